Source: an optimization exercise on an open RTL-to-GDS flow (aim: small area). Production flows keep margins and buffers that such runs may drop. At most, simulation tests tie the RTL to the original design; equivalence was not proved. Order is by start time. A run may have started before the one above it ended, and the first run may already hold edits. Not every run is shown, and edits may drop behaviour that the tests do not exercise. The RTL of run 1 was laid out without a check of its function. The clock port is modelled as an ideal driver; clocking choices that lean on that would not hold on a real chip. No activity file was given, so power comes from the tool's default toggle rates.

==> flow/design.v <==
module crc8_byte (
    input  wire [7:0] crc_in,
    input  wire [7:0] data,
    output reg  [7:0] crc_out
);
    integer i;
    reg [7:0] r;
    always @(*) begin
        r = crc_in ^ data;
        for (i = 0; i < 8; i = i + 1) begin
            if (r[7])
                r = {r[6:0], 1'b0} ^ 8'h07;
            else
                r = {r[6:0], 1'b0};
        end
        crc_out = r;
    end
endmodule
module seq_track #(
    parameter M = 60
) (
    input  wire       have_last,
    input  wire [7:0] last,
    input  wire [7:0] r,
    output reg  [7:0] gap
);
    localparam [8:0] MOD = M;
    reg [8:0] expected;
    reg [8:0] wrap;
    always @(*) begin
        expected = ({1'b0, last} % MOD) + 9'd1;
        wrap     = (MOD - expected) + {1'b0, r};
        if (!have_last || {1'b0, r} == expected)
            gap = 8'd0;
        else if ({1'b0, r} > expected)
            gap = r - expected[7:0];
        else
            gap = wrap[7:0];
    end
endmodule
module sat_ctr #(
    parameter W = 12
) (
    input  wire         clk,
    input  wire         rst,
    input  wire         inc,
    input  wire [7:0]   inc_amt,
    output reg  [W-1:0] value
);
    wire [W:0] sum = {1'b0, value} + {{(W+1-8){1'b0}}, inc_amt};
    always @(posedge clk) begin
        if (rst)
            value <= {W{1'b0}};
        else if (inc) begin
            if (sum[W])
                value <= {W{1'b1}};
            else
                value <= sum[W-1:0];
        end
    end
endmodule
module link_rx #(
    parameter CNT_W = 12
) (
    input  wire              clk,
    input  wire              rst,
    input  wire              ser_valid,
    input  wire [7:0]        ser_data,
    input  wire              msg_valid,
    input  wire [7:0]        msg_data,
    input  wire              msg_last,
    input  wire [1:0]        msg_kind,
    input  wire [3:0]        stat_sel,
    output reg  [CNT_W-1:0]  stat_data,
    output reg               ser_pix_valid,
    output reg  [7:0]        ser_pix_data,
    output reg               ser_evt_valid,
    output reg  [1:0]        ser_evt_code,
    output reg  [7:0]        ser_evt_ctr,
    output reg  [7:0]        ser_evt_gap,
    output reg               msg_pix_valid,
    output reg  [7:0]        msg_pix_data,
    output reg               msg_evt_valid,
    output reg  [1:0]        msg_evt_kind,
    output reg  [1:0]        msg_evt_code,
    output reg  [7:0]        msg_evt_ctr,
    output reg  [7:0]        msg_evt_gap,
    output reg  [103:0]      msg_evt_data
);
    localparam [8:0] SEARCH_BUDGET = 9'd400;
    localparam [7:0] READ_LEN      = 8'd198;
    localparam [1:0] KIND_LEDD  = 2'd0;
    localparam [1:0] KIND_PARAM = 2'd1;
    localparam [1:0] KIND_BTN   = 2'd2;
    localparam [1:0] EVT_ACCEPT  = 2'd0;
    localparam [1:0] EVT_CORRUPT = 2'd1;
    localparam [1:0] EVT_SYNC    = 2'd2;    
    localparam [1:0] EVT_BADLEN  = 2'd2;    
    localparam [1:0] EVT_BADMAG  = 2'd3;    
    reg        fs_reading;       
    reg        have_sync0;
    reg [8:0]  search_n;         
    reg [7:0]  read_n;           
    reg [7:0]  ser_crc;
    reg [7:0]  ser_ctr;
    reg        leds_have_last;
    reg [7:0]  leds_last;
    wire [7:0] ser_crc_next;
    crc8_byte u_ser_crc (.crc_in(ser_crc), .data(ser_data), .crc_out(ser_crc_next));
    wire [7:0] leds_gap;
    seq_track #(.M(60)) u_leds_track (
        .have_last(leds_have_last), .last(leds_last), .r(ser_ctr), .gap(leds_gap)
    );
    reg        s_accept, s_corrupt, s_syncfail;
    reg        s_fs_n, s_sync0_n;
    reg [8:0]  s_n_n;
    reg [8:0]  s_n_eff;
    always @(*) begin
        s_accept   = 1'b0;
        s_corrupt  = 1'b0;
        s_syncfail = 1'b0;
        s_fs_n     = fs_reading;
        s_sync0_n  = have_sync0;
        s_n_n      = search_n;
        s_n_eff    = search_n;
        if (ser_valid) begin
            if (fs_reading) begin
                if (read_n == READ_LEN - 8'd1) begin
                    s_fs_n = 1'b0;
                    s_n_n  = 9'd0;
                    if (ser_crc == ser_data)
                        s_accept = 1'b1;
                    else
                        s_corrupt = 1'b1;
                end
            end else if (have_sync0 && ser_data == 8'h55) begin
                s_fs_n    = 1'b1;
                s_sync0_n = 1'b0;
            end else begin
                if (search_n == SEARCH_BUDGET) begin
                    s_syncfail = 1'b1;
                    s_n_eff    = 9'd0;
                end
                s_n_n     = s_n_eff + 9'd1;
                s_sync0_n = (ser_data == 8'hAA);
                if (s_n_n == SEARCH_BUDGET && ser_data != 8'hAA) begin
                    s_syncfail = 1'b1;
                    s_n_n      = 9'd0;
                end
            end
        end
    end
    always @(posedge clk) begin
        if (rst) begin
            fs_reading     <= 1'b0;
            have_sync0     <= 1'b0;
            search_n       <= 9'd0;
            read_n         <= 8'd0;
            ser_crc        <= 8'd0;
            ser_ctr        <= 8'd0;
            leds_have_last <= 1'b0;
            leds_last      <= 8'd0;
            ser_pix_valid  <= 1'b0;
            ser_pix_data   <= 8'd0;
            ser_evt_valid  <= 1'b0;
            ser_evt_code   <= 2'd0;
            ser_evt_ctr    <= 8'd0;
            ser_evt_gap    <= 8'd0;
        end else begin
            fs_reading    <= s_fs_n;
            have_sync0    <= s_sync0_n;
            search_n      <= s_n_n;
            ser_pix_valid <= 1'b0;
            ser_evt_valid <= 1'b0;
            if (ser_valid) begin
                if (!fs_reading) begin
                    if (s_fs_n) begin
                        read_n  <= 8'd0;
                        ser_crc <= 8'h36;
                    end
                end else begin
                    read_n <= read_n + 8'd1;
                    if (read_n < READ_LEN - 8'd1)
                        ser_crc <= ser_crc_next;
                    if (read_n < 8'd196) begin
                        ser_pix_valid <= 1'b1;
                        ser_pix_data  <= ser_data;
                    end
                    if (read_n == 8'd196)
                        ser_ctr <= ser_data;
                end
            end
            if (s_syncfail) begin
                ser_evt_valid <= 1'b1;
                ser_evt_code  <= EVT_SYNC;
                ser_evt_ctr   <= 8'd0;
                ser_evt_gap   <= 8'd0;
            end else if (s_corrupt) begin
                ser_evt_valid <= 1'b1;
                ser_evt_code  <= EVT_CORRUPT;
                ser_evt_ctr   <= 8'd0;
                ser_evt_gap   <= 8'd0;
            end else if (s_accept) begin
                ser_evt_valid  <= 1'b1;
                ser_evt_code   <= EVT_ACCEPT;
                ser_evt_ctr    <= ser_ctr;
                ser_evt_gap    <= leds_gap;
                leds_last      <= ser_ctr;
                leds_have_last <= 1'b1;
            end
        end
    end
    reg [7:0]  m_len;            
    reg [1:0]  m_kind;
    reg [7:0]  m_crc;
    reg [7:0]  m_byte0;
    reg        m_magic_ok;
    reg [7:0]  m_buf [2:15];     
    reg        ledd_have_last;
    reg [7:0]  ledd_last;
    reg        param_have_last;
    reg [7:0]  param_last;
    wire       m_first    = (m_len == 8'd0);
    wire [1:0] m_kind_cur = m_first ? msg_kind : m_kind;
    wire [7:0] m_crc_cur  = m_first ? 8'd0 : m_crc;
    wire [7:0] m_crc_next;
    crc8_byte u_msg_crc (.crc_in(m_crc_cur), .data(msg_data), .crc_out(m_crc_next));
    reg [7:0]  m_exp_len;
    reg [15:0] m_exp_magic;
    always @(*) begin
        case (m_kind_cur)
            KIND_LEDD:  begin m_exp_len = 8'd201; m_exp_magic = 16'hAA55; end
            KIND_PARAM: begin m_exp_len = 8'd17;  m_exp_magic = 16'hAA55; end
            default:    begin m_exp_len = 8'd7;   m_exp_magic = 16'h5AA5; end
        endcase
    end
    wire [7:0] m_ctr = (m_kind_cur == KIND_LEDD) ? m_buf[2] : m_buf[3];
    wire [7:0] ledd_gap;
    wire [7:0] param_gap;
    seq_track #(.M(60))  u_ledd_track (
        .have_last(ledd_have_last), .last(ledd_last), .r(m_ctr), .gap(ledd_gap)
    );
    seq_track #(.M(255)) u_param_track (
        .have_last(param_have_last), .last(param_last), .r(m_ctr), .gap(param_gap)
    );
    wire [7:0] m_len_final = (m_len == 8'd255) ? 8'd255 : m_len + 8'd1;
    wire       m_end       = msg_valid && msg_last;
    wire       m_bad_len   = (m_len_final != m_exp_len);
    wire       m_bad_magic = !m_magic_ok;
    wire       m_bad_crc   = (m_crc_cur != msg_data);
    reg  [1:0] m_code;
    always @(*) begin
        if (m_bad_len)
            m_code = EVT_BADLEN;
        else if (m_bad_magic)
            m_code = EVT_BADMAG;
        else if (m_bad_crc)
            m_code = EVT_CORRUPT;
        else
            m_code = EVT_ACCEPT;
    end
    wire m_accept = m_end && (m_code == EVT_ACCEPT);
    wire m_invalid = m_end && (m_code == EVT_BADLEN || m_code == EVT_BADMAG);
    wire m_corrupt = m_end && (m_code == EVT_CORRUPT);
    integer k;
    always @(posedge clk) begin
        if (rst) begin
            m_len           <= 8'd0;
            m_kind          <= 2'd0;
            m_crc           <= 8'd0;
            m_byte0         <= 8'd0;
            m_magic_ok      <= 1'b0;
            for (k = 2; k <= 15; k = k + 1)
                m_buf[k] <= 8'd0;
            ledd_have_last  <= 1'b0;
            ledd_last       <= 8'd0;
            param_have_last <= 1'b0;
            param_last      <= 8'd0;
            msg_pix_valid   <= 1'b0;
            msg_pix_data    <= 8'd0;
            msg_evt_valid   <= 1'b0;
            msg_evt_kind    <= 2'd0;
            msg_evt_code    <= 2'd0;
            msg_evt_ctr     <= 8'd0;
            msg_evt_gap     <= 8'd0;
            msg_evt_data    <= 104'd0;
        end else begin
            msg_pix_valid <= 1'b0;
            msg_evt_valid <= 1'b0;
            if (msg_valid) begin
                m_kind <= m_kind_cur;
                m_crc  <= m_crc_next;
                if (m_end)
                    m_len <= 8'd0;
                else if (m_len != 8'd255)
                    m_len <= m_len + 8'd1;
                if (m_len == 8'd0)
                    m_byte0 <= msg_data;
                if (m_len == 8'd1)
                    m_magic_ok <= ({msg_data, m_byte0} == m_exp_magic);
                if (m_len >= 8'd2 && m_len <= 8'd15)
                    m_buf[m_len[3:0]] <= msg_data;
                if (m_kind_cur == KIND_LEDD && m_len >= 8'd4 && m_len <= 8'd199) begin
                    msg_pix_valid <= 1'b1;
                    msg_pix_data  <= msg_data;
                end
            end
            if (m_end) begin
                msg_evt_valid <= 1'b1;
                msg_evt_kind  <= m_kind_cur;
                msg_evt_code  <= m_code;
                msg_evt_ctr   <= 8'd0;
                msg_evt_gap   <= 8'd0;
                msg_evt_data  <= 104'd0;
                if (m_accept) begin
                    case (m_kind_cur)
                        KIND_LEDD: begin
                            msg_evt_ctr    <= m_ctr;
                            msg_evt_gap    <= ledd_gap;
                            ledd_last      <= m_ctr;
                            ledd_have_last <= 1'b1;
                        end
                        KIND_PARAM: begin
                            msg_evt_ctr     <= m_ctr;
                            msg_evt_gap     <= param_gap;
                            param_last      <= m_ctr;
                            param_have_last <= 1'b1;
                            msg_evt_data    <= {m_buf[15], m_buf[14], m_buf[13], m_buf[12],
                                                m_buf[11], m_buf[10], m_buf[9],  m_buf[8],
                                                m_buf[7],  m_buf[6],  m_buf[5],  m_buf[4],
                                                m_buf[2]};
                        end
                        default: begin
                            msg_evt_data <= {72'd0, m_buf[5], m_buf[4], m_buf[3], m_buf[2]};
                        end
                    endcase
                end
            end
        end
    end
    wire m_ledd  = (m_kind_cur == KIND_LEDD);
    wire m_param = (m_kind_cur == KIND_PARAM);
    wire m_btn   = !m_ledd && !m_param;
    wire [CNT_W-1:0] c_leds_acc, c_leds_skip, c_leds_cor, c_sync_fail;
    wire [CNT_W-1:0] c_ledd_acc, c_ledd_skip, c_ledd_cor, c_ledd_inv;
    wire [CNT_W-1:0] c_param_acc, c_param_skip, c_param_cor, c_param_inv;
    wire [CNT_W-1:0] c_btn_acc, c_btn_cor, c_btn_inv;
    sat_ctr #(.W(CNT_W)) u_c0  (.clk(clk), .rst(rst), .inc(s_accept),            .inc_amt(8'd1),      .value(c_leds_acc));
    sat_ctr #(.W(CNT_W)) u_c1  (.clk(clk), .rst(rst), .inc(s_accept),            .inc_amt(leds_gap),  .value(c_leds_skip));
    sat_ctr #(.W(CNT_W)) u_c2  (.clk(clk), .rst(rst), .inc(s_corrupt),           .inc_amt(8'd1),      .value(c_leds_cor));
    sat_ctr #(.W(CNT_W)) u_c3  (.clk(clk), .rst(rst), .inc(s_syncfail),          .inc_amt(8'd1),      .value(c_sync_fail));
    sat_ctr #(.W(CNT_W)) u_c4  (.clk(clk), .rst(rst), .inc(m_accept && m_ledd),  .inc_amt(8'd1),      .value(c_ledd_acc));
    sat_ctr #(.W(CNT_W)) u_c5  (.clk(clk), .rst(rst), .inc(m_accept && m_ledd),  .inc_amt(ledd_gap),  .value(c_ledd_skip));
    sat_ctr #(.W(CNT_W)) u_c6  (.clk(clk), .rst(rst), .inc(m_corrupt && m_ledd), .inc_amt(8'd1),      .value(c_ledd_cor));
    sat_ctr #(.W(CNT_W)) u_c7  (.clk(clk), .rst(rst), .inc(m_invalid && m_ledd), .inc_amt(8'd1),      .value(c_ledd_inv));
    sat_ctr #(.W(CNT_W)) u_c8  (.clk(clk), .rst(rst), .inc(m_accept && m_param), .inc_amt(8'd1),      .value(c_param_acc));
    sat_ctr #(.W(CNT_W)) u_c9  (.clk(clk), .rst(rst), .inc(m_accept && m_param), .inc_amt(param_gap), .value(c_param_skip));
    sat_ctr #(.W(CNT_W)) u_c10 (.clk(clk), .rst(rst), .inc(m_corrupt && m_param),.inc_amt(8'd1),      .value(c_param_cor));
    sat_ctr #(.W(CNT_W)) u_c11 (.clk(clk), .rst(rst), .inc(m_invalid && m_param),.inc_amt(8'd1),      .value(c_param_inv));
    sat_ctr #(.W(CNT_W)) u_c12 (.clk(clk), .rst(rst), .inc(m_accept && m_btn),   .inc_amt(8'd1),      .value(c_btn_acc));
    sat_ctr #(.W(CNT_W)) u_c13 (.clk(clk), .rst(rst), .inc(m_corrupt && m_btn),  .inc_amt(8'd1),      .value(c_btn_cor));
    sat_ctr #(.W(CNT_W)) u_c14 (.clk(clk), .rst(rst), .inc(m_invalid && m_btn),  .inc_amt(8'd1),      .value(c_btn_inv));
    always @(*) begin
        case (stat_sel)
            4'd0:  stat_data = c_leds_acc;
            4'd1:  stat_data = c_leds_skip;
            4'd2:  stat_data = c_leds_cor;
            4'd3:  stat_data = c_sync_fail;
            4'd4:  stat_data = c_ledd_acc;
            4'd5:  stat_data = c_ledd_skip;
            4'd6:  stat_data = c_ledd_cor;
            4'd7:  stat_data = c_ledd_inv;
            4'd8:  stat_data = c_param_acc;
            4'd9:  stat_data = c_param_skip;
            4'd10: stat_data = c_param_cor;
            4'd11: stat_data = c_param_inv;
            4'd12: stat_data = c_btn_acc;
            4'd13: stat_data = c_btn_cor;
            4'd14: stat_data = c_btn_inv;
            default: stat_data = {{(CNT_W-5){1'b0}}, fs_reading, have_sync0,
                                  param_have_last, ledd_have_last, leds_have_last};
        endcase
    end
endmodule
==> flow/run.sh <==
#!/bin/bash
# synth_recipe.tcl (not shown) runs the flow's synth.tcl, then flattens the netlist and writes it again
# the make line also repeats each setting of config.mk as NAME=value (left out here)
make -C /OpenROAD-flow-scripts/flow DESIGN_CONFIG=/design/flow/config.mk WORK_HOME=/design/flow/orfs CLKGATE_MAP_FILE= SYNTH_SCRIPT=/design/flow/synth_recipe.tcl finish
==> flow/config.mk <==
export PLATFORM = sky130hd
export DESIGN_NAME = link_rx
export DESIGN_NICKNAME = link_rx
export VERILOG_FILES = /design/flow/design.v
export SDC_FILE = /design/flow/constraint.sdc
export NUM_CORES = 4
export LEC_CHECK = 0
export CAP_MARGIN = 20
export CORE_MARGIN = 2
export CORE_UTILIZATION = 40
export SLEW_MARGIN = 20
==> flow/constraint.sdc <==
create_clock -name core_clock -period 10.0 [get_ports {clk}]
set_input_delay 2.0000 -clock core_clock [delete_from_list [all_inputs] [get_ports {clk}]]
set_output_delay 2.0000 -clock core_clock [all_outputs]
set_load 0.01 [all_outputs]
==> results of run 1 <==
[placed cells by master, fill, tap and decap left out, drive strengths merged, types with 9 or more instances in the layout]
cell type / Yosys / routed
buf: 25 / 29
a31oi: 36 / 36
or3: 13 / 13
xnor2: 83 / 83
o31ai: 9 / 9
edfxtp: 112 / 112
and3: 70 / 70
nor4: 28 / 28
ha: 105 / 105
a22oi: 77 / 77
nand4: 46 / 46
clkbuf: 139 / 74
o21ai: 124 / 124
inv: 114 / 114
a211oi: 72 / 72
fa: 12 / 12
a21oi: 192 / 192
dfxtp: 431 / 431
nor2b: 26 / 26
and2: 145 / 145
nand3: 83 / 83
nor2: 271 / 271
clkinv: 0 / 25
a221oi: 17 / 17
o21a: 14 / 14
nand2b: 17 / 17
xor2: 50 / 50
nor3: 104 / 104
a21o: 12 / 12
mux2i: 69 / 69
a311oi: 27 / 27
nand2: 249 / 249
and4: 18 / 18
a22o: 97 / 97
clkdlybuf4s50: 0 / 199
[per-layer routing]
metal | track usage, % | part of all wire, %
met4 | 7.01 | 2.8
met3 | 3.22 | 6.3
met1 | 30.9 | 44
met5 | 0 | 0.0096
met2 | 38.3 | 47
[Yosys cell counts, drive strengths merged (8+ instances only)]
cell,count
dfxtp,431
nor2,271
nand2,249
a21oi,192
and2,145
clkbuf,139
o21ai,124
inv,114
edfxtp,112
ha,105
nor3,104
a22o,97
nand3,83
xnor2,83
a22oi,77
a211oi,72
and3,70
mux2i,69
xor2,50
nand4,46
a31oi,36
nor4,28
a311oi,27
nor2b,26
buf,25
and4,18
a221oi,17
nand2b,17
o21a,14
or3,13
a21o,12
fa,12
o31ai,9
and4b,8
nand3b,8
o211ai,8
or2,8
[cell type report]
type	instances	area, µm²	share of cell area [%]
Sequential cell	543	12000	36.8
Clock buffer	74	1600	4.93
Clock inverter	36	404	1.24
Tap cell	931	1160	3.58
Multi-Input combinational cell	2234	14700	45.2
Timing Repair Buffer	228	2230	6.85
Inverter	114	428	1.31
[worst reg2reg max path, stage by stage (launching register included)]
cell and delay (ps):
dfxtp_1 420, inv_1 130, ha_1 210, nor3b_1 400, nand2_1 310, a21oi_2 200, buf_4 280, mux2i_1 450
inv_1 250, ha_1 310, fa_1 400, nor3_1 200, a211oi_1 180, a211oi_1 450, nor2_1 230, o31a_1 360
nor2_1 110, ha_1 280, o21ai_0 230, a21oi_1 90, o41ai_1 440, nor2_1 280, a211oi_1 290, nor3_1 80
[logic make-up (layout without fill, tap and decap cells)]
group	count (synthesis)	in the layout	share of synthesized area, %
AOI/OAI and AO/OA	773	773	19.4
other	1	4	0.0135
buffers and inverters	278	452	3.92
xor gates and xnor gates	133	133	4.20
adders and majority gates	119	119	5.68
and+or+nand+nor	1132	1132	20.9
muxes	73	73	2.65
DFF	543	543	43.2
[worst paths after layout]
path	cells after the start	to
hold / removal	2	ser_evt_ctr[6]
hold reg to reg	2	ser_evt_ctr[6]
setup / recovery	21	u_c5.value[5]
setup reg to reg	23	u_c5.value[5]
[per-stage QoR]
stage | util [%] | power (mW) | setup WS (ps) | hold WS (ps) | instances
2_1_floorplan | - | 2.57 | 3310 | 436 | 3055
3_3_place_gp | 44.5 | 2.67 | 2290 | 438 | 4050
3_5_place_dp | 44.5 | 2.68 | 2170 | 441 | 4050
4_1_cts | 47.5 | 4.93 | 2750 | 451 | 4160
5_1_grt | 47.5 | 5.06 | 2330 | 470 | 4160
6_report | 47.5 | 4.89 | 2760 | 449 | 4160
[power breakdown]
part | internal (mW) | total [mW] | switching [mW]
clock | 1.32 | 2.26 | 0.940
sequential | 2.26 | 2.28 | 0.0215
combinational | 0.125 | 0.351 | 0.226
total | 3.71 | 4.89 | 1.19
==> metrics.md, run 1 <==
| Metric | Value |
|---|---|
| Peak supply drop | 0.152 mV |
| Global-route wire length before repair | 130000 µm |
| Worst r2r src | m_len[0] |
| Post-CTS Resized | 0 |
| Library cells used by synthesis | 93 |
| Worst-path clk slew | 60 ps |
| Area Overhead vs Synth | 17.4% |
| Die area | 71500 µm² |
| Max Root-Sink Buffers | 3 |
| Final WL | 83700 µm |
| Post-Syn Area | 27700 µm² |
| CP top delay family | compound AO/OA/AOI/OAI gates |
| CP required | 10460 ps |
| Drt initial violations | 2137 |
| Sequential-to-total area share from yosys stat | 43.2% |
| Remaining antenna violation count | 0 |
| Clock sink count | 543 |
| Number of global-route vias before repair | 22800 |
| Worst Setup SP | msg_kind[1] |
| Ratio of cells with drive above 1 in the final layout | 5.57% |
| Drt drc | 0 |
| Syn avg cell area | 9.09 µm² |
| Tot GR Track Use | 23.0% |
| TNS Setup | 0 ps |
| Initial antenna violation count | 1 |
| Initial Utilization | 40.4% |
| Number of synthesized flops with an enable pin | 112 |
| Pwr per Cell Area | 150 nW/µm² |
| Peak Freq | 0.138 GHz |
| RSZ-0062 raised after global routing | no |
| Top Registers | m_buf x112, msg_evt_data x104 |
| Critical Path Source Type | input pin |
| Core ar. | 68600 µm² |
| Gr ovfl total | 0 |
| Largest Register | m_buf |
| N_diodes | 0 |
| Via Count | 23900 |
| Port bufs | 200 |
| Final period util | 72.4% |
| Final net count | 3324 |
| Max-cap violation count | 0 |
| DIE WIDTH | 267 µm |
| Worst path slowest cell | clkdlybuf4s50_1 |
| Fin. Hold Viols | 0 |
| Synth Flop Type | dfxtp_1 |
| H-tree depth | 2 |
| Synth async-reset ratio | 0% |
| Max incr delay on CP | 510 ps |
| Synth Register Bits | 543 |
| CTS tree | built |
| Area leader, netlist | dfxtp_1 |
| Min-Delay Path Class | reg2reg |
| Share of the synthesized area in the top cell type | 31.1% |
| I/O pin count | 201 |
| Post-DP HPWL | 61100 µm |
| Hold buffers post-CTS | 0 |
| Status | no timing/DRC/antenna violations |
| Die Y | 267 µm |
| Largest net degree at the start of global routing | 164 |
| Warnings, synthesis | 5 |
| Placed Area | 30500 µm² |
| Setup CP Type | in2reg |
| WP data arrival | 7700 ps |
| R2R Setup Slk | 3240 ps |
| Largest register FFs | 112 |
| Post-CTS Setup Repair Bufs | 0 |
| Worst slew margin | 24.8% |
| CP bufs+invs | 3 |
| Top post-synthesis cells by area | dfxtp_1 31%, edfxtp_1 12%, ha_1 4.7% |
| Gate count after technology mapping | 3052 |
| Via-per-instance ratio | 5.74 |
| Final setup viols | 0 |
| TritonCTS Buffers | 59 |
| Pleak | 11.7 nW |
| Final min period | 7240 ps |
| Wire per inst | 20.1 µm |
| Routability Congestion | 0.963 |
| Drt pass-1 iters | 6 |
| CTS root buf | clkbuf_16 |
| Row count | 96 |
| Slew Viols, Final | 0 |
| Skew-Pair Late Insertion Delay | 650 ps |
| Max Fanout on Critical Path | 15 |
| Crit path cell chain | clkdlybuf4s50_1, nor4_1, a21oi_2, buf_4, mux2i_1, inv_1, ha_1, fa_1, nor3_1, a211oi_1, a211oi_1, nor2_1, o31a_1, nor2_1, ha_1, o21ai_0, a21oi_1, o41ai_1, nor2_1, a211oi_1, nor3_1 |
| Worst slew pin tran | 1120 ps |
| Crit. End Element | flip-flop |
| Hold Crit Start | ser_evt_ctr[6] |
| Clock skew | 43.8 ps |
| Fill count | 6413 |
| Post-Layout Inst Area | 32600 µm² |
==> run 2, diff against run 1 <==
==> flow/design.v (replaced) <==
module crc8_byte (
    input  wire [7:0] crc_in,
    input  wire [7:0] data,
    output reg  [7:0] crc_out
);
    integer i;
    reg [7:0] r;
    always @(*) begin
        r = crc_in ^ data;
        for (i = 0; i < 8; i = i + 1) begin
            if (r[7])
                r = {r[6:0], 1'b0} ^ 8'h07;
            else
                r = {r[6:0], 1'b0};
        end
        crc_out = r;
    end
endmodule
module seq_track (
    input  wire       have_last,
    input  wire [7:0] m,
    input  wire [7:0] r,
    input  wire [7:0] madd,
    output wire [7:0] gap
);
    wire [8:0] d = {1'b0, r} + {1'b0, ~m};
    wire [7:0] g = d[7:0] + (d[8] ? 8'd0 : madd);
    assign gap = have_last ? g : 8'd0;
endmodule
module mod60 (
    input  wire [7:0] r,
    output wire [5:0] m
);
    wire [4:0] s = {3'b0, r[7:6]} + {1'b0, r[5:2]};
    wire       ge = (s >= 5'd15);
    wire [3:0] q = ge ? (s[3:0] + 4'd1) : s[3:0];
    assign m = {q, r[1:0]};
endmodule
module sat_ctr #(
    parameter W = 12
) (
    input  wire         clk,
    input  wire         rst,
    input  wire         inc,
    output reg  [W-1:0] value
);
    always @(posedge clk) begin
        if (rst)
            value <= {W{1'b0}};
        else if (inc && value != {W{1'b1}})
            value <= value + 1'b1;
    end
endmodule
module sat_add #(
    parameter W = 12
) (
    input  wire         clk,
    input  wire         rst,
    input  wire         inc,
    input  wire [7:0]   inc_amt,
    output reg  [W-1:0] value
);
    wire [7:0] amt = inc ? inc_amt : 8'd0;
    wire [W:0] sum = {1'b0, value} + {{(W+1-8){1'b0}}, amt};
    always @(posedge clk) begin
        if (rst)
            value <= {W{1'b0}};
        else
            value <= sum[W] ? {W{1'b1}} : sum[W-1:0];
    end
endmodule
module link_rx #(
    parameter CNT_W = 12
) (
    input  wire              clk,
    input  wire              rst,
    input  wire              ser_valid,
    input  wire [7:0]        ser_data,
    input  wire              msg_valid,
    input  wire [7:0]        msg_data,
    input  wire              msg_last,
    input  wire [1:0]        msg_kind,
    input  wire [3:0]        stat_sel,
    output reg  [CNT_W-1:0]  stat_data,
    output reg               ser_pix_valid,
    output wire [7:0]        ser_pix_data,
    output wire              ser_evt_valid,
    output wire [1:0]        ser_evt_code,
    output wire [7:0]        ser_evt_ctr,
    output wire [7:0]        ser_evt_gap,
    output reg               msg_pix_valid,
    output wire [7:0]        msg_pix_data,
    output reg               msg_evt_valid,
    output wire [1:0]        msg_evt_kind,
    output reg  [1:0]        msg_evt_code,
    output wire [7:0]        msg_evt_ctr,
    output wire [7:0]        msg_evt_gap,
    output wire [103:0]      msg_evt_data
);
    localparam [1:0] KIND_LEDD  = 2'd0;
    localparam [1:0] KIND_PARAM = 2'd1;
    reg        fs_reading;       
    reg        have_sync0;
    reg [8:0]  s_cnt;            
    reg [7:0]  s_byte;           
    reg [7:0]  ser_crc;          
    reg [1:0]  s_evt;            
    reg        leds_have_last;
    reg [5:0]  leds_m;           
    wire s_crc_pos = (s_cnt == 9'd197);
    wire s_ctr_pos = (s_cnt == 9'd196);
    wire s_is_aa   = (ser_data == 8'hAA);
    wire [7:0] ser_crc_next;
    crc8_byte u_ser_crc (.crc_in(ser_crc), .data(ser_data), .crc_out(ser_crc_next));
    wire [7:0] leds_gap;
    seq_track u_leds_track (
        .have_last(leds_have_last), .m({2'b00, leds_m}), .r(s_byte), .madd(8'd60), .gap(leds_gap)
    );
    wire [5:0] leds_m_new;
    mod60 u_leds_mod (.r(s_byte), .m(leds_m_new));
    wire s_rd_byte  = ser_valid && fs_reading;
    wire s_end      = s_rd_byte && s_crc_pos;
    wire s_accept   = s_end && (ser_crc == ser_data);
    wire s_corrupt  = s_end && (ser_crc != ser_data);
    wire s_found    = ser_valid && !fs_reading && have_sync0 && (ser_data == 8'h55);
    wire s_search   = ser_valid && !fs_reading && !(have_sync0 && ser_data == 8'h55);
    wire s_full     = (s_cnt == 9'd400);
    wire s_fail_now = (s_cnt == 9'd399) && !s_is_aa;
    wire s_syncfail = s_search && (s_full || s_fail_now);
    always @(posedge clk) begin
        if (rst) begin
            fs_reading     <= 1'b0;
            have_sync0     <= 1'b0;
            s_cnt          <= 9'd0;
            s_evt          <= 2'b00;
            leds_have_last <= 1'b0;
            ser_pix_valid  <= 1'b0;
        end else begin
            ser_pix_valid <= s_rd_byte && (s_cnt < 9'd196);
            s_evt         <= s_accept ? 2'b11 : s_corrupt ? 2'b01 : s_syncfail ? 2'b10 : 2'b00;
            if (s_found)
                fs_reading <= 1'b1;
            else if (s_end)
                fs_reading <= 1'b0;
            if (s_found)
                have_sync0 <= 1'b0;
            else if (s_search)
                have_sync0 <= s_is_aa;
            if (s_found || s_end || (s_search && s_fail_now))
                s_cnt <= 9'd0;
            else if (s_search && s_full)
                s_cnt <= 9'd1;
            else if (ser_valid)
                s_cnt <= s_cnt + 9'd1;
            if (s_accept) begin
                leds_have_last <= 1'b1;
                leds_m         <= leds_m_new;
            end
        end
        if (!(fs_reading && s_crc_pos))
            s_byte <= ser_data;
        if (!fs_reading)
            ser_crc <= 8'h36;                
        else if (ser_valid)
            ser_crc <= s_crc_pos ? leds_gap : ser_crc_next;
    end
    assign ser_pix_data  = s_byte;
    assign ser_evt_valid = s_evt[1] | s_evt[0];
    assign ser_evt_code  = {~s_evt[0], ~s_evt[1]};
    assign ser_evt_ctr   = s_byte;
    assign ser_evt_gap   = ser_crc;
    reg [7:0]  m_len;            
    reg [1:0]  m_kind;
    reg [7:0]  m_crc;            
    reg        m_magic_ok;
    reg [7:0]  m_byte;           
    reg [7:0]  m_ctr;            
    reg [7:0]  m_dat [0:12];     
    reg        ledd_have_last;
    reg [5:0]  ledd_m;           
    reg        param_have_last;
    reg [7:0]  param_m;          
    wire       m_first    = (m_len == 8'd0);
    wire [1:0] m_kind_cur = m_first ? msg_kind : m_kind;
    wire [7:0] m_crc_cur  = m_first ? 8'd0 : m_crc;
    wire [7:0] m_crc_next;
    crc8_byte u_msg_crc (.crc_in(m_crc_cur), .data(msg_data), .crc_out(m_crc_next));
    wire m_ledd  = (m_kind_cur == KIND_LEDD);
    wire m_param = (m_kind_cur == KIND_PARAM);
    wire m_btn   = m_kind_cur[1];
    wire [7:0] m_exp_last = m_btn ? 8'd6 : m_param ? 8'd16 : 8'd200;
    wire [7:0] m_magic0   = m_btn ? 8'hA5 : 8'h55;
    wire [7:0] m_magic1   = m_btn ? 8'h5A : 8'hAA;
    wire       mk_ledd = (m_kind == KIND_LEDD);
    wire [7:0] m_gap;
    seq_track u_msg_track (
        .have_last(mk_ledd ? ledd_have_last : param_have_last),
        .m(mk_ledd ? {2'b00, ledd_m} : param_m),
        .r(m_ctr),
        .madd(mk_ledd ? 8'd60 : 8'd255),
        .gap(m_gap)
    );
    wire [5:0] ledd_m_new;
    mod60 u_ledd_mod (.r(m_ctr), .m(ledd_m_new));
    wire [7:0] param_m_new = (m_ctr == 8'd255) ? 8'd0 : m_ctr;
    wire       m_end       = msg_valid && msg_last;
    wire       m_bad_len   = (m_len != m_exp_last);
    wire       m_bad_magic = !m_magic_ok;
    wire       m_bad_crc   = (m_crc_cur != msg_data);
    wire [1:0] m_code = m_bad_len ? 2'd2 : m_bad_magic ? 2'd3 : m_bad_crc ? 2'd1 : 2'd0;
    wire m_accept  = m_end && !m_bad_len && !m_bad_magic && !m_bad_crc;
    wire m_invalid = m_end && (m_bad_len || m_bad_magic);
    wire m_corrupt = m_end && !m_bad_len && !m_bad_magic && m_bad_crc;
    wire       m_low  = (m_len[7:4] == 4'd0);
    wire [3:0] m_pos  = m_len[3:0];
    wire       mk_btn = m_kind[1];
    integer k;
    always @(posedge clk) begin
        if (rst) begin
            m_len           <= 8'd0;
            ledd_have_last  <= 1'b0;
            param_have_last <= 1'b0;
            msg_pix_valid   <= 1'b0;
            msg_evt_valid   <= 1'b0;
        end else begin
            msg_pix_valid <= msg_valid && m_ledd && (m_len >= 8'd4) && (m_len <= 8'd199);
            msg_evt_valid <= m_end;
            if (m_end)
                m_len <= 8'd0;
            else if (msg_valid && m_len != 8'd208)
                m_len <= m_len + 8'd1;
            if (m_accept && m_ledd) begin
                ledd_have_last <= 1'b1;
                ledd_m         <= ledd_m_new;
            end
            if (m_accept && m_param) begin
                param_have_last <= 1'b1;
                param_m         <= param_m_new;
            end
        end
        msg_evt_code <= m_code;
        m_byte       <= msg_data;
        if (msg_valid) begin
            if (m_first)
                m_kind <= msg_kind;
            m_crc <= msg_last ? m_gap : m_crc_next;
            if (m_len == 8'd0)
                m_magic_ok <= (msg_data == m_magic0);
            if (m_len == 8'd1)
                m_magic_ok <= m_magic_ok && (msg_data == m_magic1);
            if (m_low) begin
                if (m_pos == 4'd2)
                    m_dat[0] <= msg_data;
                if ((m_pos == 4'd3 && !mk_ledd) || (m_pos == 4'd2 && mk_ledd))
                    m_ctr <= msg_data;
                for (k = 1; k <= 3; k = k + 1)
                    if ((m_pos == k + 3 && !mk_btn) || (m_pos == k + 2 && mk_btn))
                        m_dat[k] <= msg_data;
                for (k = 4; k <= 12; k = k + 1)
                    if (m_pos == k + 3)
                        m_dat[k] <= msg_data;
            end
        end
    end
    assign msg_pix_data = m_byte;
    assign msg_evt_kind = m_kind;
    assign msg_evt_ctr  = m_ctr;
    assign msg_evt_gap  = m_crc;
    assign msg_evt_data = {m_dat[12], m_dat[11], m_dat[10], m_dat[9], m_dat[8], m_dat[7],
                           m_dat[6], m_dat[5], m_dat[4], m_dat[3], m_dat[2], m_dat[1],
                           m_dat[0]};
    wire [CNT_W-1:0] c_leds_acc, c_leds_skip, c_leds_cor, c_sync_fail;
    wire [CNT_W-1:0] c_ledd_acc, c_ledd_skip, c_ledd_cor, c_ledd_inv;
    wire [CNT_W-1:0] c_param_acc, c_param_skip, c_param_cor, c_param_inv;
    wire [CNT_W-1:0] c_btn_acc, c_btn_cor, c_btn_inv;
    sat_ctr #(.W(CNT_W)) u_c0  (.clk(clk), .rst(rst), .inc(s_accept),                         .value(c_leds_acc));
    sat_add #(.W(CNT_W)) u_c1  (.clk(clk), .rst(rst), .inc(s_accept),   .inc_amt(leds_gap), .value(c_leds_skip));
    sat_ctr #(.W(CNT_W)) u_c2  (.clk(clk), .rst(rst), .inc(s_corrupt),                        .value(c_leds_cor));
    sat_ctr #(.W(CNT_W)) u_c3  (.clk(clk), .rst(rst), .inc(s_syncfail),                       .value(c_sync_fail));
    sat_ctr #(.W(CNT_W)) u_c4  (.clk(clk), .rst(rst), .inc(m_accept && m_ledd),               .value(c_ledd_acc));
    sat_add #(.W(CNT_W)) u_c5  (.clk(clk), .rst(rst), .inc(m_accept && m_ledd), .inc_amt(m_gap), .value(c_ledd_skip));
    sat_ctr #(.W(CNT_W)) u_c6  (.clk(clk), .rst(rst), .inc(m_corrupt && m_ledd),              .value(c_ledd_cor));
    sat_ctr #(.W(CNT_W)) u_c7  (.clk(clk), .rst(rst), .inc(m_invalid && m_ledd),              .value(c_ledd_inv));
    sat_ctr #(.W(CNT_W)) u_c8  (.clk(clk), .rst(rst), .inc(m_accept && m_param),              .value(c_param_acc));
    sat_add #(.W(CNT_W)) u_c9  (.clk(clk), .rst(rst), .inc(m_accept && m_param), .inc_amt(m_gap), .value(c_param_skip));
    sat_ctr #(.W(CNT_W)) u_c10 (.clk(clk), .rst(rst), .inc(m_corrupt && m_param),             .value(c_param_cor));
    sat_ctr #(.W(CNT_W)) u_c11 (.clk(clk), .rst(rst), .inc(m_invalid && m_param),             .value(c_param_inv));
    sat_ctr #(.W(CNT_W)) u_c12 (.clk(clk), .rst(rst), .inc(m_accept && m_btn),                .value(c_btn_acc));
    sat_ctr #(.W(CNT_W)) u_c13 (.clk(clk), .rst(rst), .inc(m_corrupt && m_btn),               .value(c_btn_cor));
    sat_ctr #(.W(CNT_W)) u_c14 (.clk(clk), .rst(rst), .inc(m_invalid && m_btn),               .value(c_btn_inv));
    always @(*) begin
        case (stat_sel)
            4'd0:  stat_data = c_leds_acc;
            4'd1:  stat_data = c_leds_skip;
            4'd2:  stat_data = c_leds_cor;
            4'd3:  stat_data = c_sync_fail;
            4'd4:  stat_data = c_ledd_acc;
            4'd5:  stat_data = c_ledd_skip;
            4'd6:  stat_data = c_ledd_cor;
            4'd7:  stat_data = c_ledd_inv;
            4'd8:  stat_data = c_param_acc;
            4'd9:  stat_data = c_param_skip;
            4'd10: stat_data = c_param_cor;
            4'd11: stat_data = c_param_inv;
            4'd12: stat_data = c_btn_acc;
            4'd13: stat_data = c_btn_cor;
            4'd14: stat_data = c_btn_inv;
            default: stat_data = {{(CNT_W-5){1'b0}}, fs_reading, have_sync0,
                                  param_have_last, ledd_have_last, leds_have_last};
        endcase
    end
endmodule
==> run 2 against run 1 <==
Largest power group is now clock. Critical path depth decreased by 13. Maximum frequency increased by 2.5%. Area after synthesis decreased by 28%. Still clean on timing, DRC and antenna. Wire length decreased by 23%. Critical endpoint is now stat_data[0]. Worst hold slack improved by 66 ps. Count of clock-buffer cells in the layout decreased by 18.
==> metrics.md, run 2 <==
| Metric | Value |
|---|---|
| Clock skew | 26.6 ps (-17.2 ps) |
| Post-Layout Inst Area | 24000 µm² (-26%) |
| Most numerous cell in the Yosys netlist | nor2_1 |
| Final period util | 70.7% (-1.8 points) |
| TNS Setup | 0 ps (unchanged) |
| XOR/XNOR Fraction of Synth Area | 7.33% (+3.1 points) |
| Post-Syn Area | 19900 µm² (-28%) |
| Multiplexer share of the synthesized area | 2.90% (+0.25 points) |
| Final WL | 64900 µm (-23%) |
| Post-DP HPWL | 48600 µm (-20%) |
| Placed cells | 2876 (-29%) |
| Drt pass-1 iters | 8 (+2) |
| Max Fanout on Critical Path | 12 (-3) |
| Warnings, synthesis | 5 (unchanged) |
| Internal power | 2.71 mW (-27%) |
| Placed Area | 22500 µm² (-26%) |
| Switch share | 24.4% (+0.17 points) |
| Initial Utilization | 40.6% (+0.14 points) |
| Port bufs | 200 (unchanged) |
| Pleak | 8.54 nW (-27%) |
| Synth Flop Type | dfxtp_1 |
| Share of the synthesized area in the top cell type | 22.8% (-8.3 points) |
| Max-cap violation count | 0 (unchanged) |
| Final Power | 3.59 mW (-27%) |
| Setup CP Type | in2out |
| Compound-cell area share of the yosys netlist | 13.5% (-5.9 points) |
| Post-CTS Setup Repair Bufs | 0 (unchanged) |
| Largest family of logic cells by synthesized area | simple AND/OR/NAND/NOR gates |
| Fin. Hold Viols | 0 (unchanged) |
| Fill count | 4594 (-28%) |
| Library cells used by synthesis | 86 (-7.5%) |
| Fin cells | 2953 (-29%) |
| Peak Freq | 0.142 GHz (+2.5%) |
| Remaining antenna violation count | 0 (unchanged) |
| DIE WIDTH | 227 µm (-15%) |
| GRT Max-Usage Layer | met2 |
| Peak supply drop | 0.116 mV (-24%) |
| Die area | 51600 µm² (-28%) |
| Largest net degree at the start of global routing | 95 (-42%) |
| Final net count | 2372 (-29%) |
| Critical Path Source Type | input pin |
| Commonest non-fill, non-tap cell in the layout | nor2_1 |
| Net Switching | 0.877 mW (-26%) |
| Gate count after technology mapping | 2087 (-32%) |
| Worst slew pin tran | 1180 ps (+64.8 ps) |
| Via-per-instance ratio | 5.72 (-0.32%) |
| Status | no timing/DRC/antenna violations |
| Crit. End Element | primary output |
| Max Root-Sink Buffers | 3 (unchanged) |
| Post-CTS Resized | 0 (unchanged) |
| Final min period | 7070 ps (-176 ps) |
| H-tree depth | 2 (unchanged) |
| Initial antenna violation count | 0 (-1) |
| Clock sink count | 376 (-31%) |
| Pwr per Cell Area | 149 nW/µm² (-0.59%) |
| Simple-Gate Fraction of Synth Area | 21.3% (+0.39 points) |
| Worst-path clk slew | 60 ps (about the same) |
| CTS root buf | clkbuf_16 |
| Global-route wire length before repair | 96600 µm (-26%) |
| Drt initial violations | 1299 (-39%) |
| Finished Core Util | 48.9% (+1.5 points) |
| Hold buffers post-CTS | 0 (unchanged) |
| Area leader, netlist | edfxtp_1 |
| WP data arrival | 5070 ps (-2630 ps) |
| Most frequent cells after synthesis | 230 x nor2_1, 225 x dfxtp_1, 151 x edfxtp_1 |
| TritonCTS Buffers | 43 (-27%) |
| Min-Delay Path Class | reg2reg |
| Synth async-reset ratio | 0% (unchanged) |
| Multi-input gate area | 10100 µm² (-31%) |
| Register share of total power | 45.3% (-1.4 points) |
| Largest Register | m_dat |
| Drt drc | 0 (unchanged) |
| Grt met1 use | 33.4% (+2.6 points) |
| Worst slew margin | 20.9% (-3.8 points) |
| Skew-Pair Late Insertion Delay | 600 ps (-50 ps) |
| Via Count | 16900 (-29%) |
| Met3 usage | 4.16% (+0.94 points) |
| Largest register FFs | 104 (-7.1%) |
| Number of synthesized flops with an enable pin | 151 (+35%) |
| Routability Congestion | 0.967 (+0.47%) |
| Synth Register Bits | 376 (-31%) |
| Core ar. | 49100 µm² (-28%) |
| Tot GR Track Use | 24.6% (+1.6 points) |
| Syn avg cell area | 9.54 µm² (+5.0%) |
| RSZ-0062 raised after global routing | no |
| N_diodes | 0 (unchanged) |
| Gr ovfl total | 0 (unchanged) |
| Ratio of cells with drive above 1 in the final layout | 6.99% (+1.4 points) |
| Clock power share | 46.0% (-0.2 points) |
| Area Overhead vs Synth | 20.6% |
| Top post-synthesis cells by area | edfxtp_1 23%, dfxtp_1 23%, ha_1 5.0% |
| Combinational power share | 8.8% (+1.6 points) |
| Slew Viols, Final | 0 (unchanged) |
| Most frequent cells in the layout | 229 x nor2_1, 225 x dfxtp_1, 199 x clkdlybuf4s50_1 |
| Die Y | 227 µm (-15%) |
| I/O pin count | 201 (unchanged) |
| CP required | 8000 ps (-2460 ps) |
| Sequential-to-total area share from yosys stat | 45.4% (+2.2 points) |
| Final setup viols | 0 (unchanged) |
| Adder-Cell Fraction of Synth Area | 5.83% (+0.16 points) |
| Routing usage on met2 | 38.8% (+0.46 points) |
| CTS tree | built |
| Wire per inst | 22.0 µm (+9.1%) |
| Reg area | 9040 µm² (-25%) |
| Number of global-route vias before repair | 15800 (-31%) |
| Row count | 81 (-16%) |
-- run 2: path summary, 6_finish.rpt --
| check | from | to | slack [ps] | depth (start not counted) |
|---|---|---|---|---|
| max | stat_sel[3] | stat_data[0] | 2930 | 8 |
| min | u_c0.value[11] | u_c0.value[11] | 510 | 2 |
| max reg2reg | m_len[0] | u_c5.value[0] | 4130 | 17 |
| min reg2reg | u_c0.value[11] | u_c0.value[11] | 510 | 2 |
-- run 2: metal layers --
layer,vias to the layer above,wire length [µm]
met5,-,0
met4,0,2800
met3,129,4370
met2,558,28500
met1,8209,29200
li1,7990,-
-- run 2: cell families after synthesis --
logic type,Yosys count
xor+xnor,165
buf+inv,180
compound gates,400
fa+ha+maj,88
simple gates,825
mux,53
flops,376
-- run 2: layout make-up --
class / instances / area share, %
Clock inverter: 21 / 1.24
Timing Repair Buffer: 227 / 9.19
Sequential cell: 376 / 37.6
Multi-Input combinational cell: 1531 / 42.3
Tap cell: 664 / 3.46
Clock buffer: 56 / 4.98
Inverter: 78 / 1.22
-- run 2: critical path, stage by stage --
cell	delay [ps]
clkdlybuf4s50_1	570
nand2b_1	290
nor2_1	920
a22o_1	280
a221oi_1	50
nand3_1	170
o22a_1	210
clkdlybuf4s50_1	580
-- run 2: per-stage QoR --
stage                     hold WS (ps)  worst slack, ps
after floorplan                    439             4470
after global placement             495             3100
after detailed placement           496             3080
after CTS                          511             3060
after global routing               562             2920
final                              514             2930
-- run 2: power by group through the flow --
stage	combinational, mW	clock [mW]	sequential [mW]
global placement	0.306	0	1.66
finish	0.314	1.65	1.62
CTS	0.313	1.68	1.62
global route	0.343	1.73	1.63
floorplan	0.198	0	1.66
detailed placement	0.311	0	1.66
==> run 3, diff against run 2 <==
--- a/flow/design.v
+++ b/flow/design.v
@@ -17,23 +17,62 @@
     end
 endmodule
 module seq_track (
-    input  wire       have_last,
+    input  wire       en,
     input  wire [7:0] m,
     input  wire [7:0] r,
-    input  wire [7:0] madd,
+    input  wire [7:0] wadd,
     output wire [7:0] gap
 );
-    wire [8:0] d = {1'b0, r} + {1'b0, ~m};
-    wire [7:0] g = d[7:0] + (d[8] ? 8'd0 : madd);
-    assign gap = have_last ? g : 8'd0;
+    wire [7:0] b = ~m;
+    wire [8:0] c;
+    wire [7:0] d;
+    assign c[0] = 1'b0;
+    genvar i;
+    generate
+        for (i = 0; i < 8; i = i + 1) begin : g
+            assign d[i]   = r[i] ^ b[i] ^ c[i];
+            assign c[i+1] = (r[i] & b[i]) | (c[i] & (r[i] ^ b[i]));
+        end
+    endgenerate
+    wire [7:0] a = wadd & {8{~c[8]}};
+    wire [8:0] k;
+    wire [7:0] h;
+    assign k[0] = 1'b0;
+    generate
+        for (i = 0; i < 8; i = i + 1) begin : g2
+            assign h[i]   = d[i] ^ a[i] ^ k[i];
+            assign k[i+1] = (d[i] & a[i]) | (k[i] & (d[i] ^ a[i]));
+        end
+    endgenerate
+    assign gap = h & {8{en}};
 endmodule
 module mod60 (
     input  wire [7:0] r,
     output wire [5:0] m
 );
-    wire [4:0] s = {3'b0, r[7:6]} + {1'b0, r[5:2]};
-    wire       ge = (s >= 5'd15);
-    wire [3:0] q = ge ? (s[3:0] + 4'd1) : s[3:0];
+    wire [4:0] c;
+    wire [3:0] s;
+    wire [1:0] x = r[7:6];
+    assign c[0] = 1'b0;
+    assign s[0] = r[2] ^ x[0];
+    assign c[1] = r[2] & x[0];
+    assign s[1] = r[3] ^ x[1] ^ c[1];
+    assign c[2] = (r[3] & x[1]) | (c[1] & (r[3] ^ x[1]));
+    assign s[2] = r[4] ^ c[2];
+    assign c[3] = r[4] & c[2];
+    assign s[3] = r[5] ^ c[3];
+    assign c[4] = r[5] & c[3];
+    wire ge = c[4] | (&s);
+    wire [3:0] q;
+    wire [4:0] k;
+    assign k[0] = ge;
+    genvar i;
+    generate
+        for (i = 0; i < 4; i = i + 1) begin : g
+            assign q[i]   = s[i] ^ k[i];
+            assign k[i+1] = s[i] & k[i];
+        end
+    endgenerate
     assign m = {q, r[1:0]};
 endmodule
 module sat_ctr #(
@@ -44,30 +83,42 @@
     input  wire         inc,
     output reg  [W-1:0] value
 );
-    always @(posedge clk) begin
-        if (rst)
-            value <= {W{1'b0}};
-        else if (inc && value != {W{1'b1}})
-            value <= value + 1'b1;
-    end
+    wire [W:0] c;
+    assign c[0] = inc & ~(&value);
+    genvar i;
+    generate
+        for (i = 0; i < W; i = i + 1) begin : g
+            assign c[i+1] = c[i] & value[i];
+            always @(posedge clk)
+                value[i] <= ~rst & (value[i] ^ c[i]);
+        end
+    endgenerate
 endmodule
 module sat_add #(
     parameter W = 12
 ) (
     input  wire         clk,
     input  wire         rst,
-    input  wire         inc,
-    input  wire [7:0]   inc_amt,
+    input  wire [7:0]   amt,
     output reg  [W-1:0] value
 );
-    wire [7:0] amt = inc ? inc_amt : 8'd0;
-    wire [W:0] sum = {1'b0, value} + {{(W+1-8){1'b0}}, amt};
-    always @(posedge clk) begin
-        if (rst)
-            value <= {W{1'b0}};
-        else
-            value <= sum[W] ? {W{1'b1}} : sum[W-1:0];
-    end
+    wire [W:0]   c;
+    wire [W-1:0] s;
+    assign c[0] = 1'b0;
+    genvar i;
+    generate
+        for (i = 0; i < W; i = i + 1) begin : g
+            if (i < 8) begin : f
+                assign s[i]   = value[i] ^ amt[i] ^ c[i];
+                assign c[i+1] = (value[i] & amt[i]) | (c[i] & (value[i] ^ amt[i]));
+            end else begin : h
+                assign s[i]   = value[i] ^ c[i];
+                assign c[i+1] = value[i] & c[i];
+            end
+            always @(posedge clk)
+                value[i] <= ~rst & (s[i] | c[W]);
+        end
+    endgenerate
 endmodule
 module link_rx #(
     parameter CNT_W = 12
@@ -112,12 +163,6 @@
     wire s_is_aa   = (ser_data == 8'hAA);
     wire [7:0] ser_crc_next;
     crc8_byte u_ser_crc (.crc_in(ser_crc), .data(ser_data), .crc_out(ser_crc_next));
-    wire [7:0] leds_gap;
-    seq_track u_leds_track (
-        .have_last(leds_have_last), .m({2'b00, leds_m}), .r(s_byte), .madd(8'd60), .gap(leds_gap)
-    );
-    wire [5:0] leds_m_new;
-    mod60 u_leds_mod (.r(s_byte), .m(leds_m_new));
     wire s_rd_byte  = ser_valid && fs_reading;
     wire s_end      = s_rd_byte && s_crc_pos;
     wire s_accept   = s_end && (ser_crc == ser_data);
@@ -127,11 +172,32 @@
     wire s_full     = (s_cnt == 9'd400);
     wire s_fail_now = (s_cnt == 9'd399) && !s_is_aa;
     wire s_syncfail = s_search && (s_full || s_fail_now);
+    wire [7:0] leds_gap;
+    seq_track u_leds_track (
+        .en(leds_have_last && s_accept), .m({2'b00, leds_m}), .r(s_byte), .wadd(8'd60), .gap(leds_gap)
+    );
+    wire [5:0] leds_m_new;
+    mod60 u_leds_mod (.r(s_byte), .m(leds_m_new));
+    wire       s_restart = s_search && s_full;
+    wire       s_clr     = rst || s_found || s_end || (s_search && s_fail_now) || s_restart;
+    wire [9:0] s_cc;
+    wire [8:0] s_cnt_d;
+    assign s_cc[0] = ser_valid;
+    genvar gi;
+    generate
+        for (gi = 0; gi < 9; gi = gi + 1) begin : g_scnt
+            assign s_cc[gi+1] = s_cc[gi] & s_cnt[gi];
+            if (gi == 0) begin : b0
+                assign s_cnt_d[gi] = s_clr ? (s_restart && !rst) : (s_cnt[gi] ^ s_cc[gi]);
+            end else begin : bn
+                assign s_cnt_d[gi] = !s_clr && (s_cnt[gi] ^ s_cc[gi]);
+            end
+        end
+    endgenerate
     always @(posedge clk) begin
         if (rst) begin
             fs_reading     <= 1'b0;
             have_sync0     <= 1'b0;
-            s_cnt          <= 9'd0;
             s_evt          <= 2'b00;
             leds_have_last <= 1'b0;
             ser_pix_valid  <= 1'b0;
@@ -146,17 +212,12 @@
                 have_sync0 <= 1'b0;
             else if (s_search)
                 have_sync0 <= s_is_aa;
-            if (s_found || s_end || (s_search && s_fail_now))
-                s_cnt <= 9'd0;
-            else if (s_search && s_full)
-                s_cnt <= 9'd1;
-            else if (ser_valid)
-                s_cnt <= s_cnt + 9'd1;
             if (s_accept) begin
                 leds_have_last <= 1'b1;
                 leds_m         <= leds_m_new;
             end
         end
+        s_cnt <= s_cnt_d;
         if (!(fs_reading && s_crc_pos))
             s_byte <= ser_data;
         if (!fs_reading)
@@ -173,7 +234,6 @@
     reg [1:0]  m_kind;
     reg [7:0]  m_crc;            
     reg        m_magic_ok;
-    reg [7:0]  m_byte;           
     reg [7:0]  m_ctr;            
     reg [7:0]  m_dat [0:12];     
     reg        ledd_have_last;
@@ -191,15 +251,6 @@
     wire [7:0] m_exp_last = m_btn ? 8'd6 : m_param ? 8'd16 : 8'd200;
     wire [7:0] m_magic0   = m_btn ? 8'hA5 : 8'h55;
     wire [7:0] m_magic1   = m_btn ? 8'h5A : 8'hAA;
-    wire       mk_ledd = (m_kind == KIND_LEDD);
-    wire [7:0] m_gap;
-    seq_track u_msg_track (
-        .have_last(mk_ledd ? ledd_have_last : param_have_last),
-        .m(mk_ledd ? {2'b00, ledd_m} : param_m),
-        .r(m_ctr),
-        .madd(mk_ledd ? 8'd60 : 8'd255),
-        .gap(m_gap)
-    );
     wire [5:0] ledd_m_new;
     mod60 u_ledd_mod (.r(m_ctr), .m(ledd_m_new));
     wire [7:0] param_m_new = (m_ctr == 8'd255) ? 8'd0 : m_ctr;
@@ -211,13 +262,31 @@
     wire m_accept  = m_end && !m_bad_len && !m_bad_magic && !m_bad_crc;
     wire m_invalid = m_end && (m_bad_len || m_bad_magic);
     wire m_corrupt = m_end && !m_bad_len && !m_bad_magic && m_bad_crc;
+    wire       mk_ledd = (m_kind == KIND_LEDD);
+    wire [7:0] m_gap;
+    seq_track u_msg_track (
+        .en(m_accept && (mk_ledd ? ledd_have_last : (m_kind == KIND_PARAM) && param_have_last)),
+        .m(mk_ledd ? {2'b00, ledd_m} : param_m),
+        .r(m_ctr),
+        .wadd(mk_ledd ? 8'd60 : 8'd255),
+        .gap(m_gap)
+    );
     wire       m_low  = (m_len[7:4] == 4'd0);
     wire [3:0] m_pos  = m_len[3:0];
     wire       mk_btn = m_kind[1];
+    wire [8:0] m_lc;
+    wire [7:0] m_len_d;
+    wire       m_clr = rst || m_end;
+    assign m_lc[0] = msg_valid && !(m_len[7] && m_len[6] && m_len[4]);
+    generate
+        for (gi = 0; gi < 8; gi = gi + 1) begin : g_mlen
+            assign m_lc[gi+1]  = m_lc[gi] & m_len[gi];
+            assign m_len_d[gi] = !m_clr && (m_len[gi] ^ m_lc[gi]);
+        end
+    endgenerate
     integer k;
     always @(posedge clk) begin
         if (rst) begin
-            m_len           <= 8'd0;
             ledd_have_last  <= 1'b0;
             param_have_last <= 1'b0;
             msg_pix_valid   <= 1'b0;
@@ -225,10 +294,6 @@
         end else begin
             msg_pix_valid <= msg_valid && m_ledd && (m_len >= 8'd4) && (m_len <= 8'd199);
             msg_evt_valid <= m_end;
-            if (m_end)
-                m_len <= 8'd0;
-            else if (msg_valid && m_len != 8'd208)
-                m_len <= m_len + 8'd1;
             if (m_accept && m_ledd) begin
                 ledd_have_last <= 1'b1;
                 ledd_m         <= ledd_m_new;
@@ -239,7 +304,7 @@
             end
         end
         msg_evt_code <= m_code;
-        m_byte       <= msg_data;
+        m_len        <= m_len_d;
         if (msg_valid) begin
             if (m_first)
                 m_kind <= msg_kind;
@@ -248,8 +313,10 @@
                 m_magic_ok <= (msg_data == m_magic0);
             if (m_len == 8'd1)
                 m_magic_ok <= m_magic_ok && (msg_data == m_magic1);
+            if (mk_ledd)
+                m_dat[0] <= msg_data;
             if (m_low) begin
-                if (m_pos == 4'd2)
+                if (m_pos == 4'd2 && !mk_ledd)
                     m_dat[0] <= msg_data;
                 if ((m_pos == 4'd3 && !mk_ledd) || (m_pos == 4'd2 && mk_ledd))
                     m_ctr <= msg_data;
@@ -262,7 +329,7 @@
             end
         end
     end
-    assign msg_pix_data = m_byte;
+    assign msg_pix_data = m_dat[0];
     assign msg_evt_kind = m_kind;
     assign msg_evt_ctr  = m_ctr;
     assign msg_evt_gap  = m_crc;
@@ -274,15 +341,15 @@
     wire [CNT_W-1:0] c_param_acc, c_param_skip, c_param_cor, c_param_inv;
     wire [CNT_W-1:0] c_btn_acc, c_btn_cor, c_btn_inv;
     sat_ctr #(.W(CNT_W)) u_c0  (.clk(clk), .rst(rst), .inc(s_accept),                         .value(c_leds_acc));
-    sat_add #(.W(CNT_W)) u_c1  (.clk(clk), .rst(rst), .inc(s_accept),   .inc_amt(leds_gap), .value(c_leds_skip));
+    sat_add #(.W(CNT_W)) u_c1  (.clk(clk), .rst(rst), .amt(leds_gap),                       .value(c_leds_skip));
     sat_ctr #(.W(CNT_W)) u_c2  (.clk(clk), .rst(rst), .inc(s_corrupt),                        .value(c_leds_cor));
     sat_ctr #(.W(CNT_W)) u_c3  (.clk(clk), .rst(rst), .inc(s_syncfail),                       .value(c_sync_fail));
     sat_ctr #(.W(CNT_W)) u_c4  (.clk(clk), .rst(rst), .inc(m_accept && m_ledd),               .value(c_ledd_acc));
-    sat_add #(.W(CNT_W)) u_c5  (.clk(clk), .rst(rst), .inc(m_accept && m_ledd), .inc_amt(m_gap), .value(c_ledd_skip));
+    sat_add #(.W(CNT_W)) u_c5  (.clk(clk), .rst(rst), .amt(m_gap & {8{!m_kind[0]}}),        .value(c_ledd_skip));
     sat_ctr #(.W(CNT_W)) u_c6  (.clk(clk), .rst(rst), .inc(m_corrupt && m_ledd),              .value(c_ledd_cor));
     sat_ctr #(.W(CNT_W)) u_c7  (.clk(clk), .rst(rst), .inc(m_invalid && m_ledd),              .value(c_ledd_inv));
     sat_ctr #(.W(CNT_W)) u_c8  (.clk(clk), .rst(rst), .inc(m_accept && m_param),              .value(c_param_acc));
-    sat_add #(.W(CNT_W)) u_c9  (.clk(clk), .rst(rst), .inc(m_accept && m_param), .inc_amt(m_gap), .value(c_param_skip));
+    sat_add #(.W(CNT_W)) u_c9  (.clk(clk), .rst(rst), .amt(m_gap & {8{m_kind[0]}}),         .value(c_param_skip));
     sat_ctr #(.W(CNT_W)) u_c10 (.clk(clk), .rst(rst), .inc(m_corrupt && m_param),             .value(c_param_cor));
     sat_ctr #(.W(CNT_W)) u_c11 (.clk(clk), .rst(rst), .inc(m_invalid && m_param),             .value(c_param_inv));
     sat_ctr #(.W(CNT_W)) u_c12 (.clk(clk), .rst(rst), .inc(m_accept && m_btn),                .value(c_btn_acc));
==> run 3 against run 2 <==
Largest power group is now registers. Area after synthesis down 9.7%. Global-route usage fell by 3.2 points. Sequential cell count down 8.
==> metrics.md, run 3 <==
| Metric | Value |
|---|---|
| Status | no timing/DRC/antenna violations |
| Min-Delay Path Class | reg2reg |
| Largest Register | m_dat |
| DIE WIDTH | 216 µm (-4.9%) |
| Crit. End Element | flip-flop |
| Via-per-instance ratio | 5.35 (-6.5%) |
| Max incr delay on CP | 630 ps (-290 ps) |
| Fin. Hold Viols | 0 (unchanged) |
| Row count | 77 (-4.9%) |
| Switch share | 24.0% (-0.44 points) |
| Register share of total power | 46.9% (+1.6 points) |
| Final WL | 50400 µm (-22%) |
| Drt drc | 0 (unchanged) |
| Worst-path clk slew | 60 ps (about the same) |
| Top post-synthesis cells by area | edfxtp_1 25%, dfxtp_1 24%, ha_1 13% |
| Slew Viols, Final | 0 (unchanged) |
| Worst r2r src | m_kind[0] |
| Most frequent cells after synthesis | 217 x dfxtp_1, 184 x ha_1, 151 x edfxtp_1 |
| Routing usage on met2 | 35.6% (-3.2 points) |
| Combinational power share | 8.2% (-0.6 points) |
| Synth Register Bits | 368 (-2.1%) |
| Drt pass-1 iters | 5 (-3) |
| Fill count | 3973 (-14%) |
| Area leader, netlist | edfxtp_1 |
| WP data arrival | 9770 ps (+4700 ps) |
| Initial Utilization | 40.6% (about the same) |
| CTS tree | built |
| Sequential-to-total area share from yosys stat | 49.4% (+4.0 points) |
| Net Switching | 0.817 mW (-6.8%) |
| Number of global-route vias before repair | 12500 (-21%) |
| Initial antenna violation count | 0 (unchanged) |
| CP required | 10480 ps (+2480 ps) |
| Most frequent cells in the layout | 217 x dfxtp_1, 199 x clkdlybuf4s50_1, 184 x ha_1 |
| RSZ-0062 raised after global routing | no |
| Commonest non-fill, non-tap cell in the layout | dfxtp_1 |
| Post-CTS Setup Repair Bufs | 0 (unchanged) |
| Worst slew pin tran | 989 ps (-193 ps) |
| Reg area | 8880 µm² (-1.8%) |
| Synth Flop Type | dfxtp_1 |
| TritonCTS Buffers | 43 (unchanged) |
| Clock power share | 44.8% (-1.2 points) |
| Tot GR Track Use | 21.4% (-3.2 points) |
| Final setup viols | 0 (unchanged) |
| Worst path slowest cell | nor2_1 |
| Post-CTS Resized | 0 (unchanged) |
| Largest net degree at the start of global routing | 98 (+3.2%) |
| Worst slew margin | 34.1% (+13 points) |
| Max Fanout on Critical Path | 9 (-3) |
| Post-Syn Area | 18000 µm² (-9.7%) |
| Die Y | 216 µm (-4.9%) |
| Most numerous cell in the Yosys netlist | dfxtp_1 |
| Remaining antenna violation count | 0 (unchanged) |
| Multi-input gate area | 8440 µm² (-17%) |
| Largest register FFs | 104 (unchanged) |
| Routability Congestion | 0.945 (-2.3%) |
| Peak Freq | 0.108 GHz (-24%) |
| Die area | 46700 µm² (-9.5%) |
| Grt met1 use | 27.4% (-6.1 points) |
| Port bufs | 200 (unchanged) |
| Met3 usage | 4.98% (+0.82 points) |
| Warnings, synthesis | 5 (unchanged) |
| GRT Max-Usage Layer | met2 |
| Setup CP Type | reg2reg |
| Final Power | 3.41 mW (-5.1%) |
| Ratio of cells with drive above 1 in the final layout | 7.51% (+0.52 points) |
| Wire per inst | 21.3 µm (-2.9%) |
| Clock skew | 12.9 ps (-13.7 ps) |
| Syn avg cell area | 11.6 µm² (+21%) |
| H-tree depth | 2 (unchanged) |
| Hold Crit Start | ser_crc[5] |
| Share of the synthesized area in the top cell type | 25.2% (+2.4 points) |
| Pwr per Cell Area | 156 nW/µm² (+4.1%) |
| TNS Setup | 0 ps (unchanged) |
| Internal power | 2.59 mW (-4.5%) |
| Skew-Pair Late Insertion Delay | 570 ps (-30 ps) |
| Library cells used by synthesis | 76 (-12%) |
| Final period util | 92.9% (+22 points) |
| CP top delay family | adder cells |
| CTS root buf | clkbuf_16 |
| R2R depth | 31 (+14) |
| Synth async-reset ratio | 0% (unchanged) |
| Drt initial violations | 1103 (-15%) |
| Area Overhead vs Synth | 21.7% |
| Final min period | 9290 ps (+2220 ps) |
| Pleak | 8.83 nW (+3.4%) |
| R2R Setup Slk | 710 ps (-3420 ps) |
| Clock sink count | 368 (-2.1%) |
| Gate count after technology mapping | 1552 (-26%) |
| I/O pin count | 201 (unchanged) |
| Via Count | 12600 (-25%) |
| CP bufs+invs | 5 (+3) |
| Critical R2R Capture | u_c5.value[1] |
| Core ar. | 44300 µm² (-9.7%) |
| N_diodes | 0 (unchanged) |
| Final net count | 1993 (-16%) |
| Global-route wire length before repair | 76300 µm (-21%) |
| Max-cap violation count | 0 (unchanged) |
| Number of synthesized flops with an enable pin | 151 (unchanged) |
| Hold buffers post-CTS | 0 (unchanged) |
| Max Root-Sink Buffers | 3 (unchanged) |
| Critical Path Source Type | flip-flop |
| Gr ovfl total | 0 (unchanged) |
| Hold depth | 2 (unchanged) |
| Crit-path most repeated cell | fa_1 |
| Post-DP HPWL | 38200 µm (-21%) |
| WHS Endpoint | ser_crc[5] |
| Peak supply drop | 0.101 mV (-13%) |
==> run 3: worst register-to-register path: cells and delay by family, from the launching register on <==
family,cells,cell delay [ps]
simple gates,4,1090
fa+ha+maj,20,6940
flops,1,390
buf+inv,5,320
compound gates,1,200
mux,1,260
==> run 3: worst max path at each step <==
stage	startpoint	end	slack, ps	cells past startpoint
2_1_floorplan	m_kind[0]	u_c9.value[6]	1270	32
3_3_place_gp	m_kind[0]	u_c5.value[3]	920	33
5_1_grt	m_kind[0]	u_c5.value[4]	140	33
3_5_place_dp	m_kind[0]	u_c5.value[1]	650	31
4_1_cts	m_kind[0]	u_c9.value[1]	660	31
6_report	m_kind[0]	u_c5.value[1]	710	31
==> run 3: power groups by stage <==
stage / logic [mW] / clock network (mW) / registers (mW)
2_1_floorplan: 0.172 / 0 / 1.63
3_3_place_gp: 0.280 / 0 / 1.63
3_5_place_dp: 0.280 / 0 / 1.63
4_1_cts: 0.282 / 1.57 / 1.60
5_1_grt: 0.307 / 1.62 / 1.60
6_report: 0.281 / 1.53 / 1.60
==> run 3: kinds of logic (layout without fill, tap and decap cells) <==
group | after synthesis | count (layout) | share of synthesized area, %
buf+inv | 152 | 372 | 3.70
mux | 39 | 39 | 2.53
compound gates | 192 | 192 | 7.75
simple gates | 498 | 498 | 15.3
xor+xnor | 75 | 75 | 3.65
flops | 368 | 368 | 49.4
fa+ha+maj | 228 | 228 | 17.7
==> run 3: layout make-up <==
| type | instances | area share (%) |
|---|---|---|
| well taps | 592 | 3.38 |
| multi-input cells | 1032 | 38.6 |
| clock buffers | 59 | 5.61 |
| flip-flops and latches | 368 | 40.6 |
| clock inverters | 20 | 0.709 |
| repair buffers | 224 | 9.97 |
| inverters | 69 | 1.18 |
==> run 3: routing by layer <==
| layer | wire length (µm) | vias to the layer above |
|---|---|---|
| met5 | 56 | - |
| met4 | 1660 | 2 |
| met3 | 3580 | 96 |
| met2 | 23800 | 467 |
| met1 | 21300 | 6163 |
| li1 | - | 5913 |
==> run 3: through the flow <==
stage | util, % | cells | setup slack, ps | cell area [µm²] | hold WS, ps
6_report | 49.4 | 2364 | 715 | 21900 | 539
3_3_place_gp | 46.2 | 2284 | 923 | 20500 | 527
3_5_place_dp | 46.2 | 2284 | 652 | 20500 | 530
5_1_grt | 49.4 | 2364 | 135 | 21900 | 558
2_1_floorplan | - | 1552 | 1270 | 18000 | 443
4_1_cts | 49.3 | 2363 | 655 | 21900 | 542
==> run 4, diff against run 3 <==
==> flow/flow/run.sh (new file) <==
#!/bin/bash
# Own layout flow: the standard synthesis and ORFS flow, with smaller
# port buffers and a clock tree without dummy loads. Each step's full
# output goes to a log file of its own in this folder.
set -euo pipefail
bash standard.sh synth > synth.log 2>&1
bash standard.sh \
    "BUFFER_PORTS_ARGS=-buffer_cell sky130_fd_sc_hd__buf_1" \
    "CTS_ARGS=-sink_clustering_enable -repair_clock_nets -dont_use_dummy_load" \
    finish > finish.log 2>&1
==> flow/standard.sh (new file) <==
#!/bin/bash
# synth_recipe.tcl (not shown) runs the flow's synth.tcl, then flattens the netlist and writes it again
# the make line also repeats each setting of config.mk as NAME=value (left out here)
make -C /OpenROAD-flow-scripts/flow DESIGN_CONFIG=/design/flow/config.mk WORK_HOME=/design/flow/orfs CLKGATE_MAP_FILE= SYNTH_SCRIPT=/design/flow/synth_recipe.tcl "${@:-finish}"
removed: flow/run.sh
==> run 4 against run 3 <==
Synthesized cell count is the same. Sequential cell count is the same. Via count shrank 1.0%. Total power shrank 8.5%.
==> metrics.md, run 4 <==
| Metric | Value |
|---|---|
| Worst Setup SP | m_kind[0] |
| Final WL | 48600 µm (-3.7%) |
| Synth Flop Type | dfxtp_1 |
| Worst-path clk slew | 60 ps (about the same) |
| Pre-CTS setup slack | 1040 ps (+385 ps) |
| Synth Register Bits | 368 (unchanged) |
| Via Count | 12500 (-1.0%) |
| Worst path slowest cell | fa_1 |
| Crit path depth | 34 (+9.7%) |
| Row count | 77 (unchanged) |
| Drt drc | 0 (unchanged) |
| Most frequent cells in the layout | 217 x dfxtp_1, 196 x buf_1, 184 x ha_1 |
| Fin. Hold Viols | 0 (unchanged) |
| Worst r2r src | m_kind[0] |
| Gate count after technology mapping | 1552 (unchanged) |
| Remaining antenna violation count | 0 (unchanged) |
| Drt initial violations | 1015 (-8.0%) |
| TritonCTS Buffers | 41 (-4.7%) |
| Core ar. | 44300 µm² (unchanged) |
| GRT Max-Usage Layer | met2 |
| Grt met1 use | 26.9% (-0.49 points) |
| Crit-path most repeated cell | fa_1 |
| Most numerous cell in the Yosys netlist | dfxtp_1 |
| Clock skew | 73.3 ps (+60.4 ps) |
| CP required | 10460 ps (-20 ps) |
| Most frequent cells after synthesis | 217 x dfxtp_1, 184 x ha_1, 151 x edfxtp_1 |
| Peak Freq | 0.112 GHz (+4.1%) |
| R2R Setup Slk | 1080 ps (+370 ps) |
| Clock sink count | 368 (unchanged) |
| Critical R2R Capture | u_c9.value[6] |
| Number of global-route vias before repair | 12500 (+0.28%) |
| Initial Utilization | 40.6% (unchanged) |
| Area Overhead vs Synth | 12.9% |
| Critical Path Source Type | flip-flop |
| Share of the synthesized area in the top cell type | 25.2% (unchanged) |
| Final period util | 89.2% (-3.7 points) |
| H-tree depth | 2 (unchanged) |
| CTS root buf | clkbuf_16 |
| Peak supply drop | 0.0923 mV (-8.8%) |
| N_diodes | 0 (unchanged) |
| Sequential-to-total area share from yosys stat | 49.4% (unchanged) |
| Worst slew margin | 32.9% (-1.2 points) |
| Met3 usage | 4.07% (-0.90 points) |
| Gr ovfl total | 0 (unchanged) |
| Routing usage on met2 | 34.9% (-0.68 points) |
| I/O pin count | 201 (unchanged) |
| Drt pass-1 iters | 6 (+1) |
| Ratio of cells with drive above 1 in the final layout | 6.24% (-1.3 points) |
| Wire per inst | 20.9 µm (-2.1%) |
| RSZ-0062 raised after global routing | no |
| Max incr delay on CP | 460 ps (-170 ps) |
| Final setup viols | 0 (unchanged) |
| Die area | 46700 µm² (unchanged) |
| Slew Viols, Final | 0 (unchanged) |
| Port bufs | 200 (unchanged) |
| Pleak | 8.12 nW (-8.0%) |
| Tot GR Track Use | 20.9% (-0.55 points) |
| Largest Register | m_dat |
| Post-Syn Area | 18000 µm² (unchanged) |
| Setup WS post-layout | 1080 ps (+368 ps) |
| Die Y | 216 µm (unchanged) |
| Setup CP Type | reg2reg |
| Skew-Pair Late Insertion Delay | 580 ps (about the same) |
| Library cells used by synthesis | 76 (unchanged) |
| Via-per-instance ratio | 5.38 (+0.67%) |
| Initial antenna violation count | 1 (+1) |
| Hold buffers post-CTS | 0 (unchanged) |
| Final min period | 8920 ps (-368 ps) |
| Area leader, netlist | edfxtp_1 |
| Pwr per Cell Area | 154 nW/µm² (-1.3%) |
| DIE WIDTH | 216 µm (unchanged) |
| Post-CTS Resized | 0 (unchanged) |
| Syn avg cell area | 11.6 µm² (unchanged) |
| R2R depth | 34 (+9.7%) |
| Commonest non-fill, non-tap cell in the layout | dfxtp_1 |
| Crit path to | u_c9.value[6] |
| WP data arrival | 9380 ps (-390 ps) |
| Synth async-reset ratio | 0% (unchanged) |
| Routability Congestion | 0.921 (-2.5%) |
| Max Root-Sink Buffers | 3 (unchanged) |
| Global-route wire length before repair | 74500 µm (-2.4%) |
| Crit. End Element | flip-flop |
| Number of synthesized flops with an enable pin | 151 (unchanged) |
| Largest register FFs | 104 (unchanged) |
| TNS Setup | 0 ps (unchanged) |
| Max-cap violation count | 0 (unchanged) |
| Post-CTS Setup Repair Bufs | 0 (unchanged) |
| Max Fanout on Critical Path | 8 (-1) |
| Top post-synthesis cells by area | edfxtp_1 25%, dfxtp_1 24%, ha_1 13% |
| CP bufs+invs | 8 (+3) |
| Status | no timing/DRC/antenna violations |
| Warnings, synthesis | 5 (unchanged) |
| Worst slew pin tran | 1010 ps (+17.7 ps) |
| CTS tree | built |
| Post-DP HPWL | 36800 µm (-3.8%) |
| Min-Delay Path Class | reg2reg |
| CP top delay family | adder cells |
| Final net count | 1989 (-0.20%) |
| Largest net degree at the start of global routing | 94 (-4.1%) |
-- run 4: kinds of logic (layout without fill, tap and decap cells) --
kind of cell	after synthesis	count (layout)	share of synthesized area, %
DFF	368	368	49.4
adders and majority gates	228	228	17.7
xor gates and xnor gates	75	75	3.65
AOI/OAI and AO/OA	192	192	7.75
and+or+nand+nor	498	498	15.3
buffers and inverters	152	332	3.70
muxes	39	39	2.53
-- run 4: worst min-delay path by stage --
stage,startpoint,cells past startpoint,endpoint
2_1_floorplan,param_have_last,2,param_have_last
3_3_place_gp,m_ctr[1],0,ledd_m[1]
3_5_place_dp,m_ctr[1],0,ledd_m[1]
4_1_cts,m_ctr[1],0,ledd_m[1]
5_1_grt,m_ctr[1],0,ledd_m[1]
6_report,m_ctr[1],0,ledd_m[1]
-- run 4: worst register-to-register path, delay by kind of cell, from the launching register on --
| family | cells | cell delay [ps] |
|---|---|---|
| compound gates | 1 | 210 |
| fa+ha+maj | 20 | 6660 |
| buf+inv | 8 | 730 |
| flops | 1 | 380 |
| mux | 1 | 210 |
| simple gates | 4 | 600 |
-- run 4: cell type report --
cell class / instances / area, µm²
fillers: 4196 / 24000
multi-input cells: 1032 / 8470
repair buffers: 222 / 923
inverters: 69 / 259
flip-flops and latches: 368 / 8880
well taps: 592 / 741
clock buffers: 41 / 1030
-- run 4: per-stage QoR --
stage	instance area (µm²)	instances	util, %	hold WS, ps	power (mW)
CTS	20300	2324	45.7	524	3.15
detailed placement	19200	2283	43.4	510	1.88
global placement	19200	2283	43.4	502	1.88
floorplan	18000	1552	-	443	1.80
finish	20300	2324	45.8	523	3.12
global route	20300	2324	45.8	554	3.24
-- run 4: routing by layer --
layer / wire [µm] / up-vias
li1: - / 5891
met1: 20800 / 6154
met2: 23300 / 384
met3: 2860 / 79
met4: 1630 / 2
met5: 11 / -
-- run 4: report_power, final --
| group | total (mW) | internal, mW | switching, mW |
|---|---|---|---|
| Sequential | 1.60 | 1.58 | 0.0180 |
| Combinational | 0.255 | 0.0933 | 0.162 |
| Clock | 1.26 | 0.717 | 0.547 |
==> run 5, diff against run 4 <==
--- a/flow/design.v
+++ b/flow/design.v
@@ -120,6 +120,41 @@
         end
     endgenerate
 endmodule
+module sat_grp #(
+    parameter W = 12,
+    parameter N = 9
+) (
+    input  wire           clk,
+    input  wire           rst,
+    input  wire [N-1:0]   inc,
+    output reg  [N*W-1:0] value
+);
+    wire [W-1:0] cur;
+    genvar i, b;
+    generate
+        for (b = 0; b < W; b = b + 1) begin : g_sel
+            wire [N-1:0] t;
+            for (i = 0; i < N; i = i + 1) begin : g_and
+                assign t[i] = inc[i] & value[i*W + b];
+            end
+            assign cur[b] = |t;
+        end
+    endgenerate
+    wire [W:0]   c;
+    wire [W-1:0] nxt;
+    assign c[0] = ~(&cur);
+    generate
+        for (b = 0; b < W; b = b + 1) begin : g_inc
+            assign c[b+1] = c[b] & cur[b];
+            assign nxt[b] = ~rst & (cur[b] ^ c[b]);
+        end
+        for (i = 0; i < N; i = i + 1) begin : g_reg
+            always @(posedge clk)
+                if (rst || inc[i])
+                    value[i*W +: W] <= nxt;
+        end
+    endgenerate
+endmodule
 module link_rx #(
     parameter CNT_W = 12
 ) (
@@ -344,17 +379,17 @@
     sat_add #(.W(CNT_W)) u_c1  (.clk(clk), .rst(rst), .amt(leds_gap),                       .value(c_leds_skip));
     sat_ctr #(.W(CNT_W)) u_c2  (.clk(clk), .rst(rst), .inc(s_corrupt),                        .value(c_leds_cor));
     sat_ctr #(.W(CNT_W)) u_c3  (.clk(clk), .rst(rst), .inc(s_syncfail),                       .value(c_sync_fail));
-    sat_ctr #(.W(CNT_W)) u_c4  (.clk(clk), .rst(rst), .inc(m_accept && m_ledd),               .value(c_ledd_acc));
     sat_add #(.W(CNT_W)) u_c5  (.clk(clk), .rst(rst), .amt(m_gap & {8{!m_kind[0]}}),        .value(c_ledd_skip));
-    sat_ctr #(.W(CNT_W)) u_c6  (.clk(clk), .rst(rst), .inc(m_corrupt && m_ledd),              .value(c_ledd_cor));
-    sat_ctr #(.W(CNT_W)) u_c7  (.clk(clk), .rst(rst), .inc(m_invalid && m_ledd),              .value(c_ledd_inv));
-    sat_ctr #(.W(CNT_W)) u_c8  (.clk(clk), .rst(rst), .inc(m_accept && m_param),              .value(c_param_acc));
     sat_add #(.W(CNT_W)) u_c9  (.clk(clk), .rst(rst), .amt(m_gap & {8{m_kind[0]}}),         .value(c_param_skip));
-    sat_ctr #(.W(CNT_W)) u_c10 (.clk(clk), .rst(rst), .inc(m_corrupt && m_param),             .value(c_param_cor));
-    sat_ctr #(.W(CNT_W)) u_c11 (.clk(clk), .rst(rst), .inc(m_invalid && m_param),             .value(c_param_inv));
-    sat_ctr #(.W(CNT_W)) u_c12 (.clk(clk), .rst(rst), .inc(m_accept && m_btn),                .value(c_btn_acc));
-    sat_ctr #(.W(CNT_W)) u_c13 (.clk(clk), .rst(rst), .inc(m_corrupt && m_btn),               .value(c_btn_cor));
-    sat_ctr #(.W(CNT_W)) u_c14 (.clk(clk), .rst(rst), .inc(m_invalid && m_btn),               .value(c_btn_inv));
+    sat_grp #(.W(CNT_W), .N(9)) u_cm (
+        .clk(clk), .rst(rst),
+        .inc({m_invalid && m_btn,   m_corrupt && m_btn,   m_accept && m_btn,
+              m_invalid && m_param, m_corrupt && m_param, m_accept && m_param,
+              m_invalid && m_ledd,  m_corrupt && m_ledd,  m_accept && m_ledd}),
+        .value({c_btn_inv, c_btn_cor, c_btn_acc,
+                c_param_inv, c_param_cor, c_param_acc,
+                c_ledd_inv, c_ledd_cor, c_ledd_acc})
+    );
     always @(*) begin
         case (stat_sel)
             4'd0:  stat_data = c_leds_acc;
--- a/flow/flow/run.sh
+++ b/flow/flow/run.sh
@@ -6,5 +6,6 @@
 bash standard.sh synth > synth.log 2>&1
 bash standard.sh \
     "BUFFER_PORTS_ARGS=-buffer_cell sky130_fd_sc_hd__buf_1" \
-    "CTS_ARGS=-sink_clustering_enable -repair_clock_nets -dont_use_dummy_load" \
+    "CTS_ARGS=-sink_clustering_enable -repair_clock_nets -dont_use_dummy_load -buf_list sky130_fd_sc_hd__clkbuf_4" \
+    RECOVER_POWER=100 \
     finish > finish.log 2>&1
==> run 5 against run 4 <==
The layout now fails its checks (max-capacitance violations, max-slew violations). Largest cell class unchanged. Final cell count is 4.7% lower. Worst hold slack better by 12 ps. Via count is 0.77% lower. Count of clock-buffer cells in the layout is 54 higher. Critical path type unchanged. Design area is 4.8% lower. Non-clock buffer count is 11 higher.
==> metrics.md, run 5 <==
| Metric | Value |
|---|---|
| RSZ-0062 raised after global routing | no |
| Drt pass-1 iters | 8 (+2) |
| Fin cells | 2214 (-4.7%) |
| Sequential-to-total area share from yosys stat | 57.2% (+7.8 points) |
| Multi-input gate area | 6710 µm² (-21%) |
| Post-Syn Area | 17400 µm² (-3.1%) |
| Hold buffers post-CTS | 0 (unchanged) |
| Top post-synthesis cells by area | edfxtp_1 45%, dfxtp_1 13%, ha_1 6.9% |
| Critical R2R Capture | u_c5.value[7] |
| TritonCTS Buffers | 95 (+130%) |
| Largest Register | u_cm.value |
| CP required | 10610 ps (+150 ps) |
| Skew-Pair Late Insertion Delay | 830 ps (+250 ps) |
| Synth Flop Type | edfxtp_1 |
| Slew Viols, Final | 194 (+194) |
| Failed Checks | max-capacitance violations, max-slew violations |
| Core ar. | 43000 µm² (-3.0%) |
| Post-CTS Resized | 0 (unchanged) |
| Worst slew margin | -104% (-140 points) |
| Warnings, synthesis | 6 (+1) |
| Fill count | 4030 (-4.0%) |
| Final period util | 91.7% (+2.6 points) |
| R2R depth | 33 (-2.9%) |
| Synth Register Bits | 368 (unchanged) |
| DIE WIDTH | 213 µm (-1.6%) |
| TNS Setup | 0 ps (unchanged) |
| Status | failed layout checks |
| Number of global-route vias before repair | 12200 (-2.3%) |
| Drt drc | 0 (unchanged) |
| Crit. End Element | flip-flop |
| Setup CP Type | reg2reg |
| Most frequent cells after synthesis | 259 x edfxtp_1, 109 x dfxtp_1, 99 x nor2_1 |
| Gate count after technology mapping | 1382 (-11%) |
| Critical Path Source Type | flip-flop |
| Die Y | 213 µm (-1.6%) |
| Via Count | 12400 (-0.77%) |
| Commonest non-fill, non-tap cell in the layout | edfxtp_1 |
| Max Fanout on Critical Path | 15 (+7) |
| Synth async-reset ratio | 0% (unchanged) |
| Peak supply drop | 0.0686 mV (-26%) |
| WP data arrival | 9780 ps (+400 ps) |
| Placed cells | 2117 (-7.3%) |
| Largest register FFs | 108 (+3.8%) |
| WHS Endpoint | u_c1.value[11] |
| Library cells used by synthesis | 74 (-2.6%) |
| Final net count | 1796 (-9.7%) |
| Most frequent cells in the layout | 259 x edfxtp_1, 197 x buf_1, 109 x dfxtp_1 |
| R2R Setup Slk | 830 ps (-260 ps) |
| Area Overhead vs Synth | 11.0% |
| Wire per inst | 22.6 µm (+8.1%) |
| Worst-path clk slew | 70 ps (about the same) |
| Hold Crit Start | u_c1.value[11] |
| Die area | 45200 µm² (-3.1%) |
| Crit-path most repeated cell | fa_1 |
| Routability Congestion | 0.911 (-1.1%) |
| Post-CTS Setup Repair Bufs | 0 (unchanged) |
| Fin. Hold Viols | 0 (unchanged) |
| Largest net degree at the start of global routing | 68 (-28%) |
| Remaining antenna violation count | 0 (unchanged) |
| Initial Utilization | 40.5% (-0.055 points) |
| Min-Delay Path Class | reg2reg |
| Global-route wire length before repair | 74200 µm (-0.39%) |
| Final WL | 50000 µm (+3.0%) |
| Post-DP HPWL | 35300 µm (-4.1%) |
| Syn avg cell area | 12.6 µm² (+8.8%) |
| Final setup viols | 0 (unchanged) |
| Peak Freq | 0.109 GHz (-2.8%) |
| Tot GR Track Use | 22.2% (+1.4 points) |
| Clock sink count | 368 (unchanged) |
| Ratio of cells with drive above 1 in the final layout | 8.60% (+2.4 points) |
| CTS root buf | clkbuf_4 |
| Area leader, netlist | edfxtp_1 |
| Reg area | 9960 µm² (+12%) |
| Gr ovfl total | 0 (unchanged) |
| I/O pin count | 201 (unchanged) |
| Drt initial violations | 1124 (+11%) |
| Final min period | 9170 ps (+255 ps) |
| Clock skew | 130 ps (+57.1 ps) |
| Max incr delay on CP | 590 ps (+130 ps) |
| Via-per-instance ratio | 5.61 (+4.2%) |
| Most numerous cell in the Yosys netlist | edfxtp_1 |
| Max-cap violation count | 8 (+8) |
| Pleak | 7.00 nW (-14%) |
| Worst path slowest cell | edfxtp_1 |
| Row count | 76 (-1.3%) |
| CTS tree | built |
| Top Registers | u_cm.value x108, m_dat x104 |
| Initial antenna violation count | 3 (+2) |
| Hold depth | 2 (+2) |
| Number of synthesized flops with an enable pin | 259 (+72%) |
| Worst slew pin tran | 3030 ps (+2020 ps) |
| Pwr per Cell Area | 155 nW/µm² (+0.64%) |
| Max Root-Sink Buffers | 3 (unchanged) |
| Port bufs | 200 (unchanged) |
| Share of the synthesized area in the top cell type | 44.7% (+19 points) |
| H-tree depth | 3 (+1) |
| Worst r2r src | m_kind[1] |
## run 5: worst max-delay path, delay by kind of cell (launching register included)
kind	cells	cell delay, ps
muxes	1	230
DFF	1	590
and+or+nand+nor	4	950
buffers and inverters	7	590
AOI/OAI and AO/OA	1	200
adders and majority gates	20	6430
## run 5: power breakdown
group | internal, mW | total, mW | switching (mW)
clock network | 0.428 | 0.967 | 0.539
logic | 0.105 | 0.304 | 0.198
registers | 1.68 | 1.72 | 0.0349
total | 2.22 | 2.99 | 0.772
## run 5: kinds of logic (layout without fill, tap and decap cells)
family,count (synthesis),after routing,share of synthesized area (%)
compound gates,244,244,10.3
xor+xnor,58,58,2.92
fa+ha+maj,140,140,12.0
buf+inv,153,398,4.09
flops,368,368,57.2
mux,29,29,1.80
other cells,0,2,0
simple gates,390,390,11.7
## run 5: how the worst max path moves through the flow
stage | from | end | slack [ps]
after global routing | m_kind[1] | u_c5.value[7] | 250
final | m_kind[1] | u_c5.value[7] | 830
after global placement | m_kind[1] | u_c5.value[5] | 1260
after detailed placement | m_kind[1] | u_c5.value[7] | 1000
after floorplan | m_kind[0] | u_c5.value[1] | 1380
after CTS | m_kind[1] | u_c5.value[7] | 840
## run 5: per-layer routing
metal / vias up / GRT usage, % / share of wire [%]
met3: 111 / 5.95 / 10
met2: 673 / 34.3 / 46
met5: - / 0 / 0.024
met1: 6026 / 29.3 / 41
met4: 2 / 10.1 / 3.5
li1: 5602 / - / -
## run 5: stage by stage
stage	hold slack (ps)	instance area, µm²	worst slack, ps	util [%]	power [mW]
finish	535	19300	828	45.0	2.99
global route	569	19300	253	45.0	3.12
CTS	540	19500	844	45.3	3.02
detailed placement	525	18700	998	43.6	2.05
global placement	510	18700	1260	43.6	2.05
floorplan	438	17400	1380	-	1.94
## run 5: cell type report
| class | instances | share of cell area (%) |
|---|---|---|
| Antenna cell | 2 | 0.0259 |
| Clock buffer | 95 | 3.69 |
| Inverter | 70 | 1.36 |
| Multi-Input combinational cell | 861 | 34.7 |
| Sequential cell | 368 | 51.5 |
| Tap cell | 585 | 3.79 |
| Timing Repair Buffer | 233 | 4.89 |
==> run 6, diff against run 5 <==
==> flow/flow/run.sh (replaced) <==
#!/bin/bash
# Own layout flow. Steps, each with its full output in a log file here:
#  1. the standard synthesis (standard.sh synth), unchanged;
#  2. remap.sh: the combinational cells of that netlist re-mapped by ABC
#     with an area-oriented script; registers (and half/full adders) are
#     kept as they are, with their names and cell types;
#  3. the standard ORFS flow on the re-mapped netlist, with buf_1 port
#     buffers, a clock tree of clkbuf_4 without dummy loads (post_cts.tcl
#     upsizes any clock buffer whose flip-flops see a slow clock edge).
set -euo pipefail
here=$(pwd)
bash standard.sh synth > synth.log 2>&1
bash flow/remap.sh > remap.log 2>&1
bash standard.sh \
    "BUFFER_PORTS_ARGS=-buffer_cell sky130_fd_sc_hd__buf_1" \
    "CTS_ARGS=-sink_clustering_enable -repair_clock_nets -dont_use_dummy_load -buf_list sky130_fd_sc_hd__clkbuf_4 -sink_clustering_size 9 -sink_clustering_max_diameter 45" \
    "POST_CTS_TCL=$here/flow/post_cts.tcl" \
    finish > finish.log 2>&1
==> flow/flow/area.abc (new file) <==
&get -n
&st
&dch -f
&nf -R 1000
&put
topo
stime -c
==> flow/flow/post_cts.tcl (new file) <==
set limit 0.100
set ladder {sky130_fd_sc_hd__clkbuf_4 sky130_fd_sc_hd__clkbuf_8 sky130_fd_sc_hd__clkbuf_16}
for {set pass 0} {$pass < 3} {incr pass} {
  estimate_parasitics -placement
  set drivers {}
  foreach pin [get_pins -hierarchical */CLK] {
    if {[get_property $pin slew_max] > $limit} {
      foreach d [get_pins -of [get_nets -of $pin] -filter "direction==output"] {
        lappend drivers [get_property $d full_name]
      }
    }
  }
  set drivers [lsort -unique $drivers]
  if {[llength $drivers] == 0} { break }
  set changed 0
  foreach d $drivers {
    set inst [get_cells -of [get_pins $d]]
    set master [get_property $inst ref_name]
    set i [lsearch $ladder $master]
    if {$i >= 0 && $i < [llength $ladder] - 1} {
      replace_cell $inst [lindex $ladder [expr $i + 1]]
      incr changed
      puts "post_cts: [get_property $inst full_name] $master -> [lindex $ladder [expr $i + 1]]"
    }
  }
  if {$changed == 0} { break }
}
detailed_placement
check_placement -verbose
estimate_parasitics -placement
==> flow/flow/remap.sh (new file) <==
#!/bin/bash
# Re-map the combinational logic of the standard synthesis netlist with ABC.
set -euo pipefail
res=orfs/results/sky130hd/link_rx/base
lib=$FLOW_HOME/platforms/sky130hd/lib/sky130_fd_sc_hd__tt_025C_1v80.lib
yosys=$FLOW_HOME/../tools/install/yosys/bin/yosys
[ -x "$yosys" ] || yosys=yosys
dont_use=$(sed -n '/^export DONT_USE_CELLS/,/^#/p' $FLOW_HOME/platforms/sky130hd/config.mk \
    | grep -o 'sky130_fd_sc_hd__[a-z0-9_]*' | sed 's/^/-dont_use /' | tr '\n' ' ')
cp $res/1_2_yosys.v $res/1_2_yosys_std.v
# cells kept whole: registers, half and full adders
keep=$(grep -o 'sky130_fd_sc_hd__\(dfxtp\|edfxtp\|dfrtp\|dfstp\|dfbbp\|sdfxtp\|dlx\|ha\|fa\)[a-z0-9_]*' \
    $res/1_2_yosys_std.v | sort -u | tr '\n' ' ')
cat > remap.ys <<EOS
read_liberty -ignore_miss_func $lib
blackbox $keep
read_verilog $res/1_2_yosys_std.v
hierarchy -top $FLOW_TOP
flatten
opt_clean
abc -liberty $lib $dont_use -script $(pwd)/flow/area.abc
opt_clean -purge
hilomap -singleton -hicell sky130_fd_sc_hd__conb_1 HI -locell sky130_fd_sc_hd__conb_1 LO
insbuf -buf sky130_fd_sc_hd__buf_4 A X
tee -o remap_stat.txt stat -liberty $lib
write_verilog -noattr -noexpr -nohex -nodec $res/1_2_yosys.v
EOS
$yosys -s remap.ys
rm -f $res/1_synth.odb $res/1_synth.sdc
==> run 6 against run 5 <==
Via count shrank 0.98%. Now clean on timing, DRC and antenna. Wire length shrank 1.4%. Count of clock-buffer cells in the layout decreased by 44. Design area decreased by 2.2%. Largest cell class unchanged.
==> metrics.md, run 6 <==
| Metric | Value |
|---|---|
| Global-route wire length before repair | 74000 µm (-0.20%) |
| Peak supply drop | 0.0776 mV (+13%) |
| CTS tree | built |
| Via Count | 12300 (-0.98%) |
| Drt initial violations | 1426 (+27%) |
| Final WL | 49300 µm (-1.4%) |
| Number of global-route vias before repair | 12000 (-2.2%) |
| Final Power | 2.77 mW (-7.1%) |
| Max Fanout on Critical Path | 8 (-7) |
| Final setup viols | 0 (unchanged) |
| Worst path slowest cell | nor2_1 |
| TNS Setup | 0 ps (unchanged) |
| Worst slew pin tran | 1070 ps (-1960 ps) |
| Final net count | 1757 (-2.2%) |
| Via-per-instance ratio | 5.77 (+3.0%) |
| Syn avg cell area | 12.6 µm² (+0.20%) |
| Clock sink count | 368 (unchanged) |
| Wire per inst | 23.2 µm (+2.6%) |
| Warnings, synthesis | 6 (unchanged) |
| Most frequent cells in the layout | 259 x edfxtp_1, 199 x buf_1, 109 x dfxtp_1 |
| Post-DP HPWL | 35600 µm (+0.99%) |
| Max-cap violation count | 0 (-8) |
| Placed cells | 2076 (-1.9%) |
| Min-Delay Path Class | reg2reg |
| Drt drc | 0 (unchanged) |
| Core ar. | 42000 µm² (-2.2%) |
| Largest Register | u_cm.value |
| Crit. End Element | flip-flop |
| Die area | 44400 µm² (-1.8%) |
| Worst r2r src | m_kind[0] |
| Hold Crit Start | s_cnt[8] |
| Peak Freq | 0.110 GHz (+0.50%) |
| Gr ovfl total | 0 (unchanged) |
| Hold slack | 493 ps (-42.0 ps) |
| Initial Utilization | 40.7% (+0.15 points) |
| Max incr delay on CP | 560 ps (-30 ps) |
| Commonest non-fill, non-tap cell in the layout | edfxtp_1 |
| Fin. Hold Viols | 0 (unchanged) |
| Ratio of cells with drive above 1 in the final layout | 6.55% (-2.1 points) |
| Status | no timing/DRC/antenna violations |
| Worst-path clk slew | 100 ps (+30 ps) |
| Gate count after technology mapping | 1354 (-2.0%) |
| Clock skew | 98.8 ps (-31.6 ps) |
| Port bufs | 200 (unchanged) |
| DIE WIDTH | 211 µm (-0.90%) |
| Routability Congestion | 0.982 (+7.9%) |
| RSZ-0062 raised after global routing | no |
| CP required | 10690 ps (+80 ps) |
| Skew-Pair Late Insertion Delay | 810 ps (-20 ps) |
| Slew Viols, Final | 0 (-100%) |
| Crit-path most repeated cell | fa_1 |
| Row count | 75 (-1.3%) |
| Fin cells | 2129 (-3.8%) |
| Pwr per Cell Area | 147 nW/µm² (-5.0%) |
| Setup CP Type | reg2reg |
| WP data arrival | 9820 ps (+40 ps) |
| Worst Setup SP | m_kind[0] |
| Die Y | 211 µm (-0.90%) |
| Largest net degree at the start of global routing | 51 (-25%) |
| Fill count | 3916 (-2.8%) |
| Remaining antenna violation count | 0 (unchanged) |
| Critical Path Source Type | flip-flop |
| Final min period | 9130 ps (-45.2 ps) |
| Post-Syn Area | 17100 µm² (-1.8%) |
| Area Overhead vs Synth | 10.5% |
| Top Registers | u_cm.value x108, m_dat x104 |
| Final period util | 91.3% (-0.45 points) |
| Drt pass-1 iters | 8 (unchanged) |
| Initial antenna violation count | 2 (-1) |
| Worst slew margin | 28.3% (+130 points) |
| Largest register FFs | 108 (unchanged) |
| I/O pin count | 201 (unchanged) |
| Tot GR Track Use | 22.2% (-0.078 points) |
| Pleak | 6.76 nW (-3.4%) |
run 6: layout make-up:
class | instances | area [µm²] | area share (%)
multi-input cells | 856 | 6500 | 34.4
repair buffers | 241 | 1060 | 5.62
diodes | 2 | 5.00 | 0.0265
flip-flops and latches | 368 | 9960 | 52.7
clock buffers | 51 | 427 | 2.26
well taps | 539 | 674 | 3.57
inverters | 72 | 270 | 1.43
run 6: critical path: cells and delay by family, from the launching register on:
family	cells	cell delay, ps
flops	1	390
buf+inv	6	400
simple gates	4	1320
fa+ha+maj	20	6470
mux	1	270
compound gates	1	190
run 6: final timing paths:
path / end / slack [ps] / depth (start not counted)
setup / recovery: u_c9.value[5] / 870 / 32
hold / removal: ser_pix_valid / 490 / 1
setup reg to reg: u_c9.value[5] / 870 / 32
hold reg to reg: ser_pix_valid / 490 / 1
run 6: stage by stage:
| stage | instance area [µm²] | util, % | worst slack (ps) |
|---|---|---|---|
| floorplan | 17100 | - | 1170 |
| global placement | 18500 | 43.9 | 1200 |
| detailed placement | 18500 | 43.9 | 897 |
| global route | 18900 | 44.9 | 312 |
| finish | 18900 | 44.9 | 873 |
run 6: routing by layer:
layer  vias up  global-route usage, %  wire, µm
li1       5507                      -         -
met1      6034                   30.4     20700
met2       623                   35.4     22800
met3       128                   4.16      4240
met4         0                   7.72      1590
met5         -                      0         0
run 6: power by group:
part           leakage [nW]  total, mW  internal (mW)  switching (mW)
registers              3.38       1.71           1.68          0.0333
clock network         0.253      0.756          0.262           0.494
logic                  3.12      0.304          0.100           0.203
==> run 7, diff against run 6 <==
==> flow/flow/run.sh (replaced) <==
#!/bin/bash
# Own layout flow: the standard synthesis and ORFS flow, with smaller
# port buffers and a clock tree without dummy loads. Each step's full
# output goes to a log file of its own in this folder.
set -euo pipefail
bash standard.sh synth > synth.log 2>&1
bash standard.sh \
    "BUFFER_PORTS_ARGS=-buffer_cell sky130_fd_sc_hd__buf_1" \
    "CTS_ARGS=-sink_clustering_enable -repair_clock_nets -dont_use_dummy_load -buf_list sky130_fd_sc_hd__clkbuf_4" \
    finish > finish.log 2>&1
removed: flow/flow/area.abc
removed: flow/flow/post_cts.tcl
removed: flow/flow/remap.sh
==> run 7 against run 6 <==
First-iteration DRC count fell by 16%. Design area rose by 3.0%. Non-clock buffer count fell by 8. Sequential cell count did not move. Largest power group unchanged.
==> metrics.md, run 7 <==
| Metric | Value |
|---|---|
| Most numerous cell in the Yosys netlist | edfxtp_1 |
| Drt drc | 0 (unchanged) |
| Adder-Cell Fraction of Synth Area | 12.0% |
| Gr ovfl total | 0 (unchanged) |
| Final setup viols | 0 (unchanged) |
| Via-per-instance ratio | 5.64 (-2.4%) |
| Number of global-route vias before repair | 12200 (+2.3%) |
| Max-cap violation count | 0 (unchanged) |
| Global-route wire length before repair | 74200 µm (+0.20%) |
| Commonest non-fill, non-tap cell in the layout | edfxtp_1 |
| R2R Setup Slk | 860 ps (about the same) |
| Drt initial violations | 1196 (-16%) |
| Worst slew pin tran | 1030 ps (-37.7 ps) |
| Worst-path clk slew | 70 ps (-30 ps) |
| Top post-synthesis cells by area | edfxtp_1 45%, dfxtp_1 13%, ha_1 6.9% |
| Final WL | 49900 µm (+1.2%) |
| Synth async-reset ratio | 0% |
| Core ar. | 43000 µm² (+2.2%) |
| Worst path slowest cell | edfxtp_1 |
| Largest register FFs | 108 (unchanged) |
| Area leader, netlist | edfxtp_1 |
| Most frequent cells after synthesis | 259 x edfxtp_1, 109 x dfxtp_1, 99 x nor2_1 |
| Die area | 45200 µm² (+1.8%) |
| Status | no timing/DRC/antenna violations |
| CTS tree | built |
| Drt pass-1 iters | 6 (-2) |
| Library cells used by synthesis | 74 |
| Synth Flop Type | edfxtp_1 |
| Clock skew | 127 ps (+28.5 ps) |
| I/O pin count | 201 (unchanged) |
| Crit. End Element | flip-flop |
| Most frequent cells in the layout | 259 x edfxtp_1, 199 x buf_1, 109 x dfxtp_1 |
| Remaining antenna violation count | 0 (unchanged) |
| Hold buffers post-CTS | 0 |
| Largest family of logic cells by synthesized area | adder cells |
| Max Root-Sink Buffers | 3 |
| Final Power | 2.99 mW (+7.8%) |
| Via Count | 12500 (+1.5%) |
| H-tree depth | 3 |
| Max incr delay on CP | 590 ps (+30 ps) |
| Final net count | 1796 (+2.2%) |
| Ratio of cells with drive above 1 in the final layout | 10.4% (+3.8 points) |
| Crit-path most repeated cell | fa_1 |
| Initial Utilization | 40.5% (-0.15 points) |
| TNS Setup | 0 ps (unchanged) |
| Post-DP HPWL | 35300 µm (-0.98%) |
| Simple-Gate Fraction of Synth Area | 11.7% |
| Row count | 76 (+1.3%) |
| Pwr per Cell Area | 154 nW/µm² (+4.7%) |
| Post-CTS Setup Repair Bufs | 0 |
| Post-CTS Resized | 0 |
| Placed Area | 18700 µm² (+1.5%) |
| TritonCTS Buffers | 95 |
| Syn avg cell area | 12.6 µm² (-0.20%) |
| Critical Path Source Type | flip-flop |
| Finished Core Util | 45.3% (+0.35 points) |
| Compound-cell area share of the yosys netlist | 10.3% |
| Max Fanout on Critical Path | 15 (+7) |
| Sequential-to-total area share from yosys stat | 57.2% |
| Multiplexer share of the synthesized area | 1.80% |
| Post-Syn Area | 17400 µm² (+1.9%) |
| RSZ-0062 raised after global routing | no |
| Area Overhead vs Synth | 11.8% |
| Initial antenna violation count | 3 (+1) |
| Gate count after technology mapping | 1382 (+2.1%) |
| Tot GR Track Use | 22.2% (+0.078 points) |
| Final period util | 91.4% (+0.13 points) |
| Port bufs | 200 (unchanged) |
| Top Registers | u_cm.value x108, m_dat x104 |
| Clock sink count | 368 (unchanged) |
| Peak Freq | 0.109 GHz (-0.14%) |
| Post-Layout Inst Area | 19500 µm² (+3.0%) |
| Warnings, synthesis | 6 (unchanged) |
| Pleak | 7.09 nW (+4.9%) |
| Final min period | 9140 ps (+12.9 ps) |
| Die Y | 213 µm (+0.91%) |
| Peak supply drop | 0.0690 mV (-11%) |
| CP required | 10640 ps (-50 ps) |
| Skew-Pair Late Insertion Delay | 830 ps (+20 ps) |
| Fin cells | 2214 (+4.0%) |
| Slew Viols, Final | 0 (unchanged) |
| Share of the synthesized area in the top cell type | 44.7% |
| XOR/XNOR Fraction of Synth Area | 2.92% |
| CTS root buf | clkbuf_4 |
| Placed cells | 2117 (+2.0%) |
| Worst slew margin | 29.4% (+1.1 points) |
| Wire per inst | 22.5 µm (-2.7%) |
| Synth Register Bits | 368 |
| Min-Delay Path Class | reg2reg |
| DIE WIDTH | 213 µm (+0.91%) |
| Routability Congestion | 0.911 (-7.3%) |
| Largest Register | u_cm.value |
| Largest net degree at the start of global routing | 68 (+33%) |
| WP data arrival | 9780 ps (-40 ps) |
| Number of synthesized flops with an enable pin | 259 |
| Setup CP Type | reg2reg |
| Fin. Hold Viols | 0 (unchanged) |
==> run 7: final timing paths <==
kind                  startpoint        endpoint  cells past startpoint
setup / recovery       m_kind[1]   u_c5.value[7]                     33
hold / removal    u_c1.value[11]  u_c1.value[11]                      2
setup reg to reg       m_kind[1]   u_c5.value[7]                     33
hold reg to reg   u_c1.value[11]  u_c1.value[11]                      2
==> run 7: metrics by stage <==
stage | setup WS [ps] | hold WS, ps
after CTS | 844 | 540
final | 860 | 538
after global placement | 1260 | 510
after floorplan | 1380 | 438
after detailed placement | 998 | 525
after global routing | 293 | 569
==> run 7: final cells by class <==
| class | count | area (µm²) |
|---|---|---|
| sequential | 368 | 9960 |
| inverter | 70 | 263 |
| tap | 585 | 732 |
| timing repair buffer | 233 | 1000 |
| antenna | 2 | 5.00 |
| fill | 3999 | 23500 |
| clock buffer | 95 | 713 |
| multi-input combinational | 861 | 6790 |
==> run 7: cells by family after synthesis <==
logic type	Yosys count
muxes	29
and+or+nand+nor	390
DFF	368
AOI/OAI and AO/OA	244
xor gates and xnor gates	58
adders and majority gates	140
buffers and inverters	153
==> run 7: where the power goes <==
group	switching (mW)	internal, mW
Sequential	0.0350	1.68
Clock	0.539	0.428
Combinational	0.201	0.109
==> run 7: routing by layer <==
metal | vias to the layer above | share of wire, % | track usage, % | routed length (µm)
met1 | 6060 | 41 | 29.3 | 20400
li1 | 5605 | - | - | -
met2 | 700 | 45 | 34.3 | 22600
met3 | 109 | 10 | 5.95 | 5150
met4 | 2 | 3.5 | 10.1 | 1760
met5 | - | 0.024 | 0 | 12
==> run 7: worst max-delay path: cells and delay by family, from the launching register on <==
| family | cells | cell delay [ps] |
|---|---|---|
| buf+inv | 7 | 600 |
| flops | 1 | 590 |
| mux | 1 | 230 |
| simple gates | 4 | 940 |
| fa+ha+maj | 20 | 6410 |
| compound gates | 1 | 200 |
==> run 8, diff against run 7 <==
==> flow/flow/run.sh (replaced) <==
#!/bin/bash
# Own layout flow. Steps, each with its full output in a log file here:
#  1. the standard synthesis (standard.sh synth), unchanged;
#  2. remap.sh: the combinational cells of that netlist re-mapped by ABC
#     with an area-oriented script; registers (and half/full adders) are
#     kept as they are, with their names and cell types;
#  3. the standard ORFS flow on the re-mapped netlist, with buf_1 port
#     buffers, a clock tree of clkbuf_4 without dummy loads (post_cts.tcl
#     upsizes any clock buffer whose flip-flops see a slow clock edge).
set -euo pipefail
here=$(pwd)
bash standard.sh synth > synth.log 2>&1
bash flow/remap.sh > remap.log 2>&1
bash standard.sh \
    "BUFFER_PORTS_ARGS=-buffer_cell sky130_fd_sc_hd__buf_1" \
    "CTS_ARGS=-sink_clustering_enable -repair_clock_nets -dont_use_dummy_load -buf_list sky130_fd_sc_hd__clkbuf_4 -sink_clustering_size 9 -sink_clustering_max_diameter 45" \
    "POST_CTS_TCL=$here/flow/post_cts.tcl" \
    finish > finish.log 2>&1
==> flow/flow/area.abc (new file) <==
&get -n
&st
&dch -f
&nf -R 1000
&put
topo
stime -c
==> flow/flow/post_cts.tcl (new file) <==
set limit 0.100
set ladder {sky130_fd_sc_hd__clkbuf_4 sky130_fd_sc_hd__clkbuf_8 sky130_fd_sc_hd__clkbuf_16}
for {set pass 0} {$pass < 3} {incr pass} {
  estimate_parasitics -placement
  set drivers {}
  foreach pin [get_pins -hierarchical */CLK] {
    if {[get_property $pin slew_max] > $limit} {
      foreach d [get_pins -of [get_nets -of $pin] -filter "direction==output"] {
        lappend drivers [get_property $d full_name]
      }
    }
  }
  set drivers [lsort -unique $drivers]
  if {[llength $drivers] == 0} { break }
  set changed 0
  foreach d $drivers {
    set inst [get_cells -of [get_pins $d]]
    set master [get_property $inst ref_name]
    set i [lsearch $ladder $master]
    if {$i >= 0 && $i < [llength $ladder] - 1} {
      replace_cell $inst [lindex $ladder [expr $i + 1]]
      incr changed
      puts "post_cts: [get_property $inst full_name] $master -> [lindex $ladder [expr $i + 1]]"
    }
  }
  if {$changed == 0} { break }
}
detailed_placement
check_placement -verbose
estimate_parasitics -placement
==> flow/flow/remap.sh (new file) <==
#!/bin/bash
# Re-map the combinational logic of the standard synthesis netlist with ABC.
set -euo pipefail
res=orfs/results/sky130hd/link_rx/base
lib=$FLOW_HOME/platforms/sky130hd/lib/sky130_fd_sc_hd__tt_025C_1v80.lib
yosys=$FLOW_HOME/../tools/install/yosys/bin/yosys
[ -x "$yosys" ] || yosys=yosys
dont_use=$(sed -n '/^export DONT_USE_CELLS/,/^#/p' $FLOW_HOME/platforms/sky130hd/config.mk \
    | grep -o 'sky130_fd_sc_hd__[a-z0-9_]*' | sed 's/^/-dont_use /' | tr '\n' ' ')
cp $res/1_2_yosys.v $res/1_2_yosys_std.v
# cells kept whole: registers, half and full adders
keep=$(grep -o 'sky130_fd_sc_hd__\(dfxtp\|edfxtp\|dfrtp\|dfstp\|dfbbp\|sdfxtp\|dlx\|ha\|fa\)[a-z0-9_]*' \
    $res/1_2_yosys_std.v | sort -u | tr '\n' ' ')
cat > remap.ys <<EOS
read_liberty -ignore_miss_func $lib
blackbox $keep
read_verilog $res/1_2_yosys_std.v
hierarchy -top $FLOW_TOP
flatten
opt_clean
abc -liberty $lib $dont_use -script $(pwd)/flow/area.abc
opt_clean -purge
hilomap -singleton -hicell sky130_fd_sc_hd__conb_1 HI -locell sky130_fd_sc_hd__conb_1 LO
insbuf -buf sky130_fd_sc_hd__buf_4 A X
tee -o remap_stat.txt stat -liberty $lib
write_verilog -noattr -noexpr -nohex -nodec $res/1_2_yosys.v
EOS
$yosys -s remap.ys
rm -f $res/1_synth.odb $res/1_synth.sdc
--- a/flow/config.mk
+++ b/flow/config.mk
@@ -7,5 +7,5 @@
 export LEC_CHECK = 0
 export CAP_MARGIN = 20
 export CORE_MARGIN = 2
-export CORE_UTILIZATION = 40
+export CORE_UTILIZATION = 65
 export SLEW_MARGIN = 20
==> run 8 against run 7 <==
Critical path depth did not move. Area after synthesis fell by 1.8%. Design area fell by 4.6%. Count of clock-buffer cells in the layout fell by 47. Worst hold slack got worse by 19 ps. Sequential cell count did not move. Die area fell by 39%. Largest cell class unchanged.
==> metrics.md, run 8 <==
| Metric | Value |
|---|---|
| Status | no timing/DRC/antenna violations |
| Register share of total power | 63.0% (+5.7 points) |
| I/O pin count | 201 (unchanged) |
| Setup CP Type | reg2reg |
| Most frequent cells in the layout | 259 x edfxtp_1, 199 x buf_1, 109 x dfxtp_1 |
| Drt drc | 0 (unchanged) |
| Gate count after technology mapping | 1354 (-2.0%) |
| Top Registers | u_cm.value x108, m_dat x104 |
| CTS tree | built |
| Fin cells | 1923 (-13%) |
| Row count | 59 (-22%) |
| Warnings, synthesis | 6 (unchanged) |
| Wire per inst | 23.7 µm (+5.1%) |
| Drt initial violations | 1489 (+24%) |
| Max incr delay on CP | 530 ps (-60 ps) |
| Via-per-instance ratio | 6.45 (+14%) |
| Worst slew pin tran | 1210 ps (+179 ps) |
| Port bufs | 200 (unchanged) |
| Ratio of cells with drive above 1 in the final layout | 6.30% (-4.1 points) |
| Routability Congestion | 0.990 (+8.7%) |
| Clock power share | 26.0% (-6.3 points) |
| Post-Syn Area | 17100 µm² (-1.8%) |
| Number of global-route vias before repair | 12000 (-2.1%) |
| Worst slew margin | 19.1% (-10 points) |
| Fin. Hold Viols | 0 (unchanged) |
| Tot GR Track Use | 32.9% (+11 points) |
| Global-route wire length before repair | 69700 µm (-6.0%) |
| Post-DP HPWL | 33200 µm (-5.9%) |
| Drt pass-1 iters | 9 (+3) |
| DIE WIDTH | 166 µm (-22%) |
| Largest net degree at the start of global routing | 57 (-16%) |
| Largest Register | u_cm.value |
| Clock skew | 76.9 ps (-50.4 ps) |
| Switch share | 25.8% (-0.051 points) |
| RSZ-0062 raised after global routing | no |
| Crit-path most repeated cell | fa_1 |
| Area Overhead vs Synth | 8.71% |
| Min-Delay Path Class | reg2reg |
| Initial antenna violation count | 2 (-1) |
| Placed cells | 1872 (-12%) |
| Die area | 27600 µm² (-39%) |
| Pwr per Cell Area | 146 nW/µm² (-4.8%) |
| Final setup viols | 0 (unchanged) |
| Critical Path Source Type | flip-flop |
| Finished Core Util | 71.7% (+26 points) |
| Slew Viols, Final | 0 (unchanged) |
| Clock sink count | 368 (unchanged) |
| Syn avg cell area | 12.6 µm² (+0.20%) |
| WP data arrival | 10000 ps (+220 ps) |
| Net Switching | 0.703 mW (-9.3%) |
| Internal power | 2.02 mW (-9.0%) |
| Final min period | 9410 ps (+265 ps) |
| Final WL | 45600 µm (-8.7%) |
| Remaining antenna violation count | 0 (unchanged) |
| Peak supply drop | 0.123 mV (+78%) |
| Pleak | 6.74 nW (-4.9%) |
| Combinational power share | 11.0% (+0.7 points) |
| Final net count | 1756 (-2.2%) |
| Worst path slowest cell | nor2_1 |
| Largest register FFs | 108 (unchanged) |
| Worst-path clk slew | 100 ps (+30 ps) |
| Final period util | 94.1% (+2.7 points) |
| Initial Utilization | 66.0% (+25 points) |
| Crit. End Element | flip-flop |
| Max Fanout on Critical Path | 15 (unchanged) |
| Max-cap violation count | 0 (unchanged) |
| CP required | 10590 ps (-50 ps) |
| Core ar. | 25900 µm² (-40%) |
| Die Y | 166 µm (-22%) |
| Peak Freq | 0.106 GHz (-2.8%) |
| Commonest non-fill, non-tap cell in the layout | edfxtp_1 |
| Gr ovfl total | 0 (unchanged) |
| Via Count | 12400 (-0.58%) |
| Skew-Pair Late Insertion Delay | 730 ps (-100 ps) |
| TNS Setup | 0 ps (unchanged) |
==> run 8: cell count changes in the layout (fill, tap and decap cells not counted), sizes merged, moves of 13 or more <==
cell / before / now
clkinv: 0 / 72
inv: 70 / 0
clkbuf: 96 / 50
a22oi: 71 / 45
o21ai: 28 / 54
a21oi: 53 / 73
nand3: 18 / 31
==> run 8: cell type report <==
cell class                      instances  area, µm²
Tap cell                              335        419
Multi-Input combinational cell        856       6470
Sequential cell                       368       9960
Clock buffer                           48        385
Fill cell                            1844       7330
Inverter                               72        270
Antenna cell                            1       2.50
Timing Repair Buffer                  243       1070
==> run 8: final timing paths <==
path,endpoint,depth (start not counted),slack (ps),startpoint
min reg2reg,param_have_last,1,520,param_have_last
max reg2reg,u_c9.value[5],33,590,m_kind[0]
min,param_have_last,1,520,param_have_last
max,u_c9.value[5],33,590,m_kind[0]
==> run 8: routing by layer <==
metal	vias to the layer above	part of all wire (%)	track usage, %
li1	5481	-	-
met1	5957	39	44.0
met2	807	46	52.4
met3	157	10	7.32
met4	2	4.9	14.4
met5	-	0.029	0
==> run 8: per-stage QoR <==
stage	instance area (µm²)	hold WS [ps]	worst slack (ps)	total power [mW]
after global routing	18600	548	125	2.82
after detailed placement	18200	498	627	2.04
final	18600	519	595	2.72
after global placement	18200	474	1070	2.03
after floorplan	17100	438	1170	1.93
==> run 8: power by group through the flow <==
stage | Clock (mW) | Combinational [mW] | Sequential, mW
finish | 0.708 | 0.298 | 1.71
global route | 0.777 | 0.321 | 1.72
detailed placement | 0 | 0.291 | 1.75
global placement | 0 | 0.286 | 1.75
floorplan | 0 | 0.191 | 1.74
==> run 8: worst max-delay path, delay by kind of cell (launching register included) <==
kind,cells,cell delay [ps]
fa+ha+maj,20,6500
simple gates,4,1310
buf+inv,7,620
flops,1,370
mux,1,280
compound gates,1,210
==> run 9, diff against run 8 <==
--- a/flow/flow/run.sh
+++ b/flow/flow/run.sh
@@ -2,7 +2,7 @@
 # Own layout flow. Steps, each with its full output in a log file here:
 #  1. the standard synthesis (standard.sh synth), unchanged;
 #  2. remap.sh: the combinational cells of that netlist re-mapped by ABC
-#     with an area-oriented script; registers (and half/full adders) are
+#     with an area-oriented script; registers (and full adders) are
 #     kept as they are, with their names and cell types;
 #  3. the standard ORFS flow on the re-mapped netlist, with buf_1 port
 #     buffers, a clock tree of clkbuf_4 without dummy loads (post_cts.tcl
--- a/flow/flow/remap.sh
+++ b/flow/flow/remap.sh
@@ -8,8 +8,8 @@
 dont_use=$(sed -n '/^export DONT_USE_CELLS/,/^#/p' $FLOW_HOME/platforms/sky130hd/config.mk \
     | grep -o 'sky130_fd_sc_hd__[a-z0-9_]*' | sed 's/^/-dont_use /' | tr '\n' ' ')
 cp $res/1_2_yosys.v $res/1_2_yosys_std.v
-# cells kept whole: registers, half and full adders
-keep=$(grep -o 'sky130_fd_sc_hd__\(dfxtp\|edfxtp\|dfrtp\|dfstp\|dfbbp\|sdfxtp\|dlx\|ha\|fa\)[a-z0-9_]*' \
+# cells kept whole: registers and full adders (half adders are re-mapped)
+keep=$(grep -o 'sky130_fd_sc_hd__\(dfxtp\|edfxtp\|dfrtp\|dfstp\|dfbbp\|sdfxtp\|dlx\|fa\)[a-z0-9_]*' \
     $res/1_2_yosys_std.v | sort -u | tr '\n' ' ')
 cat > remap.ys <<EOS
 read_liberty -ignore_miss_func $lib
==> run 9 against run 8 <==
Total power up 0.93%. Clock skew up 4.8 ps. Non-clock buffer count down 1. Synthesized cell count up 3.5%. Die area down 2.2%. Global-route usage up 2.1 points. Clock power up 2%. First-iteration DRC count up 35%. Sequential power about the same. Worst hold slack worse by 30 ps. Sequential share of layout area up 1.2 points. Combinational power up 2%. Largest cell class unchanged.
==> metrics.md, run 9 <==
| Metric | Value |
|---|---|
| Row count | 58 (-1.7%) |
| Max-cap violation count | 0 (unchanged) |
| Syn avg cell area | 11.9 µm² (-5.6%) |
| Max incr delay on CP | 600 ps (+70 ps) |
| Drt drc | 0 (unchanged) |
| RSZ-0062 raised after global routing | no |
| Via-per-instance ratio | 6.56 (+1.7%) |
| Hold slack | 489 ps (-29.6 ps) |
| Worst slew pin tran | 1180 ps (-28.8 ps) |
| I/O pin count | 201 (unchanged) |
| Warnings, synthesis | 6 (unchanged) |
| Peak supply drop | 0.135 mV (+10%) |
| Core ar. | 25200 µm² (-2.8%) |
| Worst slew margin | 21.3% (+2.2 points) |
| CTS tree | built |
| Commonest non-fill, non-tap cell in the layout | edfxtp_1 |
| Pleak | 5.91 nW (-12%) |
| Setup CP Type | reg2reg |
| Most frequent cells in the layout | 259 x edfxtp_1, 199 x buf_1, 135 x nor2_1 |
| Gate count after technology mapping | 1402 (+3.5%) |
| R2R Setup Slk | 770 ps (+180 ps) |
| Final setup viols | 0 (unchanged) |
| Min-Delay Path Class | reg2reg |
| Final Power | 2.75 mW (+0.93%) |
| Final WL | 47100 µm (+3.2%) |
| WP data arrival | 9800 ps (-200 ps) |
| Max Fanout on Critical Path | 15 (unchanged) |
| Largest net degree at the start of global routing | 68 (+19%) |
| Gr ovfl total | 0 (unchanged) |
| Remaining antenna violation count | 0 (unchanged) |
| Crit. End Element | flip-flop |
| Hold depth | 2 (+1) |
| Area Overhead vs Synth | 8.91% |
| Worst path slowest cell | nor2_1 |
| Clock skew | 81.7 ps (+4.82 ps) |
| Crit-path most repeated cell | fa_1 |
| Largest Register | u_cm.value |
| Port bufs | 200 (unchanged) |
| Critical Path Source Type | flip-flop |
| Pwr per Cell Area | 151 nW/µm² (+3.1%) |
| Initial antenna violation count | 2 (unchanged) |
| Drt pass-1 iters | 10 (+1) |
| Fin. Hold Viols | 0 (unchanged) |
| Via Count | 12900 (+3.9%) |
| Tot GR Track Use | 35.0% (+2.1 points) |
| Drt initial violations | 2004 (+35%) |
| Die area | 27000 µm² (-2.2%) |
| Worst r2r src | m_kind[1] |
| Largest register FFs | 108 (unchanged) |
| R2R depth | 28 (-15%) |
| Slew Viols, Final | 0 (unchanged) |
| CP required | 10570 ps (-20 ps) |
| Top Registers | u_cm.value x108, m_dat x104 |
| Status | no timing/DRC/antenna violations |
| Final net count | 1708 (-2.7%) |
| Peak Freq | 0.108 GHz (+1.9%) |
| Final period util | 92.3% (-1.8 points) |
| Fill count | 1860 (+0.87%) |
| Routability Congestion | 0.968 (-2.3%) |
| Global-route wire length before repair | 70000 µm (+0.45%) |
| Die Y | 164 µm (-1.1%) |
| Post-Syn Area | 16700 µm² (-2.3%) |
| WHS Endpoint | u_c1.value[10] |
| Ratio of cells with drive above 1 in the final layout | 5.87% (-0.43 points) |
| Hold Crit Start | u_c1.value[11] |
| Critical R2R Capture | u_c5.value[1] |
| Pre-CTS setup slack | 906 ps (+279 ps) |
| Worst-path clk slew | 90 ps (about the same) |
| Initial Utilization | 66.3% (+0.35 points) |
| Clock sink count | 368 (unchanged) |
| Skew-Pair Late Insertion Delay | 720 ps (about the same) |
| TNS Setup | 0 ps (unchanged) |
| Wire per inst | 23.9 µm (+0.97%) |
| Setup WS post-layout | 770 ps (+175 ps) |
| Post-DP HPWL | 33400 µm (+0.70%) |
| Number of global-route vias before repair | 12000 (+0.23%) |
| Final min period | 9230 ps (-175 ps) |
| DIE WIDTH | 164 µm (-1.1%) |
| Worst Setup SP | m_kind[1] |
## run 9: worst max-delay path, delay by kind of cell, from the launching register on
| kind | cells | cell delay, ps |
|---|---|---|
| compound gates | 1 | 200 |
| fa+ha+maj | 15 | 5730 |
| buf+inv | 4 | 280 |
| flops | 1 | 590 |
| mux | 1 | 340 |
| simple gates | 7 | 1970 |
## run 9: worst max path at each step
stage / slack, ps / endpoint / cells after the start
after floorplan: 1270 / u_c5.value[1] / 27
after global placement: 1110 / u_c5.value[3] / 27
after detailed placement: 910 / u_c5.value[1] / 28
after global routing: 250 / u_c5.value[1] / 28
final: 770 / u_c5.value[1] / 28
## run 9: per-layer routing
layer  GRT usage, %  wire length (µm)
met1           48.6             17900
met2           54.1             21200
met3           8.69              6030
met4           12.8              1770
met5              0                60
## run 9: power breakdown
part | switching (mW) | internal (mW)
clock network | 0.474 | 0.250
logic | 0.203 | 0.100
registers | 0.0349 | 1.68
total | 0.712 | 2.03
## run 9: per-stage QoR
step | cell area [µm²] | instances | utilization, %
after floorplan | 16700 | 1402 | -
after global placement | 17800 | 1915 | 70.5
after detailed placement | 17800 | 1916 | 70.6
after global routing | 18200 | 1966 | 72.2
final | 18200 | 1966 | 72.2
## run 9: final cells by class
| cell class | count | area [µm²] | share of cell area, % |
|---|---|---|---|
| Tap cell | 330 | 413 | 2.27 |
| Sequential cell | 368 | 9960 | 54.8 |
| Clock buffer | 49 | 405 | 2.23 |
| Multi-Input combinational cell | 914 | 6100 | 33.5 |
| Timing Repair Buffer | 242 | 1070 | 5.90 |
| Antenna cell | 1 | 2.50 | 0.0138 |
| Inverter | 62 | 233 | 1.28 |
==> run 10, diff against run 9 <==
==> flow/flow/area.abc (replaced) <==
&get -n
&st
&deepsyn -T 30
&dch -f
&nf -R 1000
&put
topo
stime -c
==> run 10 against run 9 <==
Critical path depth is 1 higher. Core utilization decreased by 0.46 points. Worst hold slack gained 25 ps. Via count shrank 2.6%. Sequential share of layout area grew 0.51 points. Final cell count is 2.1% lower. Area after synthesis down 0.98%. Sequential cell count unchanged. Critical path type unchanged. Critical endpoint is now u_c5.value[6]. Highest routed layer is now met4.
==> metrics.md, run 10 <==
| Metric | Value |
|---|---|
| DIE WIDTH | 164 µm (-0.48%) |
| Worst-path clk slew | 100 ps (about the same) |
| Most frequent cells in the layout | 259 x edfxtp_1, 199 x buf_1, 136 x nor2_1 |
| Clock skew | 69.5 ps (-12.2 ps) |
| Initial antenna violation count | 2 (unchanged) |
| Global-route wire length before repair | 68600 µm (-2.0%) |
| Worst path slowest cell | edfxtp_1 |
| Ratio of cells with drive above 1 in the final layout | 5.97% (+0.096 points) |
| Drt initial violations | 1777 (-11%) |
| Syn avg cell area | 12.2 µm² (+2.2%) |
| Remaining antenna violation count | 0 (unchanged) |
| Worst slew margin | 20.8% (-0.58 points) |
| Crit. End Element | flip-flop |
| Largest register FFs | 108 (unchanged) |
| Max incr delay on CP | 570 ps (-30 ps) |
| Die Y | 164 µm (-0.48%) |
| Drt pass-1 iters | 9 (-1) |
| Final min period | 8720 ps (-515 ps) |
| Met2 wire length | 20700 µm (-2.4%) |
| Crit path to | u_c5.value[6] |
| Commonest non-fill, non-tap cell in the layout | edfxtp_1 |
| Uppermost layer routed | met4 |
| Number of global-route vias before repair | 11700 (-2.3%) |
| Gr ovfl total | 0 (unchanged) |
| Top Registers | u_cm.value x108, m_dat x104 |
| Largest net degree at the start of global routing | 66 (-2.9%) |
| Via-per-instance ratio | 6.52 (-0.50%) |
| Die area | 26700 µm² (-0.95%) |
| Port bufs | 200 (unchanged) |
| TNS Setup | 0 ps (unchanged) |
| Drt drc | 0 (unchanged) |
| Max-cap violation count | 0 (unchanged) |
| Worst slew pin tran | 1180 ps (+2.21 ps) |
| Pleak | 5.79 nW (-2.1%) |
| Via Count | 12600 (-2.6%) |
| Min-Delay Path Class | reg2reg |
| Area Overhead vs Synth | 8.97% (about the same) |
| Routability Congestion | 0.918 (-5.1%) |
| Met3 routed WL | 5720 µm (-5.1%) |
| Final period util | 87.2% (-5.2 points) |
| Skew-Pair Late Insertion Delay | 710 ps (about the same) |
| Setup WS post-layout | 1280 ps (+515 ps) |
| Pwr per Cell Area | 149 nW/µm² (-1.1%) |
| RSZ-0062 raised after global routing | no |
| Tot GR Track Use | 34.4% (-0.65 points) |
| CP required | 10600 ps (+30 ps) |
| WP data arrival | 9320 ps (-480 ps) |
| Final setup viols | 0 (unchanged) |
| Clock sink count | 368 (unchanged) |
| CTS tree | built |
| Max Fanout on Critical Path | 12 (-3) |
| Post-DP HPWL | 32300 µm (-3.4%) |
| Peak supply drop | 0.118 mV (-13%) |
| Post-Syn Area | 16500 µm² (-0.98%) |
| Critical R2R Capture | u_c5.value[6] |
| Worst r2r src | m_kind[1] |
| Largest Register | u_cm.value |
| R2R depth | 29 (+3.6%) |
| Wire per inst | 23.9 µm (about the same) |
| Core ar. | 25100 µm² (-0.29%) |
| Pre-CTS setup slack | 1310 ps (+400 ps) |
| Initial Utilization | 65.9% (-0.46 points) |
| Warnings, synthesis | 6 (unchanged) |
| Crit-path most repeated cell | fa_1 |
| Status | no timing/DRC/antenna violations |
| Final net count | 1665 (-2.5%) |
| Setup CP Type | reg2reg |
| Slew Viols, Final | 0 (unchanged) |
| Worst Setup SP | m_kind[1] |
| R2R Setup Slk | 1280 ps (+520 ps) |
| I/O pin count | 201 (unchanged) |
| Final WL | 46000 µm (-2.2%) |
| Gate count after technology mapping | 1359 (-3.1%) |
| Peak Freq | 0.115 GHz (+5.9%) |
| Met1 WL | 17700 µm (-1.3%) |
| Critical Path Source Type | flip-flop |
| Row count | 58 (unchanged) |
| Fin. Hold Viols | 0 (unchanged) |
run 10: power by group:
group / internal, mW / switching (mW)
Combinational: 0.0938 / 0.171
Clock: 0.245 / 0.467
Sequential: 1.68 / 0.0361
Total: 2.02 / 0.674
run 10: final cells by class:
type / instances / area [µm²]
Tap cell: 330 / 413
Timing Repair Buffer: 242 / 1070
Inverter: 55 / 206
Sequential cell: 368 / 9960
Antenna cell: 2 / 5.00
Fill cell: 1851 / 7090
Clock buffer: 49 / 399
Multi-Input combinational cell: 878 / 5960
run 10: through the flow:
step                      hold WS [ps]  area, µm²  utilization, %  power (mW)  cells
after floorplan                    455      16500               -        1.91   1359
after global placement             496      17600            70.1        2.00   1872
after detailed placement           499      17600            70.1        2.00   1873
after global routing               544      18000            71.8        2.79   1924
final                              514      18000            71.8        2.69   1924
run 10: worst max-delay path, delay by kind of cell (launching register included):
kind,cells,cell delay [ps]
mux,1,360
flops,1,570
buf+inv,5,500
simple gates,7,1430
fa+ha+maj,15,5550
compound gates,1,240
run 10: worst min path at each step:
| stage | start | end | slack [ps] | cells after the start |
|---|---|---|---|---|
| detailed placement | u_c0.value[0] | u_c0.value[0] | 500 | 2 |
| global route | u_c0.value[0] | u_c0.value[0] | 540 | 2 |
| global placement | u_c0.value[0] | u_c0.value[0] | 500 | 2 |
| floorplan | u_c2.value[10] | u_c2.value[10] | 460 | 1 |
| finish | param_have_last | param_have_last | 510 | 2 |
run 10: per-layer routing:
layer,global-route usage [%],vias up
li1,-,5538
met1,48.6,5996
met2,52.0,869
met3,8.23,151
met4,13.5,0
met5,0,-
==> run 11, diff against run 10 <==
==> flow/flow/area.abc (replaced) <==
&get -n
&st
&dch -f
&nf -R 1000
&put
topo
stime -c
--- a/flow/config.mk
+++ b/flow/config.mk
@@ -7,5 +7,5 @@
 export LEC_CHECK = 0
 export CAP_MARGIN = 20
 export CORE_MARGIN = 2
-export CORE_UTILIZATION = 65
+export CORE_UTILIZATION = 75
 export SLEW_MARGIN = 20
==> run 11 against run 10 <==
Still clean. Clock skew increased by 20 ps. Worst hold slack got worse by 5.3 ps. Sequential share of layout area decreased by 0.16 points. Combinational power increased by 15%. Count of clock-buffer cells in the layout unchanged. Design area increased by 0.29%. Sequential cell count unchanged. Synthesized cell count increased by 3.2%. Largest cell class unchanged. Largest power group unchanged.
==> metrics.md, run 11 <==
| Metric | Value |
|---|---|
| Initial Utilization | 76.5% (+11 points) |
| RSZ-0062 raised after global routing | no |
| Max-cap violation count | 0 (unchanged) |
| Drt drc | 0 (unchanged) |
| Largest register FFs | 108 (unchanged) |
| Pre-CTS setup slack | 749 ps (-556 ps) |
| Pleak | 5.87 nW (+1.5%) |
| I/O pin count | 201 (unchanged) |
| Top Registers | u_cm.value x108, m_dat x104 |
| Peak Freq | 0.107 GHz (-6.9%) |
| Fill count | 1268 (-31%) |
| TNS Setup | 0 ps (unchanged) |
| Post-DP HPWL | 33300 µm (+3.1%) |
| Core ar. | 21800 µm² (-13%) |
| Tot GR Track Use | 39.9% (+5.5 points) |
| Final net count | 1701 (+2.2%) |
| Largest Register | u_cm.value |
| Crit. End Element | flip-flop |
| Worst r2r src | m_kind[1] |
| Post-Layout Inst Area | 18100 µm² (+0.29%) |
| Port bufs | 200 (unchanged) |
| Gate count after technology mapping | 1402 (+3.2%) |
| Commonest non-fill, non-tap cell in the layout | edfxtp_1 |
| Clock sink count | 368 (unchanged) |
| Placed cells | 1859 (-0.75%) |
| Hold Crit Start | u_c3.value[10] |
| Final period util | 93.6% (+6.5 points) |
| Min-Delay Path Class | reg2reg |
| DIE WIDTH | 153 µm (-6.3%) |
| Fin. Hold Viols | 0 (unchanged) |
| Worst slew margin | 22.3% (+1.6 points) |
| Wire per inst | 24.8 µm (+3.5%) |
| Initial antenna violation count | 2 (unchanged) |
| Drt initial violations | 2054 (+16%) |
| Worst path slowest cell | nor2_1 |
| Setup CP Type | reg2reg |
| CP top delay family | adder cells |
| Most frequent cells in the layout | 259 x edfxtp_1, 199 x buf_1, 135 x nor2_1 |
| Die area | 23500 µm² (-12%) |
| Pwr per Cell Area | 152 nW/µm² (+1.5%) |
| CP bufs+invs | 3 (-2) |
| WP data arrival | 9980 ps (+660 ps) |
| Final setup viols | 0 (unchanged) |
| Crit-path most repeated cell | fa_1 |
| Syn avg cell area | 11.9 µm² (-2.1%) |
| Global-route wire length before repair | 71200 µm (+3.8%) |
| Critical Path Source Type | flip-flop |
| Area Overhead vs Synth | 8.21% |
| Gr ovfl total | 0 (unchanged) |
| Worst slew pin tran | 1160 ps (-17.5 ps) |
| Largest net degree at the start of global routing | 60 (-9.1%) |
| WHS Endpoint | u_c3.value[10] |
| Worst Setup SP | m_kind[1] |
| Skew-Pair Late Insertion Delay | 740 ps (+30 ps) |
| Max incr delay on CP | 710 ps (+140 ps) |
| Placed Area | 17700 µm² (+0.28%) |
| Reg area | 9960 µm² (unchanged) |
| Hold depth | 1 (-1) |
| Max Fanout on Critical Path | 15 (+3) |
| Number of global-route vias before repair | 12500 (+6.5%) |
| CP required | 10620 ps (+20 ps) |
| Drt pass-1 iters | 10 (+1) |
| Final min period | 9360 ps (+645 ps) |
| Post-Syn Area | 16700 µm² (+0.99%) |
| Worst-path clk slew | 100 ps (about the same) |
| Fin cells | 1910 (-0.73%) |
| Clock skew | 89.4 ps (+19.9 ps) |
| Routability Congestion | 1.00 (+9.1%) |
| Warnings, synthesis | 6 (unchanged) |
| R2R depth | 28 (-3.4%) |
| Peak supply drop | 0.156 mV (+32%) |
| Slew Viols, Final | 0 (unchanged) |
| Ratio of cells with drive above 1 in the final layout | 5.59% (-0.38 points) |
| Multi-input gate area | 6110 µm² (+2.5%) |
| Final WL | 47300 µm (+2.7%) |
| R2R Setup Slk | 640 ps (-650 ps) |
| Row count | 54 (-6.9%) |
| Status | no timing/DRC/antenna violations |
| Via-per-instance ratio | 6.86 (+5.2%) |
| Via Count | 13100 (+4.4%) |
| Remaining antenna violation count | 0 (unchanged) |
| Setup WS post-layout | 640 ps (-645 ps) |
| Die Y | 153 µm (-6.3%) |
| CTS tree | built |
| Critical R2R Capture | u_c5.value[8] |
## run 11: worst max path at each step
| stage | endpoint | slack (ps) | cells after the start |
|---|---|---|---|
| after global routing | u_c5.value[8] | 120 | 28 |
| after detailed placement | u_c5.value[8] | 750 | 28 |
| after global placement | u_c5.value[7] | 1120 | 27 |
| after floorplan | u_c5.value[1] | 1270 | 27 |
| final | u_c5.value[8] | 640 | 28 |
## run 11: layout make-up
cell class              instances  area share [%]
flip-flops and latches        368            55.1
inverters                      62            1.29
diodes                          2          0.0277
multi-input cells             914            33.8
repair buffers                235            5.63
clock buffers                  49            2.17
well taps                     280            1.94
## run 11: stage by stage
stage | hold WS, ps | util, % | power, mW
2_1_floorplan | 428 | - | 1.93
3_3_place_gp | 465 | 80.9 | 2.03
3_5_place_dp | 484 | 80.9 | 2.05
5_1_grt | 519 | 82.8 | 2.81
6_report | 509 | 82.8 | 2.74
## run 11: report_power, final
part	internal [mW]	leakage (nW)	switching, mW
clock	0.241	0.236	0.473
combinational	0.0987	2.25	0.207
sequential	1.68	3.38	0.0367
total	2.02	5.87	0.717
## run 11: per-layer routing
| layer | vias to the layer above | GRT usage (%) | routed length, µm |
|---|---|---|---|
| met5 | - | 0 | 10 |
| met4 | 2 | 17.8 | 2470 |
| met3 | 236 | 12.5 | 6520 |
| met2 | 1053 | 60.0 | 21200 |
| met1 | 6189 | 54.2 | 17100 |
| li1 | 5632 | - | - |

## re-timing with driven ports
How much do the figures lean on ideal ports? The routed layouts below were timed once more, with nothing changed but the port constraints. Step 1 (the two cells are an assumption about what drives the block):
set clk [get_ports {clk}]
set_driving_cell -lib_cell sky130_fd_sc_hd__clkbuf_16 $clk
set_driving_cell -lib_cell sky130_fd_sc_hd__buf_2 [delete_from_list [all_inputs] $clk]
Step 2 times the ports against the registers' clock, not the clock port: input delays grow and output delays shrink by t, the midpoint of the rising clock arrivals with the driver on. Slacks: ideal ports / drivers / drivers and shift; pairs: ideal ports / drivers.
run	shift t [ns]	slack for setup (ns)	worst setup path after step 2	slew at the worst register clock pin (ns)	cell pins on the clock port's net
run 1	0.692	2.757 / 2.772 / 2.081	input to register	0.07 / 0.07	1
run 2	0.647	2.933 / 2.886 / 2.886	input to output	0.06 / 0.06	1
run 3	0.616	0.715 / 0.715 / 0.715	register to register	0.06 / 0.06	1
run 4	0.605	1.083 / 1.083 / 1.083	register to register	0.07 / 0.07	1
run 5	0.818	0.828 / 0.828 / 0.560	input to register	0.07 / 0.07	1
run 6	0.818	0.873 / 0.873 / 0.873	register to register	0.10 / 0.10	1
run 7	0.820	0.860 / 0.860 / 0.860	register to register	0.07 / 0.07	1
run 8	0.734	0.595 / 0.595 / 0.595	register to register	0.10 / 0.10	1
run 9	0.729	0.770 / 0.770 / 0.770	register to register	0.10 / 0.10	1
run 10	0.719	1.285 / 1.285 / 1.285	register to register	0.10 / 0.10	1
run 11	0.741	0.640 / 0.640 / 0.640	register to register	0.11 / 0.11	1
The setup slack of run 1, which loses most, moves by +0.015 ns with the drivers and by -0.676 ns with both steps.
